Context: an optimization exercise on an open-source flow, tuned for small area. The choices shown serve that exercise and are no tape-out recipe.
RTL that was checked went through simulation tests only; none was proved equivalent to the original.
Runs are listed by start time; runs that overlapped did not see each other's results, and the first one shown may already differ from the original design.
The series may have gaps, and a smaller design here may also do less where the tests do not look.
Only the layout flow was run in run 7; the RTL was not checked for function there.
Power figures rest on the tool's default switching activity, not on a simulated workload.

===== design.v =====
module hoper_core (
    input             clk,
    input             rst,
    input             op_we,
    input      [3:0]  op_in,
    input      [7:0]  b_in,
    input      [7:0]  cmd_in,
    input      [7:0]  seq_in,
    input      [8:0]  n_in,
    input             dev_found,
    input             cfg_we,
    input      [3:0]  cfg_addr,
    input      [31:0] cfg_wdata,
    input             din_valid,
    input      [7:0]  din,
    output            din_ready,
    output            tx_valid,
    output     [7:0]  tx_data,
    output            tx_last,
    input             tx_ready,
    output            t_req,
    output     [2:0]  t_call,
    output     [31:0] t_baud,
    output            t_dtr,
    output            t_rts,
    input             t_ack,
    input             t_fault,
    input      [6:0]  t_rxcnt,
    input             ms_tick,
    output            busy,
    output            done,
    output     [2:0]  result,
    output     [3:0]  op_o,
    output     [15:0] crc_o,
    output     [7:0]  seq_o,
    output     [8:0]  pktlen_o,
    output            valid_o,
    output     [6:0]  rxcnt_o,
    output     [3:0]  nb_o,
    output            lc_valid_o,
    output     [31:0] lc_baud_o,
    output            lc_dtr_o,
    output            lc_rts_o,
    output     [6:0]  resp_o,
    output     [2:0]  nsent_o
);
    localparam [2:0] R_OK    = 3'd0,
                     R_NODEV = 3'd1,
                     R_NOCFG = 3'd3,
                     R_TFLT  = 3'd4,
                     R_LEN   = 3'd5,
                     R_ILL   = 3'd6;
    localparam [2:0] T_NONE  = 3'd0,
                     T_OPEN  = 3'd1,
                     T_LINES = 3'd2,
                     T_FLUSH = 3'd3,
                     T_WRITE = 3'd4,
                     T_READ  = 3'd5,
                     T_CLOSE = 3'd6;
    localparam [11:0] SETTLE_MS     = 12'd500;
    localparam [11:0] SEQ_SETTLE_MS = 12'd500;
    localparam [11:0] CMD_DELAY_MS  = 12'd500;
    localparam [7:0] CMD_SYNC  = 8'h11,
                     CMD_SETUP = 8'h05,
                     CMD_EN    = 8'h0A,
                     CMD_POLL  = 8'h07,
                     CMD_RESET = 8'h01;
    localparam [5:0]
        ST_IDLE     = 6'd0,
        ST_CRC_INIT = 6'd1,
        ST_CRC_BYTE = 6'd2,
        ST_CKSUM    = 6'd3,
        ST_BUILD    = 6'd4,
        ST_VAL      = 6'd5,
        ST_VAL_BODY = 6'd6,
        ST_VAL_LO   = 6'd7,
        ST_VAL_HI   = 6'd8,
        ST_SEQ_INIT = 6'd9,
        ST_SEQ_ADV  = 6'd10,
        ST_ILLEGAL  = 6'd11,
        ST_FIN      = 6'd12,
        E_HDR       = 6'd13,
        E_DIN       = 6'd14,
        E_DOUT      = 6'd15,
        E_CRCL      = 6'd16,
        E_CRCH      = 6'd17,
        D_START     = 6'd18,
        D_OPEN      = 6'd19,
        D_LINES     = 6'd20,
        D_SETTLE    = 6'd21,
        D_FLUSH1    = 6'd22,
        D_WR_SYNC   = 6'd23,
        D_RX_SYNC   = 6'd24,
        D_FLUSH2    = 6'd25,
        D_WR_RESET  = 6'd26,
        D_RX_RESET  = 6'd27,
        D_CLOSE     = 6'd28,
        D_NEXT      = 6'd29,
        S_START     = 6'd30,
        S_OPEN      = 6'd31,
        S_LINES     = 6'd32,
        S_SETTLE    = 6'd33,
        S_TX        = 6'd34,
        S_WR        = 6'd35,
        S_DELAY     = 6'd36,
        S_RX        = 6'd37,
        S_ADV       = 6'd38,
        S_CLOSE     = 6'd39,
        R_START     = 6'd40;
    function [15:0] crc_byte;
        input [15:0] c;
        input [7:0]  b;
        integer i;
        reg [15:0] r;
        begin
            r = c ^ {8'h00, b};
            for (i = 0; i < 8; i = i + 1)
                r = r[0] ? ((r >> 1) ^ 16'h8408) : (r >> 1);
            crc_byte = r;
        end
    endfunction
    reg [5:0]  st;
    reg [3:0]  op_r;
    reg        busy_r, done_r;
    reg [2:0]  result_r;
    reg [15:0] crc;
    reg [7:0]  seq;
    reg [8:0]  pktlen;
    reg        valid_r;
    reg [6:0]  rxcnt;
    reg [3:0]  nb;
    reg [31:0] baudtab [0:7];
    reg        lc_valid, lc_dtr, lc_rts;
    reg [31:0] lc_baud;
    reg [6:0]  resp;
    reg [2:0]  nsent;
    reg [11:0] tmr;
    reg [7:0]  b_r, cmd_r, seq_op;
    reg [8:0]  n_r;
    reg        devf_r;
    reg [2:0]  b_idx;
    reg [1:0]  h_idx;
    reg [1:0]  c_idx;
    reg [1:0]  x_idx;
    reg        acc;        
    reg        run_r;      
    reg [2:0]  res_r;      
    reg [7:0]  pk_cmd, pk_seq;
    reg [8:0]  pk_n;
    reg [8:0]  pk_cnt;
    reg [1:0]  hi;
    reg [7:0]  hold;
    reg [7:0]  lo_byte;
    reg [5:0]  ret_st;
    integer k;
    reg [7:0] hdr_byte;
    always @(*) begin
        case (hi)
            2'd0: hdr_byte = 8'h7F;
            2'd1: hdr_byte = pk_seq;
            2'd2: hdr_byte = pk_n[7:0] + 8'd1;
            default: hdr_byte = pk_cmd;
        endcase
    end
    reg [7:0] cmdtab_op;
    always @(*) begin
        case (c_idx)
            2'd0: cmdtab_op = CMD_SYNC;
            2'd1: cmdtab_op = CMD_SETUP;
            2'd2: cmdtab_op = CMD_EN;
            default: cmdtab_op = CMD_POLL;
        endcase
    end
    assign busy       = busy_r;
    assign done       = done_r;
    assign result     = result_r;
    assign op_o       = op_r;
    assign crc_o      = crc;
    assign seq_o      = seq;
    assign pktlen_o   = pktlen;
    assign valid_o    = valid_r;
    assign rxcnt_o    = rxcnt;
    assign nb_o       = nb;
    assign lc_valid_o = lc_valid;
    assign lc_baud_o  = lc_baud;
    assign lc_dtr_o   = lc_dtr;
    assign lc_rts_o   = lc_rts;
    assign resp_o     = resp;
    assign nsent_o    = nsent;
    assign din_ready = (st == ST_CKSUM && pk_cnt != 9'd0) || st == E_DIN ||
                       (st == ST_VAL_BODY && pk_cnt != 9'd0) ||
                       st == ST_VAL_LO || st == ST_VAL_HI;
    assign tx_valid = (st == E_HDR) || (st == E_DOUT) || (st == E_CRCL) || (st == E_CRCH);
    assign tx_data  = (st == E_HDR)  ? hdr_byte :
                      (st == E_DOUT) ? hold :
                      (st == E_CRCL) ? crc[7:0] : crc[15:8];
    assign tx_last  = (st == E_CRCH);
    reg [2:0] call;
    always @(*) begin
        case (st)
            D_OPEN, S_OPEN:                 call = T_OPEN;
            D_LINES, S_LINES:               call = T_LINES;
            D_FLUSH1, D_FLUSH2:             call = T_FLUSH;
            D_WR_SYNC, D_WR_RESET, S_WR:    call = T_WRITE;
            D_RX_SYNC, D_RX_RESET, S_RX:    call = T_READ;
            D_CLOSE, S_CLOSE:               call = T_CLOSE;
            default:                        call = T_NONE;
        endcase
    end
    assign t_req  = (call != T_NONE);
    assign t_call = call;
    assign t_baud = (st == D_OPEN) ? baudtab[b_idx] : lc_baud;
    assign t_dtr  = (st == D_LINES) ? h_idx[0] : lc_dtr;
    assign t_rts  = (st == D_LINES) ? h_idx[1] : lc_rts;
    always @(posedge clk) begin
        if (rst) begin
            st       <= ST_IDLE;
            op_r     <= 4'd0;
            busy_r   <= 1'b0;
            done_r   <= 1'b0;
            result_r <= R_OK;
            crc      <= 16'hFFFF;
            seq      <= 8'h80;
            pktlen   <= 9'd0;
            valid_r  <= 1'b0;
            rxcnt    <= 7'd0;
            nb       <= 4'd4;
            baudtab[0] <= 32'd9600;
            baudtab[1] <= 32'd19200;
            baudtab[2] <= 32'd38400;
            baudtab[3] <= 32'd115200;
            for (k = 4; k < 8; k = k + 1)
                baudtab[k] <= 32'd0;
            lc_valid <= 1'b0;
            lc_baud  <= 32'd0;
            lc_dtr   <= 1'b0;
            lc_rts   <= 1'b0;
            resp     <= 7'd0;
            nsent    <= 3'd0;
            tmr      <= 12'd0;
            b_r      <= 8'd0;
            cmd_r    <= 8'd0;
            seq_op   <= 8'd0;
            n_r      <= 9'd0;
            devf_r   <= 1'b0;
            b_idx    <= 3'd0;
            h_idx    <= 2'd0;
            c_idx    <= 2'd0;
            x_idx    <= 2'd0;
            acc      <= 1'b0;
            run_r    <= 1'b0;
            res_r    <= R_OK;
            pk_cmd   <= 8'd0;
            pk_seq   <= 8'd0;
            pk_n     <= 9'd0;
            pk_cnt   <= 9'd0;
            hi       <= 2'd0;
            hold     <= 8'd0;
            lo_byte  <= 8'd0;
            ret_st   <= ST_IDLE;
        end else begin
            if (cfg_we && !busy_r) begin
                if (cfg_addr[3] == 1'b0)
                    baudtab[cfg_addr[2:0]] <= cfg_wdata;
                else if (cfg_addr == 4'd8 && cfg_wdata <= 32'd8)
                    nb <= cfg_wdata[3:0];
            end
            case (st)
            ST_IDLE: begin
                if (op_we) begin
                    op_r <= op_in;
                    if (op_in != 4'd0) begin
                        busy_r <= 1'b1;
                        done_r <= 1'b0;
                        b_r    <= b_in;
                        cmd_r  <= cmd_in;
                        seq_op <= seq_in;
                        n_r    <= n_in;
                        devf_r <= dev_found;
                        case (op_in)
                            4'h1: st <= ST_CRC_INIT;
                            4'h2: st <= ST_CRC_BYTE;
                            4'h3: begin
                                crc    <= 16'hFFFF;
                                pk_cnt <= n_in;
                                st     <= ST_CKSUM;
                            end
                            4'h4: st <= ST_BUILD;
                            4'h5: st <= ST_VAL;
                            4'h6: st <= ST_SEQ_INIT;
                            4'h7: st <= ST_SEQ_ADV;
                            4'h8: st <= D_START;
                            4'h9: st <= S_START;
                            4'hA: st <= R_START;
                            default: st <= ST_ILLEGAL;
                        endcase
                    end
                end
            end
            ST_CRC_INIT: begin
                crc    <= 16'hFFFF;
                res_r  <= R_OK;
                st     <= ST_FIN;
            end
            ST_CRC_BYTE: begin
                crc    <= crc_byte(crc, b_r);
                res_r  <= R_OK;
                st     <= ST_FIN;
            end
            ST_CKSUM: begin
                if (pk_cnt == 9'd0) begin
                    res_r <= R_OK;
                    st    <= ST_FIN;
                end else if (din_valid) begin
                    crc    <= crc_byte(crc, din);
                    pk_cnt <= pk_cnt - 9'd1;
                end
            end
            ST_BUILD: begin
                if (n_r > 9'd254) begin
                    res_r <= R_LEN;
                    st    <= ST_FIN;
                end else begin
                    pk_cmd <= cmd_r;
                    pk_seq <= seq_op;
                    pk_n   <= n_r;
                    pk_cnt <= n_r;
                    hi     <= 2'd0;
                    crc    <= 16'hFFFF;
                    res_r  <= R_OK;
                    ret_st <= ST_FIN;
                    st     <= E_HDR;
                end
            end
            E_HDR: begin
                if (tx_ready) begin
                    crc <= crc_byte(crc, hdr_byte);
                    hi  <= hi + 2'd1;
                    if (hi == 2'd3)
                        st <= (pk_n == 9'd0) ? E_CRCL : E_DIN;
                end
            end
            E_DIN: begin
                if (din_valid) begin
                    hold <= din;
                    crc  <= crc_byte(crc, din);
                    st   <= E_DOUT;
                end
            end
            E_DOUT: begin
                if (tx_ready) begin
                    pk_cnt <= pk_cnt - 9'd1;
                    st     <= (pk_cnt == 9'd1) ? E_CRCL : E_DIN;
                end
            end
            E_CRCL: begin
                if (tx_ready)
                    st <= E_CRCH;
            end
            E_CRCH: begin
                if (tx_ready) begin
                    pktlen <= pk_n + 9'd6;
                    st     <= ret_st;
                end
            end
            ST_VAL: begin
                crc <= 16'hFFFF;
                if (n_r < 9'd2) begin
                    valid_r <= 1'b0;
                    res_r   <= R_OK;
                    st      <= ST_FIN;
                end else begin
                    pk_cnt <= n_r - 9'd2;
                    st     <= ST_VAL_BODY;
                end
            end
            ST_VAL_BODY: begin
                if (pk_cnt == 9'd0) begin
                    st <= ST_VAL_LO;
                end else if (din_valid) begin
                    crc    <= crc_byte(crc, din);
                    pk_cnt <= pk_cnt - 9'd1;
                end
            end
            ST_VAL_LO: begin
                if (din_valid) begin
                    lo_byte <= din;
                    st      <= ST_VAL_HI;
                end
            end
            ST_VAL_HI: begin
                if (din_valid) begin
                    valid_r <= (crc == {din, lo_byte});
                    res_r   <= R_OK;
                    st      <= ST_FIN;
                end
            end
            ST_SEQ_INIT: begin
                seq   <= 8'h80;
                res_r <= R_OK;
                st    <= ST_FIN;
            end
            ST_SEQ_ADV: begin
                seq   <= {1'b1, seq[6:0] + 7'd1};
                res_r <= R_OK;
                st    <= ST_FIN;
            end
            ST_ILLEGAL: begin
                res_r <= R_ILL;
                st    <= ST_FIN;
            end
            ST_FIN: begin
                busy_r   <= 1'b0;
                done_r   <= 1'b1;
                result_r <= res_r;
                run_r    <= 1'b0;
                st       <= ST_IDLE;
            end
            D_START: begin
                lc_valid <= 1'b0;
                b_idx    <= 3'd0;
                h_idx    <= 2'd0;
                if (nb == 4'd0) begin
                    res_r <= R_NOCFG;
                    st    <= ST_FIN;
                end else begin
                    st <= D_OPEN;
                end
            end
            D_OPEN: begin
                if (t_ack) begin
                    acc <= 1'b0;
                    st  <= t_fault ? D_NEXT : D_LINES;
                end
            end
            D_LINES: begin
                if (t_ack) begin
                    if (t_fault) begin
                        st <= D_CLOSE;
                    end else begin
                        tmr <= SETTLE_MS;
                        st  <= D_SETTLE;
                    end
                end
            end
            D_SETTLE: begin
                if (tmr == 12'd0)
                    st <= D_FLUSH1;
                else if (ms_tick)
                    tmr <= tmr - 12'd1;
            end
            D_FLUSH1: begin
                if (t_ack) begin
                    if (t_fault) begin
                        st <= D_CLOSE;
                    end else begin
                        pk_cmd <= CMD_SYNC;
                        pk_seq <= 8'h80;
                        pk_n   <= 9'd0;
                        pk_cnt <= 9'd0;
                        hi     <= 2'd0;
                        crc    <= 16'hFFFF;
                        ret_st <= D_WR_SYNC;
                        st     <= E_HDR;
                    end
                end
            end
            D_WR_SYNC: begin
                if (t_ack)
                    st <= t_fault ? D_CLOSE : D_RX_SYNC;
            end
            D_RX_SYNC: begin
                if (t_ack) begin
                    if (t_fault) begin
                        st <= D_CLOSE;
                    end else begin
                        rxcnt <= t_rxcnt;
                        if (t_rxcnt != 7'd0) begin
                            acc <= 1'b1;
                            st  <= D_CLOSE;
                        end else begin
                            st  <= D_FLUSH2;
                        end
                    end
                end
            end
            D_FLUSH2: begin
                if (t_ack) begin
                    if (t_fault) begin
                        st <= D_CLOSE;
                    end else begin
                        pk_cmd <= CMD_RESET;
                        pk_seq <= 8'h80;
                        pk_n   <= 9'd0;
                        pk_cnt <= 9'd0;
                        hi     <= 2'd0;
                        crc    <= 16'hFFFF;
                        ret_st <= D_WR_RESET;
                        st     <= E_HDR;
                    end
                end
            end
            D_WR_RESET: begin
                if (t_ack)
                    st <= t_fault ? D_CLOSE : D_RX_RESET;
            end
            D_RX_RESET: begin
                if (t_ack) begin
                    if (!t_fault) begin
                        rxcnt <= t_rxcnt;
                        acc   <= (t_rxcnt != 7'd0);
                    end
                    st <= D_CLOSE;
                end
            end
            D_CLOSE: begin
                if (t_ack)
                    st <= D_NEXT;
            end
            D_NEXT: begin
                if (acc) begin
                    lc_baud  <= baudtab[b_idx];
                    lc_dtr   <= h_idx[0];
                    lc_rts   <= h_idx[1];
                    lc_valid <= 1'b1;
                    res_r    <= R_OK;
                    st       <= run_r ? S_START : ST_FIN;
                end else if (h_idx != 2'd3) begin
                    h_idx <= h_idx + 2'd1;
                    st    <= D_OPEN;
                end else if ({1'b0, b_idx} + 4'd1 < nb) begin
                    h_idx <= 2'd0;
                    b_idx <= b_idx + 3'd1;
                    st    <= D_OPEN;
                end else begin
                    res_r <= R_NOCFG;
                    st    <= ST_FIN;
                end
            end
            S_START: begin
                if (!lc_valid) begin
                    res_r <= R_NOCFG;
                    st    <= ST_FIN;
                end else begin
                    st <= S_OPEN;
                end
            end
            S_OPEN: begin
                if (t_ack) begin
                    if (t_fault) begin
                        res_r <= R_TFLT;
                        st    <= ST_FIN;
                    end else begin
                        st <= S_LINES;
                    end
                end
            end
            S_LINES: begin
                if (t_ack) begin
                    if (t_fault) begin
                        res_r <= R_TFLT;
                        st    <= S_CLOSE;
                    end else begin
                        tmr <= SEQ_SETTLE_MS;
                        st  <= S_SETTLE;
                    end
                end
            end
            S_SETTLE: begin
                if (tmr == 12'd0) begin
                    seq   <= 8'h80;
                    resp  <= 7'd0;
                    nsent <= 3'd0;
                    c_idx <= 2'd0;
                    x_idx <= 2'd0;
                    st    <= S_TX;
                end else if (ms_tick) begin
                    tmr <= tmr - 12'd1;
                end
            end
            S_TX: begin
                pk_cmd <= cmdtab_op;
                pk_seq <= seq;
                pk_n   <= 9'd0;
                pk_cnt <= 9'd0;
                hi     <= 2'd0;
                crc    <= 16'hFFFF;
                ret_st <= S_WR;
                st     <= E_HDR;
            end
            S_WR: begin
                if (t_ack) begin
                    if (t_fault) begin
                        res_r <= R_TFLT;
                        st    <= S_CLOSE;
                    end else begin
                        tmr <= CMD_DELAY_MS;
                        st  <= S_DELAY;
                    end
                end
            end
            S_DELAY: begin
                if (tmr == 12'd0)
                    st <= S_RX;
                else if (ms_tick)
                    tmr <= tmr - 12'd1;
            end
            S_RX: begin
                if (t_ack) begin
                    if (t_fault) begin
                        res_r <= R_TFLT;
                        st    <= S_CLOSE;
                    end else begin
                        rxcnt       <= t_rxcnt;
                        resp[nsent] <= (t_rxcnt != 7'd0);
                        st          <= S_ADV;
                    end
                end
            end
            S_ADV: begin
                nsent <= nsent + 3'd1;
                seq   <= {1'b1, seq[6:0] + 7'd1};
                if (c_idx != 2'd3) begin
                    c_idx <= c_idx + 2'd1;
                    st    <= S_TX;
                end else if (x_idx == 2'd0) begin
                    if (resp[3]) begin
                        x_idx <= 2'd1;
                        st    <= S_TX;
                    end else begin
                        res_r <= R_OK;
                        st    <= S_CLOSE;
                    end
                end else if (x_idx != 2'd3) begin
                    x_idx <= x_idx + 2'd1;
                    st    <= S_TX;
                end else begin
                    res_r <= R_OK;
                    st    <= S_CLOSE;
                end
            end
            S_CLOSE: begin
                if (t_ack)
                    st <= ST_FIN;
            end
            R_START: begin
                if (!devf_r) begin
                    res_r <= R_NODEV;
                    st    <= ST_FIN;
                end else begin
                    run_r <= 1'b1;
                    st    <= D_START;
                end
            end
            default: st <= ST_IDLE;
            endcase
        end
    end
endmodule

===== run.sh =====
#!/bin/bash
# synth_recipe.tcl (not shown) runs the flow's synth.tcl, then flattens the netlist and writes it again
# the make line also repeats each setting of config.mk as NAME=value (left out here)
make -C /OpenROAD-flow-scripts/flow DESIGN_CONFIG=/design/flow/config.mk WORK_HOME=/design/flow/orfs CLKGATE_MAP_FILE= SYNTH_SCRIPT=/design/flow/synth_recipe.tcl finish

===== config.mk =====
export PLATFORM = sky130hd
export DESIGN_NAME = hoper_core
export DESIGN_NICKNAME = hoper_core
export VERILOG_FILES = /design/flow/design.v
export SDC_FILE = /design/flow/constraint.sdc
export NUM_CORES = 4
export LEC_CHECK = 0
export CAP_MARGIN = 20
export CORE_MARGIN = 2
export CORE_UTILIZATION = 40
export SLEW_MARGIN = 20

===== constraint.sdc =====
create_clock -name core_clock -period 10.0 [get_ports {clk}]
set_input_delay 2.0000 -clock core_clock [delete_from_list [all_inputs] [get_ports {clk}]]
set_output_delay 2.0000 -clock core_clock [all_outputs]
set_load 0.01 [all_outputs]

==> results of run 1 <==
tightest hold or removal path, stage by stage, from the launching register on:
cell and delay [ns]:
dfxtp_1 0.31, nand2_1 0.05, a21oi_1 0.05
sequential cells by signal, indices dropped and copies added, names as in the netlist, 9 cells and up, named ones only:
register and cells:
baudtab 256, crc 16, lc_baud 32, n_r 9
pk_cnt 9, pk_n 9, pktlen 9, tmr 12
metrics by stage:
step / setup WS (ns) / total power [uW]
4_1_cts: 3.82 / 6040
2_1_floorplan: 4.63 / 3450
3_3_place_gp: 4.48 / 4020
5_1_grt: 3.78 / 6290
6_report: 4.04 / 6020
3_5_place_dp: 4.35 / 4040
worst max-delay path by stage:
stage,start,to,slack [ns],cells past startpoint
6_report,st[0],t_baud[13],4.04,5
5_1_grt,st[0],t_baud[21],3.78,5
4_1_cts,st[0],t_baud[21],3.82,5
3_5_place_dp,op_in[1],call[1],4.35,10
3_3_place_gp,op_in[1],call[1],4.48,10
2_1_floorplan,rst,baudtab[3][0],4.63,5
cell usage after synthesis, drive strengths merged, types with 62 or more instances:
cell / count
edfxtp: 256
nand2: 208
mux4: 64
clkbuf: 136
a211oi: 65
dfxtp: 228
and2: 249
xnor2: 70
mux2i: 76
nor2: 231
nand3: 62
a21oi: 106
o21ai: 89
cell families (layout without fill, tap and decap cells):
group	count (synthesis)	count (layout)	share of synthesized area [%]
other	1	3	0.0153
muxes	144	144	9.16
buffers and inverters	208	420	3.42
DFF	484	484	49.9
and+or+nand+nor	970	970	20.4
xor gates and xnor gates	118	118	4.21
AOI/OAI and AO/OA	418	418	11.4
adders and majority gates	30	30	1.53
cell usage in the layout, fill, tap and decap left out, types with 13 or more instances in the layout:
cell / count
clkbuf_16: 53
nand2_1: 207
clkdlybuf4s50_1: 243
edfxtp_1: 256
ha_1: 30
nor2_1: 227
o21ai_0: 81
inv_1: 34
and2_1: 248
a211oi_1: 65
nand4_1: 13
nor4_1: 28
a21oi_1: 105
o22ai_1: 23
nor2b_1: 17
mux2i_1: 76
buf_4: 41
xor2_1: 48
nand3_1: 62
a22oi_1: 15
nand2b_1: 31
mux4_2: 64
dfxtp_1: 225
xnor2_1: 70
or3_1: 16
nor3_1: 37
report_power, final:
| group | leakage (uW) | internal [uW] | switching (uW) |
|---|---|---|---|
| sequential | 0.00444 | 2220 | 122 |
| combinational | 0.00488 | 608 | 1070 |
| clock | 0.000878 | 1150 | 842 |
cell type report:
type	instances	area share (%)
antenna	2	0.0170
clock buffer	77	5.20
clock inverter	23	0.873
inverter	35	0.445
multi-input combinational	1681	39.3
sequential	484	41.5
tap	782	3.31
timing repair buffer	285	9.32
layer usage:
layer / track usage [%] / vias up / part of all wire (%)
met5: 0 / - / 0.071
met4: 7.94 / 8 / 2.9
met3: 4.71 / 136 / 6.9
met2: 41.1 / 667 / 47
met1: 33.2 / 9543 / 43
li1: - / 8938 / -
==> flow_summary.yaml, run 1 <==
hold_path:
  hold_path_class: "flip-flop to flip-flop"
  hold_end: "cmd_r[4]"
  holdPathStages: 2
  min_from: "cmd_r[4]"
critical_path:
  cp_num_buf_inv: 2
  critical_path_class: "flip-flop to output port"
  rrSetupSlack_ns: 5.87
  r2r-start: "st[5]"
  critical_path.max_fanout: 66
  path_cells: "buf_4, nor4bb_1, nand2_4, o21ai_0, clkdlybuf4s50_1"
  regToRegEndpoint: "call[1]"
  r2r_cells: 10
  worst_ep_required_time_ns: 8.00
  cp.arrival_ns: 3.96
  slowest_delay_ns: 0.88
  endpoint_kind: "output port"
  startpoint_type: "flip-flop"
  crit_family: "simple AND/OR/NAND/NOR gates"
  crit_slowest_cell: "nor4bb_1"
final_layout:
  multi_input_area_sq_um: 11600
  stdcell_area_sq_um: 29500
  regArea_sq_um: 12300
  nFillCells: 5439
  final_cells: 3369
  drive_gt1_share_pct: 9.32
  syn_to_final_growth_pct: 20.3
  nets: 2668
  final_core_util_pct: 48.8
clock_network:
  tritoncts: "built"
  clk_latency_ns: 0.65
  clk_pin_slew_ns: 0.06
  ctsResizeCount: 0
  cts_made_buffers: 53
  h-tree-depth: 2
  ctsHoldBuffers: 0
  cts_setup_buffers: 0
  cts_root_buf: "clkbuf_16"
  cts_buffer_depth: 3
  clkSinkCount: 484
routing:
  viasPerCell: 5.73
  drc: 0
  ant_nets: 0
  wl_per_cell_um: 23.7
  wl_um: 80000
  first_pass_iters: 6
  vias: 19292
  drt_iter0_drc: 1585
sta:
  rsz0062_at_grt: "no"
  min_period_over_period_pct: 59.6
  max_freq_ghz: 0.168
  hold_ws_ns: 0.460
  worstMarginPinSlew_ns: 1.14
  setup-violations-final: 0
  finalHoldViolCount: 0
  fin_crit_ns: 5.96
  relSlewSlack_pct: 23.5
  finalSetupTns_ns: 0
  maxSlewViolCount: 0
  finClkSkew_ns: 0.0405
place:
  placedCellCount: 3267
  placed_area_sq_um: 27700
  hpwl_um: 54600
  gp_congestion: 0.947
  port-buffer-count: 244
synth:
  async_flop_share_pct: 0
  syn_inst: 2373
  mappedNetlistArea_sq_um: 24500
  ys_types: 84
  synth-edff-count: 256
  synth.avg_cell_area_sq_um: 10.3
  synth_largest_area_cell: "edfxtp_1"
  synth_nets: 2501
  ys_seq_area_share_pct: 49.9
  yosysWarningCount: 1
  synth_area_leaders: "edfxtp_1 (31%), dfxtp_1 (19%), and2_1 (6.3%)"
  yosys_register_bits: 484
  post-synth-top-area-fraction_pct: 31.3
  ys.flop_type: "edfxtp_1"
run:
  drv_cap: 0
global_route:
  track_usage_pct: 25.0
  grt_pass1_vias: 19090
  grt_pass1_wl_um: 121000
  grt_max_degree: 79
  globalRouteOverflowTotal: 0
  grt_antenna_before_repair: 5
floorplanning:
  core_sq_um: 60500
  initial_utilization_pct: 40.6
  ioPinCount: 246
  die_x_um: 252
  dieHeight_um: 252
  rows: 90
  fp.dieArea_sq_um: 63400
power_and_ir_drop:
  p_leak_uw: 0.0102
  p_per_area_nw_per_um2: 204
  ir_drop_uv: 158
outcome:
  outcome: "complete, no violations"
==> inputs of run 2 (changes only) <==
==> design.v (replaced) <==
module hoper_core (
    input             clk,
    input             rst,
    input             op_we,
    input      [3:0]  op_in,
    input      [7:0]  b_in,
    input      [7:0]  cmd_in,
    input      [7:0]  seq_in,
    input      [8:0]  n_in,
    input             dev_found,
    input             cfg_we,
    input      [3:0]  cfg_addr,
    input      [31:0] cfg_wdata,
    input             din_valid,
    input      [7:0]  din,
    output            din_ready,
    output            tx_valid,
    output     [7:0]  tx_data,
    output            tx_last,
    input             tx_ready,
    output            t_req,
    output     [2:0]  t_call,
    output     [31:0] t_baud,
    output            t_dtr,
    output            t_rts,
    input             t_ack,
    input             t_fault,
    input      [6:0]  t_rxcnt,
    input             ms_tick,
    output            busy,
    output            done,
    output     [2:0]  result,
    output     [3:0]  op_o,
    output     [15:0] crc_o,
    output     [7:0]  seq_o,
    output     [8:0]  pktlen_o,
    output            valid_o,
    output     [6:0]  rxcnt_o,
    output     [3:0]  nb_o,
    output            lc_valid_o,
    output     [31:0] lc_baud_o,
    output            lc_dtr_o,
    output            lc_rts_o,
    output     [6:0]  resp_o,
    output     [2:0]  nsent_o
);
    localparam [2:0] R_OK    = 3'd0,
                     R_NODEV = 3'd1,
                     R_NOCFG = 3'd3,
                     R_TFLT  = 3'd4,
                     R_LEN   = 3'd5,
                     R_ILL   = 3'd6;
    localparam [4:0]
        S_IDLE  = 5'b00000,
        S_W1    = 5'b00001,    
        S_FIN   = 5'b00010,
        S_CK    = 5'b00011,
        S_VW    = 5'b00100,
        S_VB    = 5'b00101,
        S_VL    = 5'b00110,
        S_VH    = 5'b00111,
        S_BW    = 5'b01000,
        S_RW    = 5'b01001,
        S_DS    = 5'b01010,
        S_DN    = 5'b01011,
        S_DA    = 5'b01100,
        S_SS    = 5'b01101,
        S_SET   = 5'b01110,
        S_DLY   = 5'b01111,
        S_H0    = 5'b10000,
        S_H1    = 5'b10001,
        S_H2    = 5'b10010,
        S_H3    = 5'b10011,
        S_DO    = 5'b10100,
        S_CL    = 5'b10101,
        S_CH    = 5'b10110,
        S_DI    = 5'b10111,
        S_TX    = 5'b11000,
        S_OPEN  = 5'b11001,
        S_LINES = 5'b11010,
        S_FLUSH = 5'b11011,
        S_WRITE = 5'b11100,
        S_READ  = 5'b11101,
        S_CLOSE = 5'b11110,
        S_ADV   = 5'b11111;
    function [15:0] crc_byte;
        input [15:0] c;
        input [7:0]  b;
        integer i;
        reg [15:0] r;
        begin
            r = c ^ {8'h00, b};
            for (i = 0; i < 8; i = i + 1)
                r = r[0] ? ((r >> 1) ^ 16'h8408) : (r >> 1);
            crc_byte = r;
        end
    endfunction
    reg [4:0]  st;
    reg [3:0]  op_r;
    reg        done_r;
    reg [2:0]  result_r;
    reg [15:0] crc;
    reg [6:0]  seq;
    reg [8:0]  pktlen;
    reg        valid_r;
    reg [6:0]  rxcnt;
    reg [3:0]  nb;
    reg [31:0] tab0, tab1, tab2, tab3, tab4, tab5, tab6, tab7;
    reg        lc_valid, lc_dtr, lc_rts;
    reg [31:0] lc_baud;
    reg [6:0]  resp;
    reg [2:0]  nsent;
    reg [8:0]  cnt;      
    reg [7:0]  r1;       
    reg [7:0]  r2;       
    reg [4:0]  idx;      
    reg        sph;      
    reg        fl;       
    wire idle   = (st == S_IDLE);
    wire start  = idle & op_we & (op_in != 4'd0);
    wire cfg_ok = cfg_we & idle;
    wire ack_ok = t_ack & ~t_fault;
    wire cnt_z  = (cnt == 9'd0);
    wire cnt_1  = (cnt == 9'd1);
    assign busy       = ~idle;
    assign done       = done_r;
    assign result     = result_r;
    assign op_o       = op_r;
    assign crc_o      = crc;
    assign seq_o      = {1'b1, seq};
    assign pktlen_o   = pktlen;
    assign valid_o    = valid_r;
    assign rxcnt_o    = rxcnt;
    assign nb_o       = nb;
    assign lc_valid_o = lc_valid;
    assign lc_baud_o  = lc_baud;
    assign lc_dtr_o   = lc_dtr;
    assign lc_rts_o   = lc_rts;
    assign resp_o     = resp;
    assign nsent_o    = nsent;
    assign din_ready = (st == S_CK & ~cnt_z) | (st == S_VB & ~cnt_1) |
                       st == S_VL | st == S_VH | st == S_DI;
    assign tx_valid = (st[4:3] == 2'b10) & (st[2:0] != 3'b111);
    assign tx_last  = (st == S_CH);
    reg [7:0] txb;
    always @(*) begin
        case (st[2:0])
            3'd0:    txb = 8'h7F;
            3'd1:    txb = r1;
            3'd2:    txb = cnt[7:0] + 8'd1;
            3'd3:    txb = r2;
            3'd4:    txb = r1;
            3'd5:    txb = crc[7:0];
            default: txb = crc[15:8];
        endcase
    end
    assign tx_data = txb;
    assign t_req  = (st[4:3] == 2'b11) & (st[2:0] != 3'd0) & (st[2:0] != 3'd7);
    assign t_call = st[2:0];
    wire [7:0] bsel = {8{~sph}} & (8'd1 << idx[4:2]);
    wire [31:0] tbaud = ({32{bsel[0]}} & tab0) | ({32{bsel[1]}} & tab1) |
                        ({32{bsel[2]}} & tab2) | ({32{bsel[3]}} & tab3) |
                        ({32{bsel[4]}} & tab4) | ({32{bsel[5]}} & tab5) |
                        ({32{bsel[6]}} & tab6) | ({32{bsel[7]}} & tab7) |
                        ({32{sph}} & lc_baud);
    assign t_baud = tbaud;
    assign t_dtr  = sph ? lc_dtr : idx[0];
    assign t_rts  = sph ? lc_rts : idx[1];
    wire tab_we = cfg_ok & ~cfg_addr[3];
    always @(posedge clk) if (rst | (tab_we & cfg_addr[2:0] == 3'd0)) tab0 <= rst ? 32'd9600   : cfg_wdata;
    always @(posedge clk) if (rst | (tab_we & cfg_addr[2:0] == 3'd1)) tab1 <= rst ? 32'd19200  : cfg_wdata;
    always @(posedge clk) if (rst | (tab_we & cfg_addr[2:0] == 3'd2)) tab2 <= rst ? 32'd38400  : cfg_wdata;
    always @(posedge clk) if (rst | (tab_we & cfg_addr[2:0] == 3'd3)) tab3 <= rst ? 32'd115200 : cfg_wdata;
    always @(posedge clk) if (rst | (tab_we & cfg_addr[2:0] == 3'd4)) tab4 <= rst ? 32'd0      : cfg_wdata;
    always @(posedge clk) if (rst | (tab_we & cfg_addr[2:0] == 3'd5)) tab5 <= rst ? 32'd0      : cfg_wdata;
    always @(posedge clk) if (rst | (tab_we & cfg_addr[2:0] == 3'd6)) tab6 <= rst ? 32'd0      : cfg_wdata;
    always @(posedge clk) if (rst | (tab_we & cfg_addr[2:0] == 3'd7)) tab7 <= rst ? 32'd0      : cfg_wdata;
    always @(posedge clk)
        if (rst)
            nb <= 4'd4;
        else if (cfg_ok && cfg_addr == 4'd8 && cfg_wdata <= 32'd8)
            nb <= cfg_wdata[3:0];
    always @(posedge clk)
        if (rst | (st == S_DA))
            lc_baud <= rst ? 32'd0 : tbaud;
    wire [7:0] crc_in = idle ? b_in : (tx_valid ? txb : din);
    wire [15:0] crc_nx = crc_byte(crc, crc_in);
    wire [5:0] idx_nx  = {1'b0, idx} + 6'd1;
    wire [2:0] nsent_nx = nsent + 3'd1;
    wire       rx_nz   = (t_rxcnt != 7'd0);
    reg  [7:0] cmdtab;
    always @(*) begin
        case (nsent)
            3'd0:    cmdtab = 8'h11;
            3'd1:    cmdtab = 8'h05;
            3'd2:    cmdtab = 8'h0A;
            default: cmdtab = 8'h07;
        endcase
    end
    always @(posedge clk) begin
        if (rst) begin
            st       <= S_IDLE;
            op_r     <= 4'd0;
            done_r   <= 1'b0;
            result_r <= R_OK;
            crc      <= 16'hFFFF;
            seq      <= 7'd0;
            pktlen   <= 9'd0;
            valid_r  <= 1'b0;
            rxcnt    <= 7'd0;
            lc_valid <= 1'b0;
            lc_dtr   <= 1'b0;
            lc_rts   <= 1'b0;
            resp     <= 7'd0;
            nsent    <= 3'd0;
        end else begin
            case (st)
            S_IDLE: begin
                if (op_we) begin
                    op_r <= op_in;
                    if (op_in != 4'd0) begin
                        done_r <= 1'b0;
                        result_r <= R_OK;
                        case (op_in)
                            4'h1: begin crc <= 16'hFFFF; st <= S_W1; end
                            4'h2: begin crc <= crc_nx;   st <= S_W1; end
                            4'h3: begin crc <= 16'hFFFF; cnt <= n_in; st <= S_CK; end
                            4'h4: begin
                                if (n_in[8] | (&n_in[7:0])) begin
                                    result_r <= R_LEN;
                                    st <= S_W1;
                                end else begin
                                    crc    <= 16'hFFFF;
                                    cnt    <= n_in;
                                    r1     <= seq_in;
                                    r2     <= cmd_in;
                                    pktlen <= n_in + 9'd6;
                                    st     <= S_BW;
                                end
                            end
                            4'h5: begin crc <= 16'hFFFF; cnt <= n_in; st <= S_VW; end
                            4'h6: begin seq <= 7'd0; st <= S_W1; end
                            4'h7: begin seq <= seq + 7'd1; st <= S_W1; end
                            4'h8: begin sph <= 1'b0; st <= S_DS; end
                            4'h9: begin sph <= 1'b1; st <= S_SS; end
                            4'hA: begin
                                sph <= 1'b0;
                                if (dev_found) begin
                                    st <= S_RW;
                                end else begin
                                    result_r <= R_NODEV;
                                    st <= S_W1;
                                end
                            end
                            default: begin result_r <= R_ILL; st <= S_W1; end
                        endcase
                    end
                end
            end
            S_W1: st <= S_FIN;
            S_FIN: begin
                done_r <= 1'b1;
                st     <= S_IDLE;
            end
            S_CK: begin
                if (cnt_z)
                    st <= S_FIN;
                else if (din_valid) begin
                    crc <= crc_nx;
                    cnt <= cnt - 9'd1;
                end
            end
            S_VW: begin
                if (cnt[8:1] == 8'd0) begin
                    valid_r <= 1'b0;
                    st      <= S_FIN;
                end else begin
                    cnt <= cnt - 9'd1;
                    st  <= S_VB;
                end
            end
            S_VB: begin
                if (cnt_1)
                    st <= S_VL;
                else if (din_valid) begin
                    crc <= crc_nx;
                    cnt <= cnt - 9'd1;
                end
            end
            S_VL: begin
                if (din_valid) begin
                    valid_r <= (crc[7:0] == din);
                    st      <= S_VH;
                end
            end
            S_VH: begin
                if (din_valid) begin
                    valid_r <= valid_r & (crc[15:8] == din);
                    st      <= S_FIN;
                end
            end
            S_BW: st <= S_H0;
            S_H0, S_H1, S_H2: begin
                if (tx_ready) begin
                    crc <= crc_nx;
                    st  <= st + 5'd1;
                end
            end
            S_H3: begin
                if (tx_ready) begin
                    crc <= crc_nx;
                    st  <= cnt_z ? S_CL : S_DI;
                end
            end
            S_DI: begin
                if (din_valid) begin
                    r1 <= din;
                    st <= S_DO;
                end
            end
            S_DO: begin
                if (tx_ready) begin
                    crc <= crc_nx;
                    cnt <= cnt - 9'd1;
                    st  <= cnt_1 ? S_CL : S_DI;
                end
            end
            S_CL: if (tx_ready) st <= S_CH;
            S_CH: if (tx_ready) st <= op_r[3] ? S_WRITE : S_FIN;
            S_RW: st <= S_DS;
            S_DS: begin
                lc_valid <= 1'b0;
                idx      <= 5'd0;
                if (nb == 4'd0) begin
                    result_r <= R_NOCFG;
                    st       <= S_FIN;
                end else
                    st <= S_OPEN;
            end
            S_DN: begin
                if (idx_nx[5:2] < nb) begin
                    idx <= idx_nx[4:0];
                    st  <= S_OPEN;
                end else begin
                    result_r <= R_NOCFG;
                    st       <= S_FIN;
                end
            end
            S_DA: begin
                lc_dtr   <= idx[0];
                lc_rts   <= idx[1];
                lc_valid <= 1'b1;
                if (op_r[1]) begin
                    sph <= 1'b1;
                    st  <= S_SS;
                end else
                    st <= S_FIN;
            end
            S_SS: begin
                if (!lc_valid) begin
                    result_r <= R_NOCFG;
                    st       <= S_FIN;
                end else
                    st <= S_OPEN;
            end
            S_SET: begin
                if (cnt_z) begin
                    if (sph) begin
                        seq   <= 7'd0;
                        resp  <= 7'd0;
                        nsent <= 3'd0;
                        st    <= S_TX;
                    end else
                        st <= S_FLUSH;
                end else if (ms_tick)
                    cnt <= cnt - 9'd1;
            end
            S_DLY: begin
                if (cnt_z)
                    st <= S_READ;
                else if (ms_tick)
                    cnt <= cnt - 9'd1;
            end
            S_TX: begin
                r1     <= {1'b1, seq};
                r2     <= cmdtab;
                crc    <= 16'hFFFF;
                pktlen <= 9'd6;
                st     <= S_H0;
            end
            S_ADV: begin
                nsent <= nsent_nx;
                seq   <= seq + 7'd1;
                if (nsent_nx == 3'd7 || (nsent_nx == 3'd4 && !resp[3]))
                    st <= S_CLOSE;
                else
                    st <= S_TX;
            end
            S_OPEN: begin
                if (t_ack) begin
                    fl <= 1'b0;
                    if (t_fault) begin
                        if (sph) result_r <= R_TFLT;
                        st <= sph ? S_FIN : S_DN;
                    end else
                        st <= S_LINES;
                end
            end
            S_LINES: begin
                if (t_ack) begin
                    if (t_fault) begin
                        if (sph) result_r <= R_TFLT;
                        st <= S_CLOSE;
                    end else begin
                        cnt <= 9'd500;
                        st  <= S_SET;
                    end
                end
            end
            S_FLUSH: begin
                if (t_ack) begin
                    if (t_fault) begin
                        fl <= 1'b0;
                        st <= S_CLOSE;
                    end else begin
                        r1     <= 8'h80;
                        r2     <= fl ? 8'h01 : 8'h11;
                        crc    <= 16'hFFFF;
                        pktlen <= 9'd6;
                        st     <= S_H0;
                    end
                end
            end
            S_WRITE: begin
                if (t_ack) begin
                    if (t_fault) begin
                        if (sph) result_r <= R_TFLT;
                        fl <= 1'b0;
                        st <= S_CLOSE;
                    end else if (sph) begin
                        cnt <= 9'd500;
                        st  <= S_DLY;
                    end else
                        st <= S_READ;
                end
            end
            S_READ: begin
                if (t_ack) begin
                    if (t_fault) begin
                        if (sph) result_r <= R_TFLT;
                        fl <= 1'b0;
                        st <= S_CLOSE;
                    end else begin
                        rxcnt <= t_rxcnt;
                        if (sph) begin
                            resp[nsent] <= rx_nz;
                            st <= S_ADV;
                        end else begin
                            fl <= ~fl | rx_nz;
                            st <= (fl | rx_nz) ? S_CLOSE : S_FLUSH;
                        end
                    end
                end
            end
            S_CLOSE: begin
                if (t_ack)
                    st <= sph ? S_FIN : (fl ? S_DA : S_DN);
            end
            default: st <= S_IDLE;
            endcase
        end
    end
endmodule
==> run 2 against run 1 <==
Synthesized cell count is 35% lower; highest routed layer unchanged; sequential cell count is 94 lower; worst setup slack worse by 0.12 ns; utilization up 1.4 points; still clean on timing, DRC and antenna; die area is 25% lower; register-to-register slack gained 0.08 ns; cell count decreased by 29%; maximum frequency fell by 2.0%; clock-buffer cell count down 21; clock power decreased by 25%; first-iteration DRC count fell by 8.9%.
==> flow_summary.yaml, run 2 <==
outcome:
  outcome: "complete, no violations"
synth:
  synth-edff-count: 320
  yosys_register_bits: 390
  synth_adder_area_share_pct: 1.71
  synth_area_leaders: "edfxtp_1 (53%), dfxtp_1 (7.7%), nor2b_1 (3.0%)"
  synth-xor-area-share_pct: 3.03
  ys_seq_area_share_pct: 60.3
  synth.avg_cell_area_sq_um: 11.9
  ys.flop_type: "edfxtp_1"
  synth_commonest_cells: "edfxtp_1 (320), nor2_1 (96), nand2_1 (91)"
  synthSimpleGateAreaFrac_pct: 14.8
  synth_comb_area_leader: "compound AO/OA/AOI/OAI gates"
  synth_compound_gate_area_share_pct: 15.6
  synth.most_common_cell: "edfxtp_1"
  synth_nets: 1655
  async_flop_share_pct: 0
  yosysWarningCount: 1
  syn_inst: 1532
  post-synth-top-area-fraction_pct: 52.7
  ys_types: 82
  synth_mux_area_share_pct: 1.56
  mappedNetlistArea_sq_um: 18200
  synth_largest_area_cell: "edfxtp_1"
critical_path:
  r2r-start: "st[1]"
  crit_slowest_cell: "nor2_2"
  critical_path_class: "flip-flop to output port"
  regToRegEndpoint: "tab5[7]"
  crit_family: "buffers and inverters"
  rrSetupSlack_ns: 5.95
  startpoint_type: "flip-flop"
  endpoint_kind: "output port"
  cp_num_buf_inv: 4
  path_cells: "buf_4, inv_1, nand2_1, nor2_2, buf_4, a22oi_1, nand3_1, a221o_1, clkdlybuf4s50_1"
  r2r_cells: 9
  critical_path.max_fanout: 48
  crit_top_cell: "buf_4"
  worst_ep_required_time_ns: 8.00
  slowest_delay_ns: 0.75
  cp.arrival_ns: 4.08
sta:
  setup-violations-final: 0
  fin_crit_ns: 6.08
  relSlewSlack_pct: 22.9
  min_period_over_period_pct: 60.8
  maxSlewViolCount: 0
  finalSetupTns_ns: 0
  hold_ws_ns: 0.459
  max_freq_ghz: 0.165
  worstMarginPinSlew_ns: 1.15
  finalHoldViolCount: 0
  rsz0062_at_grt: "no"
  finClkSkew_ns: 0.0221
  setup_ws_ns: 3.92
routing:
  first_pass_iters: 9
  ant_nets: 0
  wl_um: 58600
  wl_per_cell_um: 24.6
  drt_iter0_drc: 1444
  vias: 14196
  drc: 0
  viasPerCell: 5.95
place:
  hpwl_um: 39100
  pre_cts_slack_ns: 4.44
  port-buffer-count: 244
  gp_congestion: 0.958
  placedCellCount: 2307
global_route:
  grt_antenna_before_repair: 2
  grt_pass1_wl_um: 87500
  grt_pass1_vias: 13988
  grt_max_degree: 75
  track_usage_pct: 24.4
  globalRouteOverflowTotal: 0
run:
  drv_cap: 0
hold_path:
  min_from: "pktlen[5]"
  hold_path_class: "flip-flop to flip-flop"
  hold_end: "pktlen[5]"
  holdPathStages: 2
clock_network:
  clkSinkCount: 390
  clk_pin_slew_ns: 0.06
  cts_buffer_depth: 3
  clk_latency_ns: 0.58
  h-tree-depth: 2
  cts_setup_buffers: 0
  tritoncts: "built"
  cts_root_buf: "clkbuf_16"
  cts_made_buffers: 43
  ctsHoldBuffers: 0
  ctsResizeCount: 0
final_layout:
  diodes: 0
  layout_common_cells: "edfxtp_1 (320), clkdlybuf4s50_1 (243), nor2_1 (93)"
  drive_gt1_share_pct: 8.18
  final_common_cell: "edfxtp_1"
  nFillCells: 4007
  nets: 1876
  syn_to_final_growth_pct: 24.4
  regArea_sq_um: 11000
  multi_input_area_sq_um: 6800
  final_cells: 2385
floorplanning:
  core_sq_um: 45200
  initial_utilization_pct: 40.4
  die_x_um: 218
  dieHeight_um: 218
  fp.dieArea_sq_um: 47300
  ioPinCount: 246
  rows: 78
power_and_ir_drop:
  ir_drop_uv: 109
  p_per_area_nw_per_um2: 214
  p_leak_uw: 0.00780
[run 2: cell types whose count changed after synthesis, moves of 70 or more]
cell	before	now
and2_1	249	39
dfxtp_1	228	70
nor2_1	231	96
nand2_1	208	91
nor2b_1	17	87
[run 2: worst register-to-register path: cells and delay by family, from the launching register on]
kind | cells | cell delay, ns
simple gates | 5 | 1.77
buf+inv | 3 | 0.89
fa+ha+maj | 1 | 0.60
flops | 1 | 0.41
[run 2: logic make-up after synthesis]
family | count (synthesis)
simple gates | 507
flops | 390
compound gates | 382
buf+inv | 139
xor+xnor | 60
mux | 28
fa+ha+maj | 25
other cells | 1
[run 2: power by group]
part / total (uW) / switching, uW / internal (uW)
logic: 1330 / 759 / 567
registers: 2030 / 120 / 1910
clock network: 1490 / 651 / 839
total: 4850 / 1530 / 3320
[run 2: per-stage QoR]
stage	total power, uW	instance area [sq um]	util, %
CTS	4860	22700	50.2
floorplan	2840	18200	-
finish	4850	22700	50.3
global placement	3360	21400	47.3
global route	5050	22700	50.3
detailed placement	3370	21400	47.3
[run 2: worst max-delay path by stage]
stage	from	to	slack [ns]	cells past startpoint
after floorplan	cfg_we	tab2[0]	4.86	4
after global routing	sph	t_baud[31]	3.74	9
final	sph	t_baud[23]	3.92	9
after global placement	sph	t_baud[23]	4.54	9
after detailed placement	sph	t_baud[23]	4.44	9
after CTS	sph	t_baud[23]	3.82	9
[run 2: routing by layer]
layer  global-route usage [%]  vias up  wire [um]
li1                         -     6371          -
met1                     32.4     7025      24300
met2                     39.6      688      27600
met3                     5.13      110       4890
met4                     8.74        2       1820
met5                        0        -         13
[run 2: layout make-up]
cell class	instances	share of cell area [%]
well taps	600	3.31
clock buffers	56	5.04
clock inverters	21	0.733
repair buffers	277	11.9
multi-input cells	1003	29.9
inverters	38	0.628
flip-flops and latches	390	48.5
==> inputs of run 3 (changes only) <==
--- a/config.mk
+++ b/config.mk
@@ -7,5 +7,7 @@
 export LEC_CHECK = 0
 export CAP_MARGIN = 20
 export CORE_MARGIN = 2
-export CORE_UTILIZATION = 40
+export CORE_UTILIZATION = 70
+export CTS_BUF_LIST = sky130_fd_sc_hd__clkbuf_2 sky130_fd_sc_hd__clkbuf_4
+export CTS_CLUSTER_SIZE = 30
 export SLEW_MARGIN = 20
==> run 3 against run 2 <==
Still clean on timing, DRC and antenna; worst hold slack got worse by 0.0025 ns; clock power decreased by 9%; area after synthesis unchanged; critical path type unchanged; critical endpoint is now t_baud[30]; largest cell class unchanged.
==> flow_summary.yaml, run 3 <==
place:
  port-buffer-count: 244
  hpwl_um: 37000
  gp_congestion: 1.02
sta:
  setup-violations-final: 0
  relSlewSlack_pct: 21.6
  finClkSkew_ns: 0.102
  finalSetupTns_ns: 0
  maxSlewViolCount: 0
  rsz0062_at_grt: "no"
  max_freq_ghz: 0.159
  fin_crit_ns: 6.27
  hold_ws_ns: 0.456
  worstMarginPinSlew_ns: 1.18
  finalHoldViolCount: 0
  min_period_over_period_pct: 62.7
floorplanning:
  rows: 59
  initial_utilization_pct: 70.6
  die_x_um: 165
  core_sq_um: 25800
  dieHeight_um: 165
  fp.dieArea_sq_um: 27400
  ioPinCount: 246
routing:
  first_pass_iters: 10
  drt_iter0_drc: 2853
  drc: 0
  viasPerCell: 7.25
  vias: 16010
  wl_per_cell_um: 28.5
  ant_nets: 0
  wl_um: 63000
global_route:
  grt_util_met2_pct: 72.8
  grt_pass1_wl_um: 91600
  track_usage_pct: 45.1
  grt_antenna_before_repair: 2
  grt_pass1_vias: 15655
  top_usage_layer: "met2"
  globalRouteOverflowTotal: 0
  grt_max_degree: 71
  grt_use_met3_pct: 12.8
  globalRouteMet1Util_pct: 53.5
final_layout:
  final_core_util_pct: 86.0
  syn_to_final_growth_pct: 21.8
  layout_common_cells: "edfxtp_1 (320), clkdlybuf4s50_1 (243), clkbuf_4 (141)"
  final_common_cell: "edfxtp_1"
  nFillCells: 1229
  nets: 1922
  drive_gt1_share_pct: 12.2
synth:
  synth_commonest_cells: "edfxtp_1 (320), nor2_1 (96), nand2_1 (91)"
  synth-edff-count: 320
  async_flop_share_pct: 0
  ys.flop_type: "edfxtp_1"
  ys_seq_area_share_pct: 60.3
  synth.avg_cell_area_sq_um: 11.9
  synth_nets: 1655
  ys_types: 82
  synth_area_leaders: "edfxtp_1 (53%), dfxtp_1 (7.7%), nor2b_1 (3.0%)"
  synth_largest_area_cell: "edfxtp_1"
  yosys_register_bits: 390
  mappedNetlistArea_sq_um: 18200
  post-synth-top-area-fraction_pct: 52.7
  yosysWarningCount: 1
  syn_inst: 1532
  synth.most_common_cell: "edfxtp_1"
power_and_ir_drop:
  clkPwrFrac_pct: 28.6
  power_uw: 4730
  p_seq_share_pct: 43.3
  p_sw_share_pct: 33.9
  p_leak_uw: 0.00784
  ir_drop_uv: 157
  p_switching_uw: 1600
  p_comb_share_pct: 28.1
  p_per_area_nw_per_um2: 213
  p_int_uw: 3130
critical_path:
  path_cells: "buf_4, nor3_2, buf_4, a222oi_1, nand3_1, a221o_1, clkdlybuf4s50_1"
  startpoint_type: "flip-flop"
  worst_ep_required_time_ns: 8.00
  slowest_delay_ns: 0.95
  endpoint_kind: "output port"
  crit_top_cell: "buf_4"
  crit_slowest_cell: "nor3_2"
  cp.arrival_ns: 4.27
  critical_path.max_fanout: 47
  critical_path_class: "flip-flop to output port"
clock_network:
  ctsHoldBuffers: 0
  h-tree-depth: 3
  clk_pin_slew_ns: 0.07
  clk_latency_ns: 0.78
  cts_root_buf: "clkbuf_4"
  cts_setup_buffers: 0
  cts_made_buffers: 94
  ctsResizeCount: 0
  tritoncts: "built"
  cts_buffer_depth: 3
  clkSinkCount: 390
outcome:
  outcome: "complete, no violations"
hold_path:
  hold_path_class: "flip-flop to flip-flop"
run:
  drv_cap: 0
run 3: cell types whose count changed in the layout (fill, tap and decap cells not counted), moves of 3 or more:
cell	delta
buf_4	-5
clkinv_1	+13
clkbuf_1	-11
clkbuf_4	+141
clkbuf_16	-43
clkinv_2	-7
inv_6	+3
run 3: path summary, 6_finish.rpt:
path / start / end / slack (ns) / cells past startpoint
max: sph / t_baud[30] / 3.73 / 7
min: pktlen[3] / pktlen[3] / 0.46 / 2
max reg2reg: st[1] / tab6[26] / 5.81 / 9
min reg2reg: pktlen[3] / pktlen[3] / 0.46 / 2
run 3: cells by family (layout without fill, tap and decap cells):
family | count (synthesis) | count (layout) | share of synthesized area [%]
and+or+nand+nor | 507 | 507 | 14.8
buffers and inverters | 139 | 478 | 3.03
AOI/OAI and AO/OA | 382 | 382 | 15.6
adders and majority gates | 25 | 25 | 1.71
xor gates and xnor gates | 60 | 60 | 3.03
DFF | 390 | 390 | 60.3
muxes | 28 | 28 | 1.56
other | 1 | 3 | 0.0205
run 3: power groups by stage:
stage | combinational [uW] | sequential (uW) | clock, uW
floorplan | 806 | 2030 | 0
global placement | 1250 | 2050 | 0
detailed placement | 1270 | 2060 | 0
CTS | 1290 | 2040 | 1340
global route | 1390 | 2050 | 1410
finish | 1330 | 2050 | 1350
run 3: worst max-delay path: cells and delay by family, from the launching register on:
kind,cells,cell delay [ns]
AO/OA/AOI/OAI,2,0.48
buffers and inverters,3,1.48
flip-flops,1,0.39
AND/OR/NAND/NOR,2,1.16
run 3: through the flow:
step           instances  instance area [sq um]  setup WS (ns)
4_1_cts             2206                  22200           3.95
6_report            2208                  22200           3.73
3_3_place_gp        2037                  21000           5.02
3_5_place_dp        2038                  21000           4.93
2_1_floorplan       1532                  18200           4.86
5_1_grt             2208                  22200           3.77
run 3: metal layers:
metal | vias up | share of wire (%)
li1 | 6504 | -
met1 | 7431 | 33
met2 | 1671 | 47
met3 | 404 | 13
met4 | 0 | 7.5
met5 | - | 0
run 3: layout make-up:
cell class	count	area, sq um	share of cell area [%]
diodes	2	5.00	0.0225
clock buffers	141	1060	4.76
clock inverters	27	133	0.597
inverters	38	143	0.642
multi-input cells	1003	6800	30.6
flip-flops and latches	390	11000	49.5
well taps	335	419	1.89
repair buffers	272	2660	12.0
==> inputs of run 4 (changes only) <==
==> flow/run.sh (new file) <==
#!/bin/bash
# Own layout flow: the standard synthesis, an area re-mapping of its
# combinational logic (registers untouched), then the standard layout with
# the smallest buffer on the ports.
set -euo pipefail
W=$(pwd)
R=$W/orfs/results/$FLOW_PLATFORM/hoper_core/base
LIB=$FLOW_HOME/platforms/$FLOW_PLATFORM/lib/sky130_fd_sc_hd__tt_025C_1v80.lib

bash standard.sh synth > $W/log_synth.txt 2>&1

cp $R/1_2_yosys.v $W/std_1_2_yosys.v
REMAP_LIB=$LIB REMAP_IN=$W/std_1_2_yosys.v REMAP_OUT=$W/remap.v REMAP_ABC=$W/flow/remap.abc \
  yosys -c $W/flow/remap.tcl > $W/log_remap.txt 2>&1
cp $W/remap.v $R/1_2_yosys.v
touch $R/1_2_yosys.v

export BUFFER_PORTS_ARGS="-buffer_cell sky130_fd_sc_hd__buf_1"
bash standard.sh finish > $W/log_finish.txt 2>&1
==> flow/remap.abc (new file) <==
&get -n
&st
&dch
&nf -R 1000
&put
==> flow/remap.tcl (new file) <==
# Re-map the combinational logic of the standard synthesis netlist for area.
# Flip-flops (and tie cells) are kept as they are: same instances, names and cells.
yosys -import
set lib $::env(REMAP_LIB)
read_liberty -ignore_miss_func $lib
read_verilog $::env(REMAP_IN)
hierarchy -top $::env(FLOW_TOP)
blackbox sky130_fd_sc_hd__*df* sky130_fd_sc_hd__conb_1
flatten -noscopeinfo
yosys rename -hide w:*.*
opt_clean -purge
tee -o $::env(REMAP_OUT).before.txt stat -liberty $lib
abc -script $::env(REMAP_ABC) -liberty $lib -dont_use sky130_fd_sc_hd__lpflow_* -dont_use sky130_fd_sc_hd__probe*
opt_clean -purge
hilomap -singleton -hicell sky130_fd_sc_hd__conb_1 HI -locell sky130_fd_sc_hd__conb_1 LO
insbuf -buf sky130_fd_sc_hd__buf_1 A X
splitnets
opt_clean -purge
check
tee -o $::env(REMAP_OUT).after.txt stat -liberty $lib
write_verilog -noattr -nohex -nodec $::env(REMAP_OUT)
==> standard.sh (new file) <==
#!/bin/bash
# synth_recipe.tcl (not shown) runs the flow's synth.tcl, then flattens the netlist and writes it again
# the make line also repeats each setting of config.mk as NAME=value (left out here)
make -C /OpenROAD-flow-scripts/flow DESIGN_CONFIG=/design/flow/config.mk WORK_HOME=/design/flow/orfs CLKGATE_MAP_FILE= SYNTH_SCRIPT=/design/flow/synth_recipe.tcl "${@:-finish}"
--- a/config.mk
+++ b/config.mk
@@ -7,7 +7,5 @@
 export LEC_CHECK = 0
 export CAP_MARGIN = 20
 export CORE_MARGIN = 2
-export CORE_UTILIZATION = 70
-export CTS_BUF_LIST = sky130_fd_sc_hd__clkbuf_2 sky130_fd_sc_hd__clkbuf_4
-export CTS_CLUSTER_SIZE = 30
+export CORE_UTILIZATION = 40
 export SLEW_MARGIN = 20
removed: run.sh
==> run 4 against run 3 <==
Non-clock buffer count down 1; critical path type unchanged; critical endpoint is now tx_data[0]; sequential share of layout area up 5.5 points; cell count about the same; maximum frequency up 13%; wire length down 13%; largest cell class unchanged; first-iteration DRC count down 38%; worst setup slack better by 0.74 ns; critical path depth unchanged; still clean; clock power up 15%; combinational power down 21%.
==> flow_summary.yaml, run 4 <==
power_and_ir_drop:
  ir_drop_uv: 114
  p_per_area_nw_per_um2: 231
  p_leak_uw: 0.00658
clock_network:
  clk_pin_slew_ns: 0.06
  cts_root_buf: "clkbuf_16"
  h-tree-depth: 2
  clkSinkCount: 390
  cts_made_buffers: 42
  ctsResizeCount: 0
  clk_latency_ns: 0.56
  cts_setup_buffers: 0
  tritoncts: "built"
  cts_buffer_depth: 3
  ctsHoldBuffers: 0
floorplanning:
  rows: 74
  initial_utilization_pct: 40.8
  fp.dieArea_sq_um: 43500
  die_x_um: 209
  core_sq_um: 41100
  ioPinCount: 246
  dieHeight_um: 209
routing:
  first_pass_iters: 8
  viasPerCell: 6.06
  wl_um: 54800
  wl_per_cell_um: 24.8
  vias: 13391
  ant_nets: 0
  drc: 0
  drt_iter0_drc: 1766
critical_path:
  cp_num_buf_inv: 1
  critical_path_class: "flip-flop to output port"
  crit_slowest_cell: "o21ai_0"
  slowest_delay_ns: 0.93
  worst_ep_required_time_ns: 8.00
  path_cells: "nand2_1, o21ai_0, a21oi_1, a211oi_1, o21ai_0, o211ai_1, buf_1"
  cp.arrival_ns: 3.54
  endpoint_kind: "output port"
  critical_path.max_fanout: 13
  crit_family: "compound AO/OA/AOI/OAI gates"
  rrSetupSlack_ns: 5.75
  crit_top_cell: "o21ai_0"
  startpoint_type: "flip-flop"
final_layout:
  layout_common_cells: "edfxtp_1 (320), buf_1 (243), nor2_1 (144)"
  nFillCells: 3725
  drive_gt1_share_pct: 6.14
  syn_to_final_growth_pct: 19.4
  final_common_cell: "edfxtp_1"
  nets: 1747
global_route:
  grt_pass1_vias: 13244
  grt_max_degree: 67
  grt_pass1_wl_um: 82300
  track_usage_pct: 24.6
  globalRouteOverflowTotal: 0
  grt_antenna_before_repair: 1
sta:
  setup_ws_ns: 4.46
  finalSetupTns_ns: 0
  finalHoldViolCount: 0
  max_freq_ghz: 0.181
  fin_crit_ns: 5.54
  relSlewSlack_pct: 25.5
  worstMarginPinSlew_ns: 1.11
  rsz0062_at_grt: "no"
  setup-violations-final: 0
  min_period_over_period_pct: 55.4
  maxSlewViolCount: 0
  finClkSkew_ns: 0.0229
place:
  pre_cts_slack_ns: 5.17
  port-buffer-count: 244
  hpwl_um: 36000
  gp_congestion: 0.959
synth:
  synth.avg_cell_area_sq_um: 12.5
  mappedNetlistArea_sq_um: 16800
  synth_nets: 1439
  yosysWarningCount: 1
  syn_inst: 1341
outcome:
  outcome: "complete, no violations"
hold_path:
  hold_path_class: "flip-flop to flip-flop"
run:
  drv_cap: 0
-- run 4: layer usage --
layer | part of all wire, % | up-vias | global-route usage, %
met1 | 41 | 6504 | 32.7
met3 | 8.8 | 93 | 3.73
met5 | 0 | - | 0
li1 | - | 6051 | -
met4 | 2.6 | 0 | 8.23
met2 | 48 | 743 | 41.5
-- run 4: worst register-to-register path, cell delays in order, from the launching register on --
cell,delay [ns]
dfxtp_1,0.48
nor2_1,0.76
and3_1,0.32
buf_4,0.28
and2_0,0.46
nand3_1,0.17
a21oi_1,0.54
and3_1,0.28
and2_0,0.26
and3_1,0.28
a21oi_1,0.09
a311oi_1,0.23
-- run 4: metrics by stage --
step | instances | util, % | total power [uW] | area, sq um | hold slack (ns)
2_1_floorplan | 1341 | - | 2690 | 16800 | 0.475
3_3_place_gp | 2137 | 45.4 | 3090 | 18700 | 0.456
3_5_place_dp | 2137 | 45.4 | 3090 | 18700 | 0.460
4_1_cts | 2209 | 48.7 | 4630 | 20000 | 0.470
5_1_grt | 2210 | 48.7 | 4810 | 20000 | 0.507
6_report | 2210 | 48.7 | 4620 | 20000 | 0.468
-- run 4: layout make-up --
type | instances | area [sq um] | share of cell area (%)
repair buffers | 271 | 1120 | 5.61
flip-flops and latches | 390 | 11000 | 55.0
inverters | 24 | 90.1 | 0.450
diodes | 1 | 2.50 | 0.0125
clock inverters | 18 | 239 | 1.19
clock buffers | 54 | 1120 | 5.58
multi-input cells | 920 | 5760 | 28.8
well taps | 532 | 666 | 3.33
-- run 4: worst paths after layout --
kind,end,from,cells after the start
setup reg to reg,seq[6],st[3],11
setup / recovery,tx_data[0],st[0],7
hold / removal,pktlen[2],pktlen[2],2
hold reg to reg,pktlen[2],pktlen[2],2
-- run 4: report_power, final --
part           internal, uW  switching (uW)
sequential             1910             107
clock                   919             628
combinational           349             699
==> inputs of run 5 (changes only) <==
==> flow/run.sh (replaced) <==
#!/bin/bash
# Own layout flow: the standard synthesis; an area re-mapping of its
# combinational logic with a few ABC scripts, keeping the smallest (registers
# untouched); then the standard layout with the smallest buffer on the ports.
set -euo pipefail
W=$(pwd)
R=$W/orfs/results/$FLOW_PLATFORM/hoper_core/base
LIB=$FLOW_HOME/platforms/$FLOW_PLATFORM/lib/sky130_fd_sc_hd__tt_025C_1v80.lib

bash standard.sh synth > $W/log_synth.txt 2>&1
cp $R/1_2_yosys.v $W/std_1_2_yosys.v

best=""; best_area=""
for s in $W/flow/remap*.abc; do
  n=$(basename $s .abc)
  REMAP_LIB=$LIB REMAP_IN=$W/std_1_2_yosys.v REMAP_OUT=$W/$n.v REMAP_ABC=$s \
    yosys -c $W/flow/remap.tcl > $W/log_$n.txt 2>&1 || continue
  a=$(grep 'Chip area' $W/$n.v.after.txt | awk '{print $NF}')
  echo "$n $a" >> $W/remap_areas.txt
  if [[ -z "$best" ]] || awk -v a=$a -v b=$best_area 'BEGIN{exit !(a<b)}'; then
    best=$n; best_area=$a
  fi
done
echo "chosen $best $best_area" >> $W/remap_areas.txt
cp $W/$best.v $R/1_2_yosys.v
touch $R/1_2_yosys.v

export BUFFER_PORTS_ARGS="-buffer_cell sky130_fd_sc_hd__buf_1"
bash standard.sh finish > $W/log_finish.txt 2>&1
==> flow/remap1.abc (new file) <==
&get -n
&st
&dch
&nf -R 1000
&put
==> flow/remap2.abc (new file) <==
&get -n
&st
&dch
&nf -R 1000
&put
&get -n
&st
&dch
&nf -R 1000
&put
==> flow/remap3.abc (new file) <==
&get -n
&st
&syn2
&dch
&nf -R 1000
&put
==> flow/remap4.abc (new file) <==
&get -n
&st
&dc2
&dch -f
&nf -R 1000 -a
&put
==> flow/remap5.abc (new file) <==
&get -n
&st
&dch -f
&nf -R 1000
&put
==> flow/remap6.abc (new file) <==
&get -n
&st
&dch
&nf
&put
--- a/config.mk
+++ b/config.mk
@@ -5,7 +5,9 @@
 export SDC_FILE = /design/flow/constraint.sdc
 export NUM_CORES = 4
 export LEC_CHECK = 0
-export CAP_MARGIN = 20
+export CAP_MARGIN = 0
 export CORE_MARGIN = 2
-export CORE_UTILIZATION = 40
-export SLEW_MARGIN = 20
+export CORE_UTILIZATION = 65
+export CTS_CLUSTER_DIAMETER = 100
+export CTS_CLUSTER_SIZE = 20
+export SLEW_MARGIN = 0
removed: flow/remap.abc
==> run 5 against run 4 <==
Total power shrank 13%; highest routed layer unchanged; cell area shrank 4.8%; register-to-register slack worse by 0.03 ns; critical endpoint unchanged; sequential share of layout area grew 2.8 points; clock skew is 0.018 ns higher; largest power group unchanged; via count grew 2.4%; critical path depth did not move; sequential cell count unchanged; synthesized cell count about the same; area after synthesis decreased by 0.11%.
==> flow_summary.yaml, run 5 <==
floorplanning:
  rows: 58
  dieHeight_um: 164
  core_sq_um: 25300
  fp.dieArea_sq_um: 27100
  initial_utilization_pct: 66.3
  die_x_um: 164
  ioPinCount: 246
critical_path:
  cp_num_buf_inv: 1
  endpoint_kind: "output port"
  worst_ep_required_time_ns: 8.00
  critical_path.max_fanout: 19
  cp.arrival_ns: 3.22
  slowest_delay_ns: 0.84
  crit_slowest_cell: "nor2_1"
  startpoint_type: "flip-flop"
  critical_path_class: "flip-flop to output port"
  path_cells: "nand2_1, nor2_1, a21oi_1, a211oi_1, o21ai_0, o211ai_1, buf_1"
  crit_family: "simple AND/OR/NAND/NOR gates"
run:
  drv_cap: 0
final_layout:
  layout_common_cells: "edfxtp_1 (320), buf_1 (243), nor2_1 (140)"
  regArea_sq_um: 11000
  multi_input_area_sq_um: 5810
  nFillCells: 1647
  syn_to_final_growth_pct: 13.8
  nets: 1725
  final_common_cell: "edfxtp_1"
  drive_gt1_share_pct: 4.26
  final_cells: 1975
sta:
  worstMarginPinSlew_ns: 1.15
  setup-violations-final: 0
  rsz0062_at_grt: "no"
  maxSlewViolCount: 0
  max_freq_ghz: 0.191
  fin_crit_ns: 5.22
  finalSetupTns_ns: 0
  relSlewSlack_pct: 22.6
  finClkSkew_ns: 0.0410
  hold_ws_ns: 0.485
  finalHoldViolCount: 0
  min_period_over_period_pct: 52.2
clock_network:
  tritoncts: "built"
  cts_setup_buffers: 0
  cts_buffer_depth: 3
  cts_made_buffers: 23
  ctsResizeCount: 0
  ctsHoldBuffers: 0
  cts_root_buf: "clkbuf_16"
  clkSinkCount: 390
  clk_latency_ns: 0.55
  h-tree-depth: 1
  clk_pin_slew_ns: 0.09
synth:
  synth.avg_cell_area_sq_um: 12.5
  synth_nets: 1438
  mappedNetlistArea_sq_um: 16700
  syn_inst: 1340
  yosysWarningCount: 1
global_route:
  track_usage_pct: 36.6
  grt_pass1_vias: 13257
  grt_pass1_wl_um: 74500
  grt_antenna_before_repair: 2
  globalRouteOverflowTotal: 0
  grt_max_degree: 78
place:
  placedCellCount: 1932
  port-buffer-count: 244
  gp_congestion: 0.974
  hpwl_um: 32500
routing:
  viasPerCell: 6.94
  ant_nets: 0
  vias: 13714
  first_pass_iters: 8
  drt_iter0_drc: 2316
  wl_per_cell_um: 25.5
  drc: 0
  wl_um: 50400
power_and_ir_drop:
  p_leak_uw: 0.00625
  p_per_area_nw_per_um2: 211
  p_seq_share_pct: 50.6
  clkPwrFrac_pct: 24.0
  ir_drop_uv: 170
  p_sw_share_pct: 32.4
  p_comb_share_pct: 25.5
  p_int_uw: 2720
  p_switching_uw: 1300
outcome:
  outcome: "complete, no violations"
hold_path:
  hold_path_class: "flip-flop to flip-flop"
run 5: area by class of cell:
cell class / count / share of cell area (%)
Multi-Input combinational cell: 936 / 30.5
Sequential cell: 390 / 57.8
Clock buffer: 40 / 3.47
Tap cell: 330 / 2.17
Inverter: 7 / 0.138
Clock inverter: 2 / 0.0920
Timing Repair Buffer: 269 / 5.81
Antenna cell: 1 / 0.0131
run 5: path summary, 6_finish.rpt:
check	from	endpoint	slack [ns]	cells past startpoint
setup reg to reg	st[1]	crc[13]	5.72	12
setup / recovery	st[1]	tx_data[0]	4.78	7
hold / removal	resp[0]	resp[0]	0.49	2
hold reg to reg	resp[0]	resp[0]	0.49	2
run 5: metal layers:
metal  wire length [um]  global-route usage, %
met3               6390                   6.76
met2              24500                   61.8
met1              17200                   46.2
met4               2300                   16.8
met5                  0                      0
run 5: through the flow:
stage / utilization (%) / power [uW] / setup slack (ns) / instance area (sq um)
detailed placement: 72.7 / 3060 / 5.32 / 18400
floorplan: - / 2690 / 4.04 / 16700
global route: 75.4 / 4170 / 4.67 / 19000
finish: 75.4 / 4020 / 4.78 / 19000
CTS: 75.4 / 4000 / 4.92 / 19000
global placement: 72.7 / 3040 / 5.36 / 18400
run 5: power by group through the flow:
stage | combinational (uW) | sequential, uW | clock (uW)
2_1_floorplan | 648 | 2050 | 0
3_3_place_gp | 988 | 2050 | 0
3_5_place_dp | 998 | 2060 | 0
4_1_cts | 1000 | 2030 | 966
5_1_grt | 1110 | 2040 | 1020
6_report | 1020 | 2030 | 964
run 5: tightest hold or removal path: stages, from the launching register on:
cell and delay, ns:
dfxtp_1 0.32, o21ai_0 0.07, a21oi_1 0.06
==> inputs of run 6 (changes only) <==
--- a/flow/remap.tcl
+++ b/flow/remap.tcl
@@ -10,6 +10,11 @@
 yosys rename -hide w:*.*
 opt_clean -purge
 tee -o $::env(REMAP_OUT).before.txt stat -liberty $lib
+if {[info exists ::env(REMAP_PART)] && $::env(REMAP_PART) ne ""} {
+  # map the cone of these outputs on its own first
+  select -set part w:$::env(REMAP_PART) %ci*:-sky130_fd_sc_hd__edfxtp_1:-sky130_fd_sc_hd__dfxtp_1
+  abc -script $::env(REMAP_PART_ABC) -liberty $lib -dont_use sky130_fd_sc_hd__lpflow_* -dont_use sky130_fd_sc_hd__probe* @part
+}
 abc -script $::env(REMAP_ABC) -liberty $lib -dont_use sky130_fd_sc_hd__lpflow_* -dont_use sky130_fd_sc_hd__probe*
 opt_clean -purge
 hilomap -singleton -hicell sky130_fd_sc_hd__conb_1 HI -locell sky130_fd_sc_hd__conb_1 LO
==> run 6 against run 5 <==
Still clean on timing, DRC and antenna; utilization did not move; total power did not move; register-to-register slack barely moved; die area did not move; global-route usage did not move; area after synthesis did not move; worst hold slack did not move; synthesized cell count did not move; non-clock buffer count did not move; clock skew did not move; sequential share of layout area did not move; critical path depth did not move.
==> flow_summary.yaml, run 6 <==
outcome:
  outcome: "complete, no violations"
routing:
  drc: 0
  wl_per_cell_um: 25.5
  drt_iter0_drc: 2316
  viasPerCell: 6.94
  ant_nets: 0
  first_pass_iters: 8
  wl_um: 50400
  vias: 13714
clock_network:
  cts_made_buffers: 23
  clk_pin_slew_ns: 0.09
  tritoncts: "built"
  cts_root_buf: "clkbuf_16"
  cts_setup_buffers: 0
  clkSinkCount: 390
  cts_buffer_depth: 3
  ctsResizeCount: 0
  h-tree-depth: 1
  clk_latency_ns: 0.55
  ctsHoldBuffers: 0
global_route:
  globalRouteOverflowTotal: 0
  grt_antenna_before_repair: 2
  grt_pass1_wl_um: 74500
  grt_max_degree: 78
  grt_pass1_vias: 13257
  track_usage_pct: 36.6
critical_path:
  cp.arrival_ns: 3.22
  r2r_cells: 12
  critical_path.max_fanout: 19
  regToRegEndpoint: "crc[13]"
  r2r-start: "st[1]"
  path_cells: "nand2_1, nor2_1, a21oi_1, a211oi_1, o21ai_0, o211ai_1, buf_1"
  rrSetupSlack_ns: 5.72
  startpoint_type: "flip-flop"
  worst_ep_required_time_ns: 8.00
  endpoint_kind: "output port"
  crit_cells: 7
  crit_start: "st[1]"
  crit_family: "simple AND/OR/NAND/NOR gates"
  endpoint: "tx_data[0]"
  cp_num_buf_inv: 1
  crit_slowest_cell: "nor2_1"
  slowest_delay_ns: 0.84
  critical_path_class: "flip-flop to output port"
final_layout:
  final_core_util_pct: 75.4
  multi_input_area_sq_um: 5810
  nFillCells: 1647
  nets: 1725
  drive_gt1_share_pct: 4.26
  syn_to_final_growth_pct: 13.8
  layout_common_cells: "edfxtp_1 (320), buf_1 (243), nor2_1 (140)"
  final_common_cell: "edfxtp_1"
  regArea_sq_um: 11000
sta:
  finalSetupTns_ns: 0
  relSlewSlack_pct: 22.6
  finClkSkew_ns: 0.0410
  fin_crit_ns: 5.22
  worstMarginPinSlew_ns: 1.15
  max_freq_ghz: 0.191
  maxSlewViolCount: 0
  finalHoldViolCount: 0
  rsz0062_at_grt: "no"
  min_period_over_period_pct: 52.2
  setup-violations-final: 0
place:
  gp_congestion: 0.974
  port-buffer-count: 244
  hpwl_um: 32500
synth:
  yosysWarningCount: 1
  synth_nets: 1438
  mappedNetlistArea_sq_um: 16700
  syn_inst: 1340
  synth.avg_cell_area_sq_um: 12.5
floorplanning:
  ioPinCount: 246
  initial_utilization_pct: 66.3
  die_x_um: 164
  fp.dieArea_sq_um: 27100
  core_sq_um: 25300
  rows: 58
  dieHeight_um: 164
power_and_ir_drop:
  p_comb_share_pct: 25.5
  p_switching_uw: 1300
  p_int_uw: 2720
  ir_drop_uv: 170
  clkPwrFrac_pct: 24.0
  p_seq_share_pct: 50.6
  p_per_area_nw_per_um2: 211
  p_sw_share_pct: 32.4
  p_leak_uw: 0.00625
run:
  drv_cap: 0
hold_path:
  hold_path_class: "flip-flop to flip-flop"
[run 6: metal layers]
layer | GRT usage (%) | up-vias | wire length (um)
met5 | 0 | - | 0
met4 | 16.8 | 0 | 2300
met3 | 6.76 | 170 | 6390
met2 | 61.8 | 1121 | 24500
met1 | 46.2 | 6449 | 17200
li1 | - | 5974 | -
[run 6: worst register-to-register path, stage by stage, from the launching register on]
cell      delay (ns)
dfxtp_1         0.51
or3_1           0.55
nor3_2          0.36
buf_4           0.33
clkinv_1        0.42
a21oi_1         0.43
a21oi_1         0.14
nand2_1         0.11
or4_1           0.12
nor3_1          0.05
o41ai_1         0.25
clkinv_1        0.68
a21oi_1         0.29
[run 6: worst min-delay path by stage]
stage,start,to,slack [ns],cells past startpoint
after floorplan,resp[0],resp[0],0.49,2
after global placement,resp[6],resp[6],0.46,2
after detailed placement,resp[4],resp[4],0.47,2
after CTS,resp[2],resp[2],0.48,2
after global routing,resp[4],resp[4],0.52,2
final,resp[0],resp[0],0.49,2
[run 6: power by group through the flow]
stage                     Sequential, uW  Combinational [uW]  Clock [uW]
after CTS                           2030                1000         966
after detailed placement            2060                 998           0
after global placement              2050                 988           0
after floorplan                     2050                 648           0
after global routing                2040                1110        1020
final                               2030                1020         964
[run 6: stage by stage]
step                      hold WS, ns  setup WS, ns  cell area [sq um]  std cells  total power (uW)
after floorplan                 0.488          4.04              16700       1340              2690
after global placement          0.464          5.36              18400       1932              3040
after detailed placement        0.467          5.32              18400       1932              3060
after CTS                       0.482          4.92              19000       1974              4000
after global routing            0.524          4.67              19000       1975              4170
final                           0.485          4.78              19000       1975              4020
[run 6: cell type report]
class                   instances  share of cell area [%]
flip-flops and latches        390                    57.8
clock buffers                  40                    3.47
clock inverters                 2                  0.0920
inverters                       7                   0.138
diodes                          1                  0.0131
well taps                     330                    2.17
multi-input cells             936                    30.5
repair buffers                269                    5.81
==> inputs of run 7 (changes only) <==
--- a/design.v
+++ b/design.v
@@ -51,22 +51,21 @@
                      R_LEN   = 3'd5,
                      R_ILL   = 3'd6;
     localparam [4:0]
-        S_IDLE  = 5'b00000,
-        S_W1    = 5'b00001,    
-        S_FIN   = 5'b00010,
-        S_CK    = 5'b00011,
-        S_VW    = 5'b00100,
-        S_VB    = 5'b00101,
-        S_VL    = 5'b00110,
-        S_VH    = 5'b00111,
-        S_BW    = 5'b01000,
-        S_RW    = 5'b01001,
-        S_DS    = 5'b01010,
-        S_DN    = 5'b01011,
-        S_DA    = 5'b01100,
-        S_SS    = 5'b01101,
-        S_SET   = 5'b01110,
-        S_DLY   = 5'b01111,
+        S_W1    = 5'b00000,    
+        S_FIN   = 5'b00001,
+        S_VW    = 5'b00010,
+        S_BW    = 5'b00011,
+        S_RW    = 5'b00100,
+        S_VL    = 5'b00101,    
+        S_VH    = 5'b00110,
+        S_IDLE  = 5'b00111,    
+        S_DS    = 5'b01000,
+        S_DN    = 5'b01001,
+        S_DA    = 5'b01010,
+        S_SS    = 5'b01011,
+        S_SET   = 5'b01100,
+        S_DLY   = 5'b01101,
+        S_CKV   = 5'b01111,    
         S_H0    = 5'b10000,
         S_H1    = 5'b10001,
         S_H2    = 5'b10010,
@@ -108,7 +107,7 @@
     reg [31:0] tab0, tab1, tab2, tab3, tab4, tab5, tab6, tab7;
     reg        lc_valid, lc_dtr, lc_rts;
     reg [31:0] lc_baud;
-    reg [6:0]  resp;
+    wire [6:0] resp;
     reg [2:0]  nsent;
     reg [8:0]  cnt;      
     reg [7:0]  r1;       
@@ -122,6 +121,7 @@
     wire ack_ok = t_ack & ~t_fault;
     wire cnt_z  = (cnt == 9'd0);
     wire cnt_1  = (cnt == 9'd1);
+    wire ckv_end = (cnt[8:1] == 8'd0) & (cnt[0] == op_r[2]);
     assign busy       = ~idle;
     assign done       = done_r;
     assign result     = result_r;
@@ -138,20 +138,30 @@
     assign lc_rts_o   = lc_rts;
     assign resp_o     = resp;
     assign nsent_o    = nsent;
-    assign din_ready = (st == S_CK & ~cnt_z) | (st == S_VB & ~cnt_1) |
+    assign din_ready = (st == S_CKV & ~ckv_end) |
                        st == S_VL | st == S_VH | st == S_DI;
     assign tx_valid = (st[4:3] == 2'b10) & (st[2:0] != 3'b111);
     assign tx_last  = (st == S_CH);
+    reg  [7:0] cmdtab;
+    always @(*) begin
+        case (nsent)
+            3'd0:    cmdtab = 8'h11;
+            3'd1:    cmdtab = 8'h05;
+            3'd2:    cmdtab = 8'h0A;
+            default: cmdtab = 8'h07;
+        endcase
+    end
     reg [7:0] txb;
     always @(*) begin
         case (st[2:0])
             3'd0:    txb = 8'h7F;
-            3'd1:    txb = r1;
+            3'd1:    txb = op_r[3] ? {5'b10000, sph ? nsent : 3'd0} : r1;
             3'd2:    txb = cnt[7:0] + 8'd1;
-            3'd3:    txb = r2;
+            3'd3:    txb = op_r[3] ? (sph ? cmdtab : {3'b000, ~fl, 4'b0001}) : r2;
             3'd4:    txb = r1;
             3'd5:    txb = crc[7:0];
-            default: txb = crc[15:8];
+            3'd6:    txb = crc[15:8];
+            default: txb = (st[4:3] == 2'b00) ? b_in : din;
         endcase
     end
     assign tx_data = txb;
@@ -183,20 +193,21 @@
     always @(posedge clk)
         if (rst | (st == S_DA))
             lc_baud <= rst ? 32'd0 : tbaud;
-    wire [7:0] crc_in = idle ? b_in : (tx_valid ? txb : din);
-    wire [15:0] crc_nx = crc_byte(crc, crc_in);
+    wire resp_clr = (st == S_SET) & cnt_z & sph;
+    wire resp_wr  = (st == S_READ) & ack_ok & sph;
+    wire resp_d   = ~rst & ~resp_clr & (t_rxcnt != 7'd0);
+    reg  [6:0] resp_q;
+    integer k;
+    always @(posedge clk)
+        for (k = 0; k < 7; k = k + 1)
+            if (rst | resp_clr | (resp_wr & nsent == k))
+                resp_q[k] <= resp_d;
+    assign resp = resp_q;
+    wire [15:0] crc_nx = crc_byte(crc, txb);
+    wire        txb_eq = (din == txb);
     wire [5:0] idx_nx  = {1'b0, idx} + 6'd1;
     wire [2:0] nsent_nx = nsent + 3'd1;
     wire       rx_nz   = (t_rxcnt != 7'd0);
-    reg  [7:0] cmdtab;
-    always @(*) begin
-        case (nsent)
-            3'd0:    cmdtab = 8'h11;
-            3'd1:    cmdtab = 8'h05;
-            3'd2:    cmdtab = 8'h0A;
-            default: cmdtab = 8'h07;
-        endcase
-    end
     always @(posedge clk) begin
         if (rst) begin
             st       <= S_IDLE;
@@ -211,7 +222,6 @@
             lc_valid <= 1'b0;
             lc_dtr   <= 1'b0;
             lc_rts   <= 1'b0;
-            resp     <= 7'd0;
             nsent    <= 3'd0;
         end else begin
             case (st)
@@ -224,7 +234,7 @@
                         case (op_in)
                             4'h1: begin crc <= 16'hFFFF; st <= S_W1; end
                             4'h2: begin crc <= crc_nx;   st <= S_W1; end
-                            4'h3: begin crc <= 16'hFFFF; cnt <= n_in; st <= S_CK; end
+                            4'h3: begin crc <= 16'hFFFF; cnt <= n_in; st <= S_CKV; end
                             4'h4: begin
                                 if (n_in[8] | (&n_in[7:0])) begin
                                     result_r <= R_LEN;
@@ -234,7 +244,6 @@
                                     cnt    <= n_in;
                                     r1     <= seq_in;
                                     r2     <= cmd_in;
-                                    pktlen <= n_in + 9'd6;
                                     st     <= S_BW;
                                 end
                             end
@@ -262,9 +271,9 @@
                 done_r <= 1'b1;
                 st     <= S_IDLE;
             end
-            S_CK: begin
-                if (cnt_z)
-                    st <= S_FIN;
+            S_CKV: begin
+                if (ckv_end)
+                    st <= op_r[2] ? S_VL : S_FIN;
                 else if (din_valid) begin
                     crc <= crc_nx;
                     cnt <= cnt - 9'd1;
@@ -276,36 +285,35 @@
                     st      <= S_FIN;
                 end else begin
                     cnt <= cnt - 9'd1;
-                    st  <= S_VB;
-                end
-            end
-            S_VB: begin
-                if (cnt_1)
-                    st <= S_VL;
-                else if (din_valid) begin
-                    crc <= crc_nx;
-                    cnt <= cnt - 9'd1;
+                    st  <= S_CKV;
                 end
             end
             S_VL: begin
                 if (din_valid) begin
-                    valid_r <= (crc[7:0] == din);
+                    valid_r <= txb_eq;
                     st      <= S_VH;
                 end
             end
             S_VH: begin
                 if (din_valid) begin
-                    valid_r <= valid_r & (crc[15:8] == din);
+                    valid_r <= valid_r & txb_eq;
                     st      <= S_FIN;
                 end
             end
             S_BW: st <= S_H0;
-            S_H0, S_H1, S_H2: begin
+            S_H0, S_H1: begin
                 if (tx_ready) begin
                     crc <= crc_nx;
                     st  <= st + 5'd1;
                 end
             end
+            S_H2: begin
+                if (tx_ready) begin
+                    crc    <= crc_nx;
+                    pktlen <= {1'b0, txb} + 9'd5;
+                    st     <= S_H3;
+                end
+            end
             S_H3: begin
                 if (tx_ready) begin
                     crc <= crc_nx;
@@ -314,13 +322,13 @@
             end
             S_DI: begin
                 if (din_valid) begin
-                    r1 <= din;
-                    st <= S_DO;
+                    r1  <= din;
+                    crc <= crc_nx;
+                    st  <= S_DO;
                 end
             end
             S_DO: begin
                 if (tx_ready) begin
-                    crc <= crc_nx;
                     cnt <= cnt - 9'd1;
                     st  <= cnt_1 ? S_CL : S_DI;
                 end
@@ -367,7 +375,6 @@
                 if (cnt_z) begin
                     if (sph) begin
                         seq   <= 7'd0;
-                        resp  <= 7'd0;
                         nsent <= 3'd0;
                         st    <= S_TX;
                     end else
@@ -382,10 +389,7 @@
                     cnt <= cnt - 9'd1;
             end
             S_TX: begin
-                r1     <= {1'b1, seq};
-                r2     <= cmdtab;
                 crc    <= 16'hFFFF;
-                pktlen <= 9'd6;
                 st     <= S_H0;
             end
             S_ADV: begin
@@ -423,10 +427,7 @@
                         fl <= 1'b0;
                         st <= S_CLOSE;
                     end else begin
-                        r1     <= 8'h80;
-                        r2     <= fl ? 8'h01 : 8'h11;
                         crc    <= 16'hFFFF;
-                        pktlen <= 9'd6;
                         st     <= S_H0;
                     end
                 end
@@ -453,7 +454,6 @@
                     end else begin
                         rxcnt <= t_rxcnt;
                         if (sph) begin
-                            resp[nsent] <= rx_nz;
                             st <= S_ADV;
                         end else begin
                             fl <= ~fl | rx_nz;
==> flow/run.sh (replaced) <==
#!/bin/bash
# Own layout flow: the standard synthesis; an area re-mapping of its
# combinational logic with several ABC scripts, keeping the smallest result
# (registers untouched); then the standard layout with the smallest buffer on
# the ports.
set -euo pipefail
W=$(pwd)
R=$W/orfs/results/$FLOW_PLATFORM/hoper_core/base
LIB=$FLOW_HOME/platforms/$FLOW_PLATFORM/lib/sky130_fd_sc_hd__tt_025C_1v80.lib

bash standard.sh synth > $W/log_synth.txt 2>&1
cp $R/1_2_yosys.v $W/std_1_2_yosys.v

remap() {
  local s=$1 n
  n=$(basename $s .abc)
  REMAP_LIB=$LIB REMAP_IN=$W/std_1_2_yosys.v REMAP_OUT=$W/$n.v REMAP_ABC=$s \
    timeout 900 yosys -c $W/flow/remap.tcl > $W/log_$n.txt 2>&1 || rm -f $W/$n.v.after.txt
}
for s in $W/flow/remap*.abc; do remap $s & done
wait

best=""; best_area=""
for s in $W/flow/remap*.abc; do
  n=$(basename $s .abc)
  [[ -f $W/$n.v.after.txt ]] || continue
  a=$(grep 'Chip area' $W/$n.v.after.txt | awk '{print $NF}')
  echo "$n $a" >> $W/remap_areas.txt
  if [[ -z "$best" ]] || awk -v a=$a -v b=$best_area 'BEGIN{exit !(a<b)}'; then
    best=$n; best_area=$a
  fi
done
echo "chosen $best $best_area" >> $W/remap_areas.txt
cp $W/$best.v $R/1_2_yosys.v
touch $R/1_2_yosys.v

export BUFFER_PORTS_ARGS="-buffer_cell sky130_fd_sc_hd__buf_1"
bash standard.sh finish > $W/log_finish.txt 2>&1
--- a/flow/remap.tcl
+++ b/flow/remap.tcl
@@ -10,11 +10,6 @@
 yosys rename -hide w:*.*
 opt_clean -purge
 tee -o $::env(REMAP_OUT).before.txt stat -liberty $lib
-if {[info exists ::env(REMAP_PART)] && $::env(REMAP_PART) ne ""} {
-  # map the cone of these outputs on its own first
-  select -set part w:$::env(REMAP_PART) %ci*:-sky130_fd_sc_hd__edfxtp_1:-sky130_fd_sc_hd__dfxtp_1
-  abc -script $::env(REMAP_PART_ABC) -liberty $lib -dont_use sky130_fd_sc_hd__lpflow_* -dont_use sky130_fd_sc_hd__probe* @part
-}
 abc -script $::env(REMAP_ABC) -liberty $lib -dont_use sky130_fd_sc_hd__lpflow_* -dont_use sky130_fd_sc_hd__probe*
 opt_clean -purge
 hilomap -singleton -hicell sky130_fd_sc_hd__conb_1 HI -locell sky130_fd_sc_hd__conb_1 LO
==> flow/remap_ds0.abc (new file) <==
&get -n
&st
&deepsyn -T 60 -S 0
&dch
&nf -R 1000
&put
==> flow/remap_ds1.abc (new file) <==
&get -n
&st
&deepsyn -T 60 -S 1
&dch
&nf -R 1000
&put
==> flow/remap_ds2.abc (new file) <==
&get -n
&st
&deepsyn -T 60 -S 2
&dch
&nf -R 1000
&put
removed: flow/remap3.abc
removed: flow/remap5.abc
removed: flow/remap6.abc
==> run 7 against run 6 <==
Utilization grew 0.31 points; total power grew 1.2%; non-clock buffer count is 3 higher; largest power group unchanged; sequential power about the same; highest routed layer unchanged; global-route usage down 1.4 points; critical path type unchanged.
==> flow_summary.yaml, run 7 <==
outcome:
  outcome: "complete, no violations"
routing:
  drt_iter0_drc: 2192
  first_pass_iters: 7
  wl_um: 47500
  wl_per_cell_um: 25.6
  vias: 12889
  viasPerCell: 6.94
  ant_nets: 0
  drc: 0
critical_path:
  startpoint_type: "flip-flop"
  crit_top_cell: "clkinv_1"
  endpoint_kind: "output port"
  critical_path_class: "flip-flop to output port"
  crit_slowest_cell: "dfxtp_1"
  slowest_delay_ns: 0.80
  cp_num_buf_inv: 4
  worst_ep_required_time_ns: 8.00
  cp.arrival_ns: 4.68
  critical_path.max_fanout: 25
  crit_family: "simple AND/OR/NAND/NOR gates"
  path_cells: "and2_0, nand2_1, nor2_1, clkinv_1, o22ai_1, nor3_1, a21oi_1, buf_4, clkinv_1, buf_1"
clock_network:
  clkSinkCount: 390
  ctsHoldBuffers: 0
  clk_pin_slew_ns: 0.09
  cts_buffer_depth: 3
  cts_setup_buffers: 0
  tritoncts: "built"
  cts_root_buf: "clkbuf_16"
  clk_latency_ns: 0.56
  ctsResizeCount: 0
  cts_made_buffers: 23
  h-tree-depth: 1
synth:
  synth_nets: 1324
  synth.avg_cell_area_sq_um: 13.3
  mappedNetlistArea_sq_um: 16300
  yosysWarningCount: 1
  syn_inst: 1226
sta:
  rsz0062_at_grt: "no"
  setup_ws_ns: 3.32
  fin_crit_ns: 6.68
  worstMarginPinSlew_ns: 1.06
  finalSetupTns_ns: 0
  finalHoldViolCount: 0
  setup-violations-final: 0
  relSlewSlack_pct: 28.1
  min_period_over_period_pct: 66.8
  maxSlewViolCount: 0
  max_freq_ghz: 0.150
  finClkSkew_ns: 0.0436
global_route:
  globalRouteOverflowTotal: 0
  grt_pass1_vias: 12336
  grt_antenna_before_repair: 0
  grt_max_degree: 71
  grt_pass1_wl_um: 70100
  track_usage_pct: 35.2
final_layout:
  drive_gt1_share_pct: 4.37
  layout_common_cells: "edfxtp_1 (327), buf_1 (243), nor2_1 (86)"
  syn_to_final_growth_pct: 13.9
  nets: 1615
  diodes: 0
  final_common_cell: "edfxtp_1"
power_and_ir_drop:
  p_leak_uw: 0.00607
  power_uw: 4070
  p_per_area_nw_per_um2: 220
  ir_drop_uv: 238
floorplanning:
  fp.dieArea_sq_um: 26300
  initial_utilization_pct: 66.5
  dieHeight_um: 162
  ioPinCount: 246
  rows: 57
  core_sq_um: 24500
  die_x_um: 162
place:
  gp_congestion: 1.00
  port-buffer-count: 244
  pre_cts_slack_ns: 4.13
  hpwl_um: 30800
run:
  drv_cap: 0
hold_path:
  hold_path_class: "flip-flop to flip-flop"
## run 7: cell types whose count changed in the layout (fill, tap and decap cells not counted), moves of 13 or more
cell	delta
a21oi_1	-29
a222oi_1	-13
clkinv_1	+14
nor2_1	-54
nor3_1	-31
o22ai_1	+15
xor2_1	-14
## run 7: final cells by class
class	instances	area (sq um)
multi-input cells	808	5170
clock inverters	2	20.0
repair buffers	272	1130
inverters	22	82.6
fillers	1577	5940
well taps	324	405
flip-flops and latches	390	11100
clock buffers	40	639
## run 7: per-stage QoR
| stage | cell area (sq um) | hold slack, ns | util [%] | cells |
|---|---|---|---|---|
| 5_1_grt | 18500 | 0.487 | 75.7 | 1858 |
| 2_1_floorplan | 16300 | 0.467 | - | 1226 |
| 6_report | 18500 | 0.462 | 75.7 | 1858 |
| 3_3_place_gp | 17900 | 0.432 | 73.0 | 1816 |
| 4_1_cts | 18500 | 0.457 | 75.7 | 1858 |
| 3_5_place_dp | 17900 | 0.445 | 73.0 | 1816 |
## run 7: path summary, 6_finish.rpt
path	cells after the start	start	slack (ns)	endpoint
min	2	pktlen[2]	0.46	pktlen[2]
max reg2reg	12	st[2]	4.83	crc[0]
max	10	st[2]	3.32	tx_data[3]
min reg2reg	2	pktlen[2]	0.46	pktlen[2]
## run 7: power breakdown
| part | total (uW) | internal (uW) | leakage [uW] | switching (uW) |
|---|---|---|---|---|
| combinational | 1070 | 351 | 0.00197 | 717 |
| sequential | 2060 | 1920 | 0.00379 | 138 |
| clock | 945 | 440 | 0.000314 | 505 |
## run 7: metal layers
layer  vias to the layer above  share of wire, %  wire, um  GRT usage, %
met5                         -                 0         0             0
met2                       957                49     23500          60.2
li1                       5594                 -         -             -
met1                      6189                35     16600          44.6
met4                         0               4.2      2010          14.2
met3                       149                11      5400          6.84
## run 7: worst reg2reg max path, stage by stage (launching register included)
cell and delay, ns:
dfxtp_1 0.80, and2_0 0.63, nand2_1 0.24, nor2_1 0.70, clkinv_1 0.77, o22ai_1 0.47
nor2_1 0.20, xnor2_1 0.48, xnor2_1 0.15, xnor2_1 0.26, nand2_1 0.15, o22ai_1 0.15
a21oi_1 0.06
==> inputs of run 8 (changes only) <==
--- a/design.v
+++ b/design.v
@@ -110,11 +110,10 @@
     wire [6:0] resp;
     reg [2:0]  nsent;
     reg [8:0]  cnt;      
-    reg [7:0]  r1;       
-    reg [7:0]  r2;       
     reg [4:0]  idx;      
     reg        sph;      
     reg        fl;       
+    wire [7:0] bb = {idx, fl, sph, result_r[0]};
     wire idle   = (st == S_IDLE);
     wire start  = idle & op_we & (op_in != 4'd0);
     wire cfg_ok = cfg_we & idle;
@@ -155,10 +154,10 @@
     always @(*) begin
         case (st[2:0])
             3'd0:    txb = 8'h7F;
-            3'd1:    txb = op_r[3] ? {5'b10000, sph ? nsent : 3'd0} : r1;
+            3'd1:    txb = op_r[3] ? {5'b10000, sph ? nsent : 3'd0} : bb;
             3'd2:    txb = cnt[7:0] + 8'd1;
-            3'd3:    txb = op_r[3] ? (sph ? cmdtab : {3'b000, ~fl, 4'b0001}) : r2;
-            3'd4:    txb = r1;
+            3'd3:    txb = op_r[3] ? (sph ? cmdtab : {3'b000, ~fl, 4'b0001}) : pktlen[7:0];
+            3'd4:    txb = bb;
             3'd5:    txb = crc[7:0];
             3'd6:    txb = crc[15:8];
             default: txb = (st[4:3] == 2'b00) ? b_in : din;
@@ -242,8 +241,9 @@
                                 end else begin
                                     crc    <= 16'hFFFF;
                                     cnt    <= n_in;
-                                    r1     <= seq_in;
-                                    r2     <= cmd_in;
+                                    {idx, fl, sph} <= seq_in[7:1];
+                                    result_r <= {2'b00, seq_in[0]};
+                                    pktlen <= {1'b0, cmd_in};    
                                     st     <= S_BW;
                                 end
                             end
@@ -309,20 +309,20 @@
             end
             S_H2: begin
                 if (tx_ready) begin
-                    crc    <= crc_nx;
-                    pktlen <= {1'b0, txb} + 9'd5;
-                    st     <= S_H3;
+                    crc <= crc_nx;
+                    st  <= S_H3;
                 end
             end
             S_H3: begin
                 if (tx_ready) begin
-                    crc <= crc_nx;
+                    crc    <= crc_nx;
+                    pktlen <= {1'b0, cnt[7:0]} + 9'd6;
                     st  <= cnt_z ? S_CL : S_DI;
                 end
             end
             S_DI: begin
                 if (din_valid) begin
-                    r1  <= din;
+                    {idx, fl, sph, result_r[0]} <= din;
                     crc <= crc_nx;
                     st  <= S_DO;
                 end
@@ -334,7 +334,13 @@
                 end
             end
             S_CL: if (tx_ready) st <= S_CH;
-            S_CH: if (tx_ready) st <= op_r[3] ? S_WRITE : S_FIN;
+            S_CH: begin
+                if (tx_ready) begin
+                    if (!op_r[3])
+                        result_r <= R_OK;
+                    st <= op_r[3] ? S_WRITE : S_FIN;
+                end
+            end
             S_RW: st <= S_DS;
             S_DS: begin
                 lc_valid <= 1'b0;
--- a/config.mk
+++ b/config.mk
@@ -7,7 +7,7 @@
 export LEC_CHECK = 0
 export CAP_MARGIN = 0
 export CORE_MARGIN = 2
-export CORE_UTILIZATION = 65
+export CORE_UTILIZATION = 70
 export CTS_CLUSTER_DIAMETER = 100
 export CTS_CLUSTER_SIZE = 20
 export SLEW_MARGIN = 0
==> run 8 against run 7 <==
Sequential cell count fell by 16; still clean on timing, DRC and antenna; synthesized cell count rose by 0.16%; global-route usage rose by 6.1 points; sequential share of layout area fell by 1.0 points; highest routed layer is now met5; non-clock buffer count up 3.
==> flow_summary.yaml, run 8 <==
power_and_ir_drop:
  p_leak_uw: 0.00597
  ir_drop_uv: 281
  p_per_area_nw_per_um2: 239
floorplanning:
  die_x_um: 154
  rows: 55
  core_sq_um: 22400
  fp.dieArea_sq_um: 23900
  initial_utilization_pct: 70.6
  dieHeight_um: 154
  ioPinCount: 246
global_route:
  grt_pass1_vias: 13283
  track_usage_pct: 41.3
  grt_antenna_before_repair: 4
  globalRouteOverflowTotal: 0
  grt_pass1_wl_um: 74600
  grt_max_degree: 64
sta:
  finalHoldViolCount: 0
  relSlewSlack_pct: 21.8
  worstMarginPinSlew_ns: 1.16
  finalSetupTns_ns: 0
  hold_ws_ns: 0.452
  setup-violations-final: 0
  finClkSkew_ns: 0.0243
  rsz0062_at_grt: "no"
  min_period_over_period_pct: 52.6
  fin_crit_ns: 5.26
  max_freq_ghz: 0.190
  maxSlewViolCount: 0
  setup_ws_ns: 4.74
clock_network:
  clk_latency_ns: 0.56
  cts_root_buf: "clkbuf_16"
  ctsResizeCount: 0
  clk_pin_slew_ns: 0.10
  clkSinkCount: 374
  cts_buffer_depth: 3
  tritoncts: "built"
  h-tree-depth: 1
  cts_made_buffers: 22
  ctsHoldBuffers: 0
  cts_setup_buffers: 0
final_layout:
  layout_common_cells: "edfxtp_1 (311), buf_1 (243), nor2_1 (101)"
  syn_to_final_growth_pct: 13.8
  drive_gt1_share_pct: 4.59
  nets: 1618
  final_common_cell: "edfxtp_1"
critical_path:
  worst_ep_required_time_ns: 8.00
  cp.arrival_ns: 3.26
  startpoint_type: "flip-flop"
  endpoint_kind: "output port"
  critical_path_class: "flip-flop to output port"
  critical_path.max_fanout: 23
place:
  hpwl_um: 33000
  pre_cts_slack_ns: 4.86
  port-buffer-count: 244
  gp_congestion: 0.974
synth:
  syn_inst: 1228
  mappedNetlistArea_sq_um: 15800
  yosysWarningCount: 1
  synth.avg_cell_area_sq_um: 12.9
  synth_nets: 1326
routing:
  wl_um: 49900
  ant_nets: 0
  viasPerCell: 7.36
  vias: 13355
  first_pass_iters: 9
  drt_iter0_drc: 2325
  wl_per_cell_um: 27.5
  drc: 0
outcome:
  outcome: "complete, no violations"
hold_path:
  hold_path_class: "flip-flop to flip-flop"
run:
  drv_cap: 0
==> run 8: cell types whose count changed in the layout (fill, tap and decap cells not counted), sizes merged, moves of 8 or more <==
cell    previous run  this run
edfxtp           327       311
nor2              89       104
clkbuf            41        29
o22ai             21        10
a221o              4        12
mux2              10         2
==> run 8: metal layers <==
metal  GRT usage, %  vias to the layer above  share of wire (%)
li1               -                     5598                  -
met1           50.7                     6252                 32
met2           68.6                     1296                 48
met3           9.78                      207                 14
met4           22.1                        2                5.1
met5              0                        -              0.026
==> run 8: cell type report <==
cell class	instances	area [sq um]
Antenna cell	3	7.51
Clock buffer	28	573
Clock inverter	2	25.0
Fill cell	1313	4400
Inverter	19	71.3
Multi-Input combinational cell	828	5250
Sequential cell	374	10600
Tap cell	285	357
Timing Repair Buffer	275	1150
==> run 8: final timing paths <==
check	end	cells after the start	slack, ns	from
worst min-delay path	result_r[1]	2	0.45	result_r[1]
worst max-delay path	tx_data[5]	8	4.74	st[0]
worst max register to register	crc[3]	15	5.51	st[2]
worst min register to register	result_r[1]	2	0.45	result_r[1]
==> run 8: worst max-delay path, cell delays in order, from the launching register on <==
cell,delay (ns)
dfxtp_1,0.31
buf_4,0.21
nand2b_1,0.32
nor2_1,0.82
o21ai_0,0.20
o211ai_1,0.23
o21ai_0,0.17
nor2_1,0.25
buf_1,0.19
==> run 8: power by group <==
group	switching (uW)	internal [uW]	leakage (uW)
sequential	146	1880	0.00364
clock	484	405	0.000289
combinational	934	458	0.00203
total	1560	2740	0.00597
==> run 8: metrics by stage <==
step	instance area [sq um]	std cells	power (uW)	util, %
3_5_place_dp	17400	1781	3390	77.7
2_1_floorplan	15800	1228	2870	-
4_1_cts	18000	1811	4250	80.4
3_3_place_gp	17400	1781	3350	77.7
6_report	18000	1814	4300	80.4
5_1_grt	18000	1812	4440	80.4
==> inputs of run 9 (changes only) <==
--- a/design.v
+++ b/design.v
@@ -166,24 +166,34 @@
     assign tx_data = txb;
     assign t_req  = (st[4:3] == 2'b11) & (st[2:0] != 3'd0) & (st[2:0] != 3'd7);
     assign t_call = st[2:0];
-    wire [7:0] bsel = {8{~sph}} & (8'd1 << idx[4:2]);
+    reg  [7:0] tv;
+    wire [7:0] bdec = {8{~sph}} & (8'd1 << idx[4:2]);
+    wire [7:0] bsel = bdec & tv;
+    wire [7:0] bdef = bdec & ~tv;
     wire [31:0] tbaud = ({32{bsel[0]}} & tab0) | ({32{bsel[1]}} & tab1) |
                         ({32{bsel[2]}} & tab2) | ({32{bsel[3]}} & tab3) |
                         ({32{bsel[4]}} & tab4) | ({32{bsel[5]}} & tab5) |
                         ({32{bsel[6]}} & tab6) | ({32{bsel[7]}} & tab7) |
-                        ({32{sph}} & lc_baud);
+                        ({32{sph}} & lc_baud) |
+                        ({32{bdef[0]}} & 32'd9600)  | ({32{bdef[1]}} & 32'd19200) |
+                        ({32{bdef[2]}} & 32'd38400) | ({32{bdef[3]}} & 32'd115200);
     assign t_baud = tbaud;
     assign t_dtr  = sph ? lc_dtr : idx[0];
     assign t_rts  = sph ? lc_rts : idx[1];
     wire tab_we = cfg_ok & ~cfg_addr[3];
-    always @(posedge clk) if (rst | (tab_we & cfg_addr[2:0] == 3'd0)) tab0 <= rst ? 32'd9600   : cfg_wdata;
-    always @(posedge clk) if (rst | (tab_we & cfg_addr[2:0] == 3'd1)) tab1 <= rst ? 32'd19200  : cfg_wdata;
-    always @(posedge clk) if (rst | (tab_we & cfg_addr[2:0] == 3'd2)) tab2 <= rst ? 32'd38400  : cfg_wdata;
-    always @(posedge clk) if (rst | (tab_we & cfg_addr[2:0] == 3'd3)) tab3 <= rst ? 32'd115200 : cfg_wdata;
-    always @(posedge clk) if (rst | (tab_we & cfg_addr[2:0] == 3'd4)) tab4 <= rst ? 32'd0      : cfg_wdata;
-    always @(posedge clk) if (rst | (tab_we & cfg_addr[2:0] == 3'd5)) tab5 <= rst ? 32'd0      : cfg_wdata;
-    always @(posedge clk) if (rst | (tab_we & cfg_addr[2:0] == 3'd6)) tab6 <= rst ? 32'd0      : cfg_wdata;
-    always @(posedge clk) if (rst | (tab_we & cfg_addr[2:0] == 3'd7)) tab7 <= rst ? 32'd0      : cfg_wdata;
+    always @(posedge clk) if (tab_we & cfg_addr[2:0] == 3'd0) tab0 <= cfg_wdata;
+    always @(posedge clk) if (tab_we & cfg_addr[2:0] == 3'd1) tab1 <= cfg_wdata;
+    always @(posedge clk) if (tab_we & cfg_addr[2:0] == 3'd2) tab2 <= cfg_wdata;
+    always @(posedge clk) if (tab_we & cfg_addr[2:0] == 3'd3) tab3 <= cfg_wdata;
+    always @(posedge clk) if (tab_we & cfg_addr[2:0] == 3'd4) tab4 <= cfg_wdata;
+    always @(posedge clk) if (tab_we & cfg_addr[2:0] == 3'd5) tab5 <= cfg_wdata;
+    always @(posedge clk) if (tab_we & cfg_addr[2:0] == 3'd6) tab6 <= cfg_wdata;
+    always @(posedge clk) if (tab_we & cfg_addr[2:0] == 3'd7) tab7 <= cfg_wdata;
+    always @(posedge clk)
+        if (rst)
+            tv <= 8'd0;
+        else if (tab_we)
+            tv <= tv | (8'd1 << cfg_addr[2:0]);
     always @(posedge clk)
         if (rst)
             nb <= 4'd4;
--- a/flow/run.sh
+++ b/flow/run.sh
@@ -35,4 +35,6 @@
 touch $R/1_2_yosys.v
 
 export BUFFER_PORTS_ARGS="-buffer_cell sky130_fd_sc_hd__buf_1"
+# the standard clock tree settings with config.mk's clustering, without dummy loads
+export CTS_ARGS="-sink_clustering_enable -repair_clock_nets -sink_clustering_size 15 -sink_clustering_max_diameter 60 -dont_use_dummy_load -buf_list sky130_fd_sc_hd__clkbuf_8"
 bash standard.sh finish > $W/log_finish.txt 2>&1
==> flow/remap_ds1a.abc (new file) <==
&get -n
&st
&deepsyn -T 60 -S 1
&dch -f
&nf -R 2000 -a
&put
==> flow/remap_ds1l.abc (new file) <==
&get -n
&st
&deepsyn -T 150 -S 1
&dch
&nf -R 1000
&put
--- a/config.mk
+++ b/config.mk
@@ -8,6 +8,7 @@
 export CAP_MARGIN = 0
 export CORE_MARGIN = 2
 export CORE_UTILIZATION = 70
-export CTS_CLUSTER_DIAMETER = 100
-export CTS_CLUSTER_SIZE = 20
+export CTS_BUF_LIST = sky130_fd_sc_hd__clkbuf_8
+export CTS_CLUSTER_DIAMETER = 60
+export CTS_CLUSTER_SIZE = 15
 export SLEW_MARGIN = 0
==> run 9 against run 8 <==
Still clean on timing, DRC and antenna; worst hold slack better by 0.020 ns; clock power down 16%; clock skew up 0.058 ns; critical path depth down 1; critical endpoint is now tx_data[2]; largest cell class unchanged; highest routed layer is now met4.
==> flow_summary.yaml, run 9 <==
outcome:
  outcome: "complete, no violations"
final_layout:
  final_core_util_pct: 80.6
  diodes: 0
  drive_gt1_share_pct: 4.79
  syn_to_final_growth_pct: 12.4
  layout_common_cells: "edfxtp_1 (311), buf_1 (243), nor2_1 (99)"
  nFillCells: 1253
  final_common_cell: "edfxtp_1"
  nets: 1581
clock_network:
  tritoncts: "built"
  clk_pin_slew_ns: 0.09
  ctsResizeCount: 0
  cts_setup_buffers: 0
  h-tree-depth: 1
  ctsHoldBuffers: 0
  clk_latency_ns: 0.66
  clkSinkCount: 382
  cts_buffer_depth: 3
  cts_made_buffers: 31
  cts_root_buf: "clkbuf_8"
sta:
  max_freq_ghz: 0.168
  finClkSkew_ns: 0.0827
  finalSetupTns_ns: 0
  maxSlewViolCount: 0
  setup_ws_ns: 4.04
  relSlewSlack_pct: 12.5
  setup-violations-final: 0
  finalHoldViolCount: 0
  rsz0062_at_grt: "no"
  min_period_over_period_pct: 59.6
  fin_crit_ns: 5.96
  worstMarginPinSlew_ns: 1.31
floorplanning:
  core_sq_um: 21900
  rows: 54
  dieHeight_um: 154
  initial_utilization_pct: 71.7
  die_x_um: 154
  fp.dieArea_sq_um: 23600
  ioPinCount: 246
global_route:
  track_usage_pct: 40.4
  grt_pass1_vias: 12466
  grt_max_degree: 62
  globalRouteMet1Util_pct: 53.2
  grt_util_met2_pct: 66.4
  globalRouteOverflowTotal: 0
  grt_pass1_wl_um: 72900
  top_usage_layer: "met2"
  grt_antenna_before_repair: 0
  grt_use_met3_pct: 7.10
place:
  hpwl_um: 31900
  gp_congestion: 0.984
  pre_cts_slack_ns: 4.80
  port-buffer-count: 244
critical_path:
  regToRegEndpoint: "tab4[7]"
  critical_path.max_fanout: 25
  cp_num_buf_inv: 2
  critical_path_class: "flip-flop to output port"
  crit_top_cell: "nor2_1"
  r2r_cells: 9
  rrSetupSlack_ns: 4.57
  crit_slowest_cell: "dfxtp_1"
  endpoint_kind: "output port"
  worst_ep_required_time_ns: 8.00
  r2r-start: "st[1]"
  path_cells: "and2_0, nand2_1, nor2_1, clkinv_1, o21ai_0, nor2_1, buf_1"
  crit_family: "simple AND/OR/NAND/NOR gates"
  slowest_delay_ns: 0.88
  cp.arrival_ns: 3.96
  startpoint_type: "flip-flop"
power_and_ir_drop:
  ir_drop_uv: 175
  p_leak_uw: 0.00558
  p_per_area_nw_per_um2: 213
synth:
  synth_nets: 1284
  yosysWarningCount: 1
  synth.avg_cell_area_sq_um: 13.2
  syn_inst: 1186
  mappedNetlistArea_sq_um: 15700
hold_path:
  min_from: "result_r[2]"
  hold_path_class: "flip-flop to flip-flop"
  hold_end: "result_r[2]"
  holdPathStages: 2
routing:
  first_pass_iters: 8
  drc: 0
  wl_per_cell_um: 27.7
  wl_um: 48800
  ant_nets: 0
  drt_iter0_drc: 2631
  viasPerCell: 7.39
  vias: 13021
run:
  drv_cap: 0
run 9: cell type report:
type	count	area [sq um]	share of cell area [%]
repair buffers	270	1110	6.31
clock buffers	31	427	2.42
multi-input cells	782	4930	27.9
well taps	280	350	1.99
flip-flops and latches	382	10800	61.0
inverters	16	60.1	0.340
run 9: per-layer routing:
metal	share of wire, %	vias to the layer above	routed length (um)
li1	-	5433	-
met1	34	6131	16400
met2	48	1257	23700
met3	13	200	6570
met4	4.4	0	2140
met5	0	-	0
run 9: per-stage QoR:
step                hold WS [ns]  instance area, sq um  total power, uW  instances
global placement           0.444                 17200             2980       1730
CTS                        0.475                 17600             3710       1761
detailed placement         0.461                 17200             2990       1730
floorplan                  0.433                 15700             2610       1186
global route               0.505                 17600             3880       1761
finish                     0.472                 17600             3760       1761
run 9: worst min-delay path, cell delays in order, from the launching register on:
cell	delay, ns
dfxtp_1	0.32
nand2_1	0.05
a21oi_1	0.06
run 9: how the worst max path moves through the flow:
| stage | startpoint | to | cells past startpoint |
|---|---|---|---|
| 2_1_floorplan | sph | t_baud[12] | 4 |
| 3_3_place_gp | st[1] | tx_data[2] | 7 |
| 3_5_place_dp | st[1] | tx_data[2] | 7 |
| 4_1_cts | st[1] | tx_data[2] | 7 |
| 5_1_grt | st[1] | tx_data[2] | 7 |
| 6_report | st[1] | tx_data[2] | 7 |
run 9: power breakdown:
| part | switching, uW | internal [uW] | total (uW) |
|---|---|---|---|
| registers | 127 | 1820 | 1950 |
| logic | 701 | 361 | 1060 |
| clock network | 474 | 275 | 748 |
| total | 1300 | 2460 | 3760 |
==> inputs of run 10 (changes only) <==
--- a/flow/run.sh
+++ b/flow/run.sh
@@ -35,6 +35,7 @@
 touch $R/1_2_yosys.v
 
 export BUFFER_PORTS_ARGS="-buffer_cell sky130_fd_sc_hd__buf_1"
-# the standard clock tree settings with config.mk's clustering, without dummy loads
-export CTS_ARGS="-sink_clustering_enable -repair_clock_nets -sink_clustering_size 15 -sink_clustering_max_diameter 60 -dont_use_dummy_load -buf_list sky130_fd_sc_hd__clkbuf_8"
+# the standard clock tree settings with small clusters of clkbuf_4 leaves
+# under a clkbuf_16 tree, without dummy loads
+export CTS_ARGS="-sink_clustering_enable -repair_clock_nets -sink_clustering_size 8 -sink_clustering_max_diameter 40 -dont_use_dummy_load -buf_list sky130_fd_sc_hd__clkbuf_4 -root_buf sky130_fd_sc_hd__clkbuf_16 -tree_buf sky130_fd_sc_hd__clkbuf_16"
 bash standard.sh finish > $W/log_finish.txt 2>&1
--- a/config.mk
+++ b/config.mk
@@ -8,7 +8,7 @@
 export CAP_MARGIN = 0
 export CORE_MARGIN = 2
 export CORE_UTILIZATION = 70
-export CTS_BUF_LIST = sky130_fd_sc_hd__clkbuf_8
-export CTS_CLUSTER_DIAMETER = 60
-export CTS_CLUSTER_SIZE = 15
+export CTS_BUF_LIST = sky130_fd_sc_hd__clkbuf_4 sky130_fd_sc_hd__clkbuf_16
+export CTS_CLUSTER_DIAMETER = 40
+export CTS_CLUSTER_SIZE = 8
 export SLEW_MARGIN = 0
==> run 10 against run 9 <==
Still clean on timing, DRC and antenna; non-clock buffer count rose by 6; global-route usage rose by 3.7 points; die area rose by 0.47%; worst setup slack improved by 0.24 ns; worst hold slack improved by 0.010 ns; wire length rose by 8.3%; largest cell class unchanged; largest power group unchanged.
==> flow_summary.yaml, run 10 <==
outcome:
  outcome: "complete, no violations"
power_and_ir_drop:
  p_leak_uw: 0.00572
  p_per_area_nw_per_um2: 218
  ir_drop_uv: 155
clock_network:
  ctsResizeCount: 0
  cts_buffer_depth: 3
  clkSinkCount: 382
  cts_made_buffers: 56
  clk_pin_slew_ns: 0.08
  ctsHoldBuffers: 0
  clk_latency_ns: 0.56
  cts_root_buf: "clkbuf_16"
  tritoncts: "built"
  h-tree-depth: 2
  cts_setup_buffers: 0
routing:
  drt_iter0_drc: 2437
  viasPerCell: 7.49
  first_pass_iters: 9
  drc: 0
  vias: 13564
  ant_nets: 0
  wl_per_cell_um: 29.2
  wl_um: 52900
synth:
  synth.avg_cell_area_sq_um: 13.1
  yosysWarningCount: 1
  mappedNetlistArea_sq_um: 15800
  syn_inst: 1204
  synth_nets: 1302
critical_path:
  worst_ep_required_time_ns: 8.00
  critical_path_class: "flip-flop to output port"
  r2r-start: "st[0]"
  startpoint_type: "flip-flop"
  critical_path.max_fanout: 11
  crit_start: "st[0]"
  endpoint_kind: "output port"
  cp.arrival_ns: 3.72
final_layout:
  diodes: 0
  nets: 1630
  syn_to_final_growth_pct: 13.1
  drive_gt1_share_pct: 6.80
  layout_common_cells: "edfxtp_1 (311), buf_1 (243), nor2_1 (103)"
  final_common_cell: "edfxtp_1"
floorplanning:
  rows: 54
  core_sq_um: 22000
  ioPinCount: 246
  dieHeight_um: 154
  die_x_um: 154
  initial_utilization_pct: 71.8
  fp.dieArea_sq_um: 23700
global_route:
  track_usage_pct: 44.1
  grt_max_degree: 50
  globalRouteOverflowTotal: 0
  grt_pass1_wl_um: 78000
  grt_pass1_vias: 13150
  grt_antenna_before_repair: 0
sta:
  relSlewSlack_pct: 10.5
  rsz0062_at_grt: "no"
  finalHoldViolCount: 0
  worstMarginPinSlew_ns: 1.33
  finClkSkew_ns: 0.0834
  setup-violations-final: 0
  max_freq_ghz: 0.175
  fin_crit_ns: 5.72
  setup_ws_ns: 4.28
  finalSetupTns_ns: 0
  hold_ws_ns: 0.482
  min_period_over_period_pct: 57.2
  maxSlewViolCount: 0
hold_path:
  hold_path_class: "flip-flop to flip-flop"
  min_from: "rxcnt[0]"
place:
  port-buffer-count: 244
  hpwl_um: 34200
  gp_congestion: 1.04
  pre_cts_slack_ns: 5.12
run:
  drv_cap: 0
[run 10: per-layer routing]
metal / GRT usage (%) / routed length [um] / vias up
met2: 65.9 / 23600 / 1473
met5: 0 / 0 / -
met1: 61.1 / 17700 / 6289
met3: 12.4 / 9070 / 252
li1: - / - / 5550
met4: 19.8 / 2500 / 0
[run 10: layout make-up]
class                      instances  area, sq um
sequential                       382        10800
multi-input combinational        789         4960
fill                            1198         4120
timing repair buffer             276         1160
clock buffer                      56          508
tap                              280          350
inverter                          27          101
[run 10: worst paths after layout]
check | depth (start not counted) | slack [ns] | to
setup / recovery | 8 | 4.28 | tx_data[0]
hold / removal | 1 | 0.48 | rxcnt[0]
setup reg to reg | 12 | 5.43 | crc[10]
hold reg to reg | 1 | 0.48 | rxcnt[0]
[run 10: where the power goes]
part | internal [uW] | switching, uW
Combinational | 356 | 761
Sequential | 1820 | 109
Clock | 328 | 514
[run 10: worst max-delay path: stages, from the launching register on]
cell,delay [ns]
dfxtp_1,0.47
and2_0,0.71
nand2_1,0.27
nor3_1,0.25
buf_4,0.25
clkinv_1,0.50
o21ai_0,0.50
nor2_1,0.14
buf_1,0.16
[run 10: metrics by stage]
| step | cell area (sq um) | total power [uW] | util (%) | instances |
|---|---|---|---|---|
| after floorplan | 15800 | 2600 | - | 1204 |
| after detailed placement | 17300 | 3010 | 78.9 | 1754 |
| final | 17800 | 3890 | 81.2 | 1810 |
| after CTS | 17800 | 3820 | 81.2 | 1810 |
| after global placement | 17300 | 3000 | 78.9 | 1754 |
| after global routing | 17800 | 4000 | 81.2 | 1810 |
==> inputs of run 11 (changes only) <==
--- a/flow/run.sh
+++ b/flow/run.sh
@@ -17,7 +17,13 @@
   REMAP_LIB=$LIB REMAP_IN=$W/std_1_2_yosys.v REMAP_OUT=$W/$n.v REMAP_ABC=$s \
     timeout 900 yosys -c $W/flow/remap.tcl > $W/log_$n.txt 2>&1 || rm -f $W/$n.v.after.txt
 }
-for s in $W/flow/remap*.abc; do remap $s & done
+# two waves of four, so that each run gets a CPU of its own
+n=0
+for s in $W/flow/remap*.abc; do
+  remap $s &
+  n=$((n + 1))
+  if (( n % 4 == 0 )); then wait; fi
+done
 wait
 
 best=""; best_area=""
==> flow/remap5.abc (new file) <==
&get -n
&st
&dch
&nf -R 1000 -p -C 32 -F 8
&put
==> flow/remap_dsp0.abc (new file) <==
&get -n
&st
&deepsyn -T 60 -S 0
&dch
&nf -R 1000 -p -C 32 -F 8
&put
==> flow/remap_dsp1.abc (new file) <==
&get -n
&st
&deepsyn -T 60 -S 1
&dch
&nf -R 1000 -p -C 32 -F 8
&put
==> flow/remap_dsp2.abc (new file) <==
&get -n
&st
&deepsyn -T 60 -S 2
&dch
&nf -R 1000 -p -C 32 -F 8
&put
==> flow/remap_dsp3.abc (new file) <==
&get -n
&st
&deepsyn -T 60 -S 3
&dch
&nf -R 1000 -p -C 32 -F 8
&put
removed: flow/remap_ds1l.abc
==> run 11 against run 10 <==
Critical endpoint unchanged; clock skew fell by 0.0041 ns; still clean on timing, DRC and antenna; area after synthesis about the same; largest cell class unchanged; cell count about the same; register-to-register slack worse by 0.38 ns; sequential power hardly changed; maximum frequency fell by 4.9%.
==> flow_summary.yaml, run 11 <==
synth:
  mappedNetlistArea_sq_um: 15800
  synth.avg_cell_area_sq_um: 13.0
  syn_inst: 1209
  synth_nets: 1307
  yosysWarningCount: 1
sta:
  rsz0062_at_grt: "no"
  finClkSkew_ns: 0.0793
  relSlewSlack_pct: 11.5
  hold_ws_ns: 0.460
  maxSlewViolCount: 0
  worstMarginPinSlew_ns: 1.32
  fin_crit_ns: 6.02
  max_freq_ghz: 0.166
  finalHoldViolCount: 0
  setup-violations-final: 0
  finalSetupTns_ns: 0
  min_period_over_period_pct: 60.2
global_route:
  track_usage_pct: 41.0
  grt_antenna_before_repair: 1
  grt_pass1_wl_um: 73400
  grt_max_degree: 54
  grt_pass1_vias: 12719
  globalRouteOverflowTotal: 0
final_layout:
  syn_to_final_growth_pct: 12.9
  nFillCells: 1230
  diodes: 0
  stdcell_area_sq_um: 17800
  final_cells: 1809
  regArea_sq_um: 10800
  layout_common_cells: "edfxtp_1 (311), buf_1 (243), nor2_1 (108)"
  final_common_cell: "edfxtp_1"
  drive_gt1_share_pct: 6.41
  multi_input_area_sq_um: 4970
  final_core_util_pct: 81.1
  nets: 1629
floorplanning:
  rows: 54
  dieHeight_um: 154
  die_x_um: 154
  fp.dieArea_sq_um: 23700
  initial_utilization_pct: 71.8
  ioPinCount: 246
  core_sq_um: 22000
critical_path:
  critical_path.max_fanout: 22
  cp.arrival_ns: 4.02
  cp_num_buf_inv: 2
  path_cells: "and2_0, nand2_1, nor2_1, clkinv_1, o21ai_0, nor2_1, buf_1"
  slowest_delay_ns: 0.84
  crit_family: "simple AND/OR/NAND/NOR gates"
  startpoint_type: "flip-flop"
  critical_path_class: "flip-flop to output port"
  crit_top_cell: "nor2_1"
  crit_slowest_cell: "dfxtp_1"
  endpoint_kind: "output port"
  worst_ep_required_time_ns: 8.00
place:
  placed_area_sq_um: 17300
  port-buffer-count: 244
  placedCellCount: 1753
  gp_congestion: 1.02
  hpwl_um: 32300
power_and_ir_drop:
  p_comb_share_pct: 27.9
  p_sw_share_pct: 35.1
  p_seq_share_pct: 51.0
  p_per_area_nw_per_um2: 217
  clkPwrFrac_pct: 21.2
  p_switching_uw: 1350
  p_int_uw: 2500
  ir_drop_uv: 240
  p_leak_uw: 0.00564
routing:
  viasPerCell: 7.27
  wl_per_cell_um: 27.3
  vias: 13151
  drt_iter0_drc: 2492
  drc: 0
  wl_um: 49400
  first_pass_iters: 9
  ant_nets: 0
clock_network:
  tritoncts: "built"
  ctsResizeCount: 0
  clk_latency_ns: 0.54
  ctsHoldBuffers: 0
  cts_buffer_depth: 3
  cts_root_buf: "clkbuf_16"
  h-tree-depth: 2
  cts_made_buffers: 56
  clk_pin_slew_ns: 0.08
  cts_setup_buffers: 0
  clkSinkCount: 382
outcome:
  outcome: "complete, no violations"
hold_path:
  hold_path_class: "flip-flop to flip-flop"
run:
  drv_cap: 0
## run 11: metrics by stage
step / setup WS, ns / power [uW]
2_1_floorplan: 4.07 / 2610
3_3_place_gp: 4.85 / 3020
3_5_place_dp: 4.67 / 3020
4_1_cts: 4.17 / 3810
5_1_grt: 3.74 / 3990
6_report: 3.98 / 3850
## run 11: routing by layer
layer	wire length, um	track usage [%]	up-vias
li1	-	-	5534
met1	17400	57.2	6172
met2	22600	62.7	1259
met3	7410	9.61	184
met4	1980	18.2	2
met5	13	0	-
## run 11: worst min-delay path, cell delays in order, from the launching register on
cell     delay [ns]
dfxtp_1        0.31
nand2_1        0.05
a21oi_1        0.05
## run 11: area by class of cell
cell class	instances	share of cell area [%]
well taps	280	1.97
repair buffers	270	6.25
inverters	25	0.527
multi-input cells	796	27.9
clock buffers	56	2.85
flip-flops and latches	382	60.5
## run 11: final timing paths
check,from,endpoint,slack (ns),depth (start not counted)
worst max-delay path,st[0],tx_data[0],3.98,7
worst min-delay path,done_r,done_r,0.46,2
worst max register to register,st[0],tab1[15],5.05,7
worst min register to register,done_r,done_r,0.46,2
## run 11: power groups by stage
| stage | logic (uW) | clock network [uW] | registers [uW] |
|---|---|---|---|
| finish | 1070 | 815 | 1960 |
| global route | 1150 | 867 | 1970 |
| CTS | 1040 | 817 | 1960 |
| detailed placement | 1030 | 0 | 1990 |
| global placement | 1030 | 0 | 1990 |
| floorplan | 654 | 0 | 1960 |
==> inputs of run 12 (changes only) <==
--- a/design.v
+++ b/design.v
@@ -178,8 +178,8 @@
                         ({32{bdef[0]}} & 32'd9600)  | ({32{bdef[1]}} & 32'd19200) |
                         ({32{bdef[2]}} & 32'd38400) | ({32{bdef[3]}} & 32'd115200);
     assign t_baud = tbaud;
-    assign t_dtr  = sph ? lc_dtr : idx[0];
-    assign t_rts  = sph ? lc_rts : idx[1];
+    assign t_dtr  = idx[0];
+    assign t_rts  = idx[1];
     wire tab_we = cfg_ok & ~cfg_addr[3];
     always @(posedge clk) if (tab_we & cfg_addr[2:0] == 3'd0) tab0 <= cfg_wdata;
     always @(posedge clk) if (tab_we & cfg_addr[2:0] == 3'd1) tab1 <= cfg_wdata;
@@ -261,7 +261,11 @@
                             4'h6: begin seq <= 7'd0; st <= S_W1; end
                             4'h7: begin seq <= seq + 7'd1; st <= S_W1; end
                             4'h8: begin sph <= 1'b0; st <= S_DS; end
-                            4'h9: begin sph <= 1'b1; st <= S_SS; end
+                            4'h9: begin
+                                sph      <= 1'b1;
+                                idx[1:0] <= {lc_rts, lc_dtr};
+                                st       <= S_SS;
+                            end
                             4'hA: begin
                                 sph <= 1'b0;
                                 if (dev_found) begin
--- a/flow/run.sh
+++ b/flow/run.sh
@@ -41,7 +41,6 @@
 touch $R/1_2_yosys.v
 
 export BUFFER_PORTS_ARGS="-buffer_cell sky130_fd_sc_hd__buf_1"
-# the standard clock tree settings with small clusters of clkbuf_4 leaves
-# under a clkbuf_16 tree, without dummy loads
-export CTS_ARGS="-sink_clustering_enable -repair_clock_nets -sink_clustering_size 8 -sink_clustering_max_diameter 40 -dont_use_dummy_load -buf_list sky130_fd_sc_hd__clkbuf_4 -root_buf sky130_fd_sc_hd__clkbuf_16 -tree_buf sky130_fd_sc_hd__clkbuf_16"
+# the standard clock tree settings with clusters of clkbuf_8, without dummy loads
+export CTS_ARGS="-sink_clustering_enable -repair_clock_nets -sink_clustering_size 15 -sink_clustering_max_diameter 60 -dont_use_dummy_load -buf_list sky130_fd_sc_hd__clkbuf_8"
 bash standard.sh finish > $W/log_finish.txt 2>&1
==> flow/remap_ds1l.abc (new file) <==
&get -n
&st
&deepsyn -T 150 -S 1
&dch
&nf -R 1000
&put
--- a/config.mk
+++ b/config.mk
@@ -8,7 +8,7 @@
 export CAP_MARGIN = 0
 export CORE_MARGIN = 2
 export CORE_UTILIZATION = 70
-export CTS_BUF_LIST = sky130_fd_sc_hd__clkbuf_4 sky130_fd_sc_hd__clkbuf_16
-export CTS_CLUSTER_DIAMETER = 40
-export CTS_CLUSTER_SIZE = 8
+export CTS_BUF_LIST = sky130_fd_sc_hd__clkbuf_8
+export CTS_CLUSTER_DIAMETER = 60
+export CTS_CLUSTER_SIZE = 15
 export SLEW_MARGIN = 0
==> run 12 against run 11 <==
Synthesized cell count down 0.17%; area after synthesis about the same; cell count down 1.3%; critical endpoint is now tx_data[3]; highest routed layer unchanged; utilization down 0.35 points; largest power group unchanged.
==> flow_summary.yaml, run 12 <==
sta:
  worstMarginPinSlew_ns: 1.32
  setup-violations-final: 0
  maxSlewViolCount: 0
  finClkSkew_ns: 0.108
  finalHoldViolCount: 0
  min_period_over_period_pct: 70.8
  relSlewSlack_pct: 12.1
  rsz0062_at_grt: "no"
  fin_crit_ns: 7.08
  max_freq_ghz: 0.141
  finalSetupTns_ns: 0
  setup_ws_ns: 2.92
final_layout:
  diodes: 0
  final_common_cell: "edfxtp_1"
  drive_gt1_share_pct: 4.92
  final_core_util_pct: 80.7
  syn_to_final_growth_pct: 12.4
  layout_common_cells: "edfxtp_1 (311), buf_1 (243), nor2_1 (105)"
  nets: 1605
place:
  hpwl_um: 32100
  gp_congestion: 1.03
  port-buffer-count: 244
  pre_cts_slack_ns: 3.71
critical_path:
  worst_ep_required_time_ns: 8.00
  cp.arrival_ns: 5.08
  path_cells: "and2_0, nand2_1, nor3_1, clkinv_1, o22ai_1, a21oi_1, a221oi_1, clkinv_1, buf_1"
  crit_top_cell: "clkinv_1"
  rrSetupSlack_ns: 4.21
  crit_slowest_cell: "dfxtp_1"
  critical_path.max_fanout: 28
  endpoint_kind: "output port"
  critical_path_class: "flip-flop to output port"
  startpoint_type: "flip-flop"
  slowest_delay_ns: 0.95
clock_network:
  h-tree-depth: 1
  clk_latency_ns: 0.65
  ctsHoldBuffers: 0
  ctsResizeCount: 0
  clk_pin_slew_ns: 0.09
  cts_buffer_depth: 3
  tritoncts: "built"
  cts_made_buffers: 30
  clkSinkCount: 382
  cts_root_buf: "clkbuf_8"
  cts_setup_buffers: 0
power_and_ir_drop:
  p_per_area_nw_per_um2: 224
  p_leak_uw: 0.00559
  ir_drop_uv: 159
routing:
  dr_wl_met3_um: 7660
  wl_met2_um: 23800
  drc: 0
  routedLengthMet1_um: 16700
  top_layer_used: "met5"
  wl_per_cell_um: 28.6
  first_pass_iters: 11
  drt_iter0_drc: 2606
  viasPerCell: 7.50
  wl_um: 51000
  ant_nets: 0
  vias: 13395
floorplanning:
  fp.dieArea_sq_um: 23700
  initial_utilization_pct: 71.8
  ioPinCount: 246
  rows: 54
  dieHeight_um: 154
  core_sq_um: 22000
  die_x_um: 154
run:
  drv_cap: 0
hold_path:
  hold_path_class: "flip-flop to flip-flop"
global_route:
  grt_max_degree: 69
  track_usage_pct: 42.5
  grt_pass1_vias: 12832
  grt_pass1_wl_um: 76400
  globalRouteOverflowTotal: 0
  grt_antenna_before_repair: 1
synth:
  synth_nets: 1305
  yosysWarningCount: 1
  syn_inst: 1207
  mappedNetlistArea_sq_um: 15800
  synth.avg_cell_area_sq_um: 13.1
outcome:
  outcome: "complete, no violations"
==> run 12: metrics by stage <==
step | instance area (sq um) | hold WS [ns] | cells | total power (uW)
6_report | 17700 | 0.471 | 1785 | 3960
5_1_grt | 17700 | 0.500 | 1785 | 4080
4_1_cts | 17700 | 0.473 | 1785 | 3890
3_5_place_dp | 17300 | 0.450 | 1755 | 3190
3_3_place_gp | 17300 | 0.441 | 1755 | 3180
2_1_floorplan | 15800 | 0.432 | 1207 | 2720
==> run 12: worst paths after layout <==
check,end,cells past startpoint,start
setup reg to reg,tab7[30],7,st[0]
hold / removal,pktlen[8],2,pktlen[8]
hold reg to reg,pktlen[8],2,pktlen[8]
setup / recovery,tx_data[3],9,st[0]
==> run 12: area by class of cell <==
cell class,instances,area [sq um]
Multi-Input combinational cell,800,4980
Clock buffer,30,413
Tap cell,280,350
Fill cell,1194,4240
Inverter,19,71.3
Timing Repair Buffer,274,1140
Sequential cell,382,10800
==> run 12: power breakdown <==
group / switching, uW / internal, uW
sequential: 148 / 1830
clock: 466 / 267
combinational: 845 / 408
==> run 12: metal layers <==
layer / up-vias / GRT usage, %
met1: 6159 / 55.8
met4: 2 / 20.0
met3: 267 / 9.10
li1: 5496 / -
met2: 1471 / 68.8
met5: - / 0
==> run 12: worst max-delay path, delay by kind of cell (launching register included) <==
family          cells  cell delay, ns
compound gates      3            1.03
buf+inv             3            1.09
flops               1            0.95
simple gates        3            1.44

==> afterwards: timing with drivers on the ports <==
Ports are ideal in the flow. The routed layouts listed here were re-timed in OpenROAD.
Step 1 assumes that a clkbuf_16 drives the clock port and a buf_2 every other input.
Step 2 times the ports against the registers' clock, not the clock port: input delays grow and output delays shrink by t, the midpoint of the rising clock arrivals with the driver on.
Slacks: no drivers / after step 1 / after step 2; pairs: no drivers / after step 1.
run | shift t [ns] | setup WS [ns] | latest minus earliest clock arrival (ns)
run 1 | 0.677 | 4.043 / 3.986 / 4.314 | 0.049 / 0.050
run 2 | 0.623 | 3.921 / 3.867 / 4.489 | 0.026 / 0.025
run 3 | 0.774 | 3.727 / 3.680 / 4.454 | 0.110 / 0.110
run 4 | 0.600 | 4.465 / 4.413 / 5.013 | 0.024 / 0.024
run 5 | 0.583 | 4.777 / 4.727 / 5.236 | 0.041 / 0.041
run 6 | 0.583 | 4.777 / 4.727 / 5.236 | 0.041 / 0.041
run 7 | 0.577 | 3.316 / 3.273 / 3.850 | 0.045 / 0.044
run 8 | 0.599 | 4.739 / 4.687 / 4.840 | 0.025 / 0.025
run 9 | 0.655 | 4.041 / 3.995 / 4.572 | 0.093 / 0.094
run 10 | 0.566 | 4.279 / 4.227 / 4.793 | 0.083 / 0.084
run 11 | 0.549 | 3.984 / 3.933 / 4.483 | 0.080 / 0.079
run 12 | 0.646 | 2.918 / 2.869 / 3.515 | 0.109 / 0.108
After both steps setup and hold are still met in every run listed.
